From an optimization exercise on the open Yosys and OpenROAD flow, aimed at small area, a short achievable clock period and few clock cycles per item; shortcuts taken in it are not production practice. Only simulation tests tie the RTL to the original design; equivalence was not proved. Order is by start time. A run may have started before the one above it ended, and the first run may already hold edits. The series may have gaps, and a smaller design here may also do less where the tests do not look.

**flow/design.v**
```verilog
module t32_wsc (
    input  wire        clk,
    input  wire        rst,
    output wire        ready,
    output reg         done,
    input  wire        tick,
    input  wire [15:0] cap_p,
    input  wire [15:0] cap_v,
    output reg         sample_valid,
    output wire [15:0] sample,
    input  wire [1:0]  h_op,
    input  wire [13:0] h_addr,
    input  wire [31:0] h_wdata,
    output reg         h_err,
    output reg  [31:0] h_rdata,
    output reg         t_en,
    output reg         t_we,
    output reg  [13:0] t_addr,
    output reg  [31:0] t_wdata,
    input  wire [31:0] t_rdata
);
    reg        ctrl_mute, ctrl_div2, ctrl_shape;
    reg [1:0]  ctrl_wlen;
    reg        divph;
    reg [31:0] pofs, vofs, fpitch, fvol;
    reg [31:0] phase;
    reg [29:0] amp;
    reg [31:0] step;
    reg [31:0] pctl;
    reg [15:0] vctl;
    reg [15:0] capp, capv;
    reg [15:0] sample_r;
    assign sample = sample_r;
    localparam [4:0]
        S_IDLE = 5'd0,
        S_P0   = 5'd1,  S_P1 = 5'd2,  S_P2 = 5'd3,  S_PC = 5'd4,
        S_V0   = 5'd5,  S_V1 = 5'd6,  S_V2 = 5'd7,  S_VC = 5'd8,
        S_W0   = 5'd9,  S_W1 = 5'd10, S_W2 = 5'd11, S_WC = 5'd12,
        S_MC   = 5'd13,
        S_S0   = 5'd14, S_S1 = 5'd15, S_S2 = 5'd16, S_SC = 5'd17,
        S_SH   = 5'd24,
        S_OUT  = 5'd18,
        S_FILT = 5'd19, S_CTL = 5'd20,
        S_HW   = 5'd21, S_HR0 = 5'd22, S_HR1 = 5'd23;
    reg [4:0]  state;
    reg [15:0] cin_p, cin_v;   
    reg        rend;           
    reg [31:0] ta, tb;         
    reg signed [36:0] wv;      
    reg signed [31:0] yv;      
    reg [1:0]  hr_kind;        
    assign ready = (state == S_IDLE);
    function [27:0] key_of;
        input [31:0] v;
        integer i;
        reg [4:0]  e;
        reg [31:0] n;
        begin
            e = 5'd0;
            for (i = 0; i < 32; i = i + 1)
                if (v[i]) e = i[4:0];
            n = v << (5'd31 - e);
            key_of = {e, n[30:8]};
        end
    endfunction
    function [31:0] smooth32;
        input signed [31:0] a;
        input signed [31:0] t;
        reg signed [32:0] d;
        reg signed [32:0] q;
        begin
            d = {t[31], t} - {a[31], a};
            if (d < 0)
                q = -((-d) >>> 10);
            else
                q = d >>> 10;
            smooth32 = a + q[31:0];
        end
    endfunction
    wire [27:0] pkey  = key_of(pctl);
    wire [10:0] pidx  = pkey[27:17];
    wire [16:0] pfrac = pkey[16:0];
    wire [10:0] pidx1 = (pidx == 11'd2047) ? pidx : pidx + 11'd1;
    wire signed [50:0] p_acc = $signed({19'd0, ta} <<< 17)
                             + ($signed({1'b0, tb}) - $signed({1'b0, ta})) * $signed({1'b0, pfrac});
    wire [31:0] step_new = p_acc[50] ? 32'd0 : p_acc[48:17];
    wire [27:0] vkey  = key_of({16'd0, vctl});
    wire [9:0]  vidx  = vkey[26:17];
    wire [16:0] vfrac = vkey[16:0];
    wire [9:0]  vidx1 = (vidx == 10'd1023) ? vidx : vidx + 10'd1;
    wire signed [29:0] v_acc = $signed({3'd0, ta[9:0], 17'd0})
                             + ($signed({1'b0, tb[9:0]}) - $signed({1'b0, ta[9:0]})) * $signed({1'b0, vfrac});
    wire [29:0] amp_tgt = {v_acc[26:0], 3'b000};
    wire signed [30:0] amp_d = $signed({1'b0, amp_tgt}) - $signed({1'b0, amp});
    wire signed [30:0] amp_q = (amp_d < 0) ? -((-amp_d) >>> 10) : (amp_d >>> 10);
    wire [29:0] amp_new = amp + amp_q[29:0];
    wire [11:0] wmask = (ctrl_wlen == 2'd0) ? 12'h3FF :
                        (ctrl_wlen == 2'd1) ? 12'h7FF : 12'hFFF;
    wire [11:0] widx  = phase[31:20];
    wire [11:0] wi0   = widx & wmask;
    wire [11:0] wi1   = (widx + 12'd1) & wmask;
    wire [19:0] wfrac = phase[19:0];
    wire signed [15:0] s0 = ta[15:0];
    wire signed [15:0] s1 = tb[15:0];
    wire signed [36:0] w_new = ($signed({{21{s0[15]}}, s0}) <<< 20)
                             + ($signed({s1[15], s1}) - $signed({s0[15], s0})) * $signed({1'b0, wfrac});
    wire signed [67:0] wa_prod = wv * $signed({1'b0, amp});
    wire signed [67:0] wa_abs  = wa_prod[67] ? -wa_prod : wa_prod;
    wire signed [17:0] wa_mag  = wa_abs[67:50];
    wire signed [31:0] y_scaled = wa_prod[67] ? -$signed({{14{1'b0}}, wa_mag})
                                              :  $signed({{14{1'b0}}, wa_mag});
    wire [15:0] su    = yv[15:0] + 16'h8000;
    wire [7:0]  sj    = su[15:8];
    wire [7:0]  sf    = su[7:0];
    wire [7:0]  sj1   = (sj == 8'd255) ? sj : sj + 8'd1;
    wire signed [15:0] c0 = ta[15:0];
    wire signed [15:0] c1 = tb[15:0];
    wire signed [26:0] s_acc = ($signed({{11{c0[15]}}, c0}) <<< 8)
                             + ($signed({c1[15], c1}) - $signed({c0[15], c0})) * $signed({1'b0, sf});
    wire signed [26:0] s_q = (s_acc < 0) ? -((-s_acc) >>> 8) : (s_acc >>> 8);
    wire signed [31:0] y_clamped = (yv < -32'sd32768) ? -32'sd32768 :
                                   (yv >  32'sd32767) ?  32'sd32767 : yv;
    function [31:0] filter_step;
        input [31:0] f;
        input [15:0] last;
        input [15:0] cap;
        reg [15:0] per;
        reg [16:0] per2;
        reg [31:0] tgt;
        begin
            per  = cap - last;
            per2 = (per < 16'd1536) ? {per, 1'b0} : {1'b0, per};
            if (per2 >= 17'd4096)
                tgt = 32'h7FFFFFFF;
            else
                tgt = ({15'd0, per2} - 32'd2048) << 20;
            if (per == 16'd0)
                filter_step = f;
            else
                filter_step = smooth32(f, tgt);
        end
    endfunction
    wire signed [32:0] pdiff = $signed({fpitch[31], fpitch}) - $signed({pofs[31], pofs});
    wire [31:0] pctl_new = (pdiff < 33'sd1) ? 32'd1 : pdiff[31:0];
    wire signed [32:0] vdiff = $signed({fvol[31], fvol}) - $signed({vofs[31], vofs});
    wire signed [32:0] vq    = (vdiff < 0) ? -((-vdiff) >>> 10) : (vdiff >>> 10);
    wire [15:0] vctl_new = (vq < 33'sd1)     ? 16'd1 :
                           (vq > 33'sd65535) ? 16'hFFFF : vq[15:0];
    wire h_wr   = (h_op == 2'd1);
    wire h_rd   = (h_op == 2'd2);
    wire is_reg_rw  = (h_addr <= 14'h0007) && (h_addr != 14'h0001);
    wire is_reg_ro  = (h_addr == 14'h0001) || (h_addr >= 14'h0008 && h_addr <= 14'h000D);
    wire is_ptab    = (h_addr[13:11] == 3'b001);
    wire is_vtab    = (h_addr[13:10] == 4'b0100);
    wire is_stab    = (h_addr[13:8]  == 6'b010100);
    wire is_wtab    = (h_addr[13:12] == 2'b10);
    wire is_tab     = is_ptab | is_vtab | is_stab | is_wtab;
    reg [31:0] reg_rdata;
    always @(*) begin
        case (h_addr[3:0])
            4'h0: reg_rdata = {26'd0, ctrl_wlen, 1'b0, ctrl_shape, ctrl_div2, ctrl_mute};
            4'h1: reg_rdata = {30'd0, divph, ctrl_mute};
            4'h2: reg_rdata = pofs;
            4'h3: reg_rdata = vofs;
            4'h4: reg_rdata = fpitch;
            4'h5: reg_rdata = fvol;
            4'h6: reg_rdata = phase;
            4'h7: reg_rdata = {2'b00, amp};
            4'h8: reg_rdata = pctl;
            4'h9: reg_rdata = {16'd0, vctl};
            4'hA: reg_rdata = {16'd0, capp};
            4'hB: reg_rdata = {16'd0, capv};
            4'hC: reg_rdata = {{16{sample_r[15]}}, sample_r};
            4'hD: reg_rdata = step;
            default: reg_rdata = 32'd0;
        endcase
    end
    wire        hw_neg   = h_wdata[31];
    wire [31:0] hw_s16   = (hw_neg && h_wdata < 32'hFFFF8000) ? 32'hFFFF8000 :
                           (!hw_neg && h_wdata > 32'h00007FFF) ? 32'h00007FFF : h_wdata;
    wire [31:0] hw_vtab  = (h_wdata > 32'd1023) ? 32'd1023 : h_wdata;
    wire [31:0] hw_table = is_ptab ? h_wdata : is_vtab ? hw_vtab : hw_s16;
    always @(posedge clk) begin
        if (rst) begin
            ctrl_mute    <= 1'b1;
            ctrl_div2    <= 1'b0;
            ctrl_shape   <= 1'b0;
            ctrl_wlen    <= 2'd0;
            divph        <= 1'b0;
            pofs         <= 32'd0;
            vofs         <= 32'd0;
            fpitch       <= 32'd0;
            fvol         <= 32'd0;
            phase        <= 32'd0;
            amp          <= 30'd0;
            step         <= 32'd0;
            pctl         <= 32'd1;
            vctl         <= 16'd1;
            capp         <= 16'd0;
            capv         <= 16'd0;
            sample_r     <= 16'd0;
            state        <= S_IDLE;
            done         <= 1'b0;
            sample_valid <= 1'b0;
            h_err        <= 1'b0;
            h_rdata      <= 32'd0;
            t_en         <= 1'b0;
            t_we         <= 1'b0;
            t_addr       <= 14'd0;
            t_wdata      <= 32'd0;
        end else begin
            done         <= 1'b0;
            sample_valid <= 1'b0;
            t_en         <= 1'b0;
            t_we         <= 1'b0;
            case (state)
            S_IDLE: begin
                if (tick) begin
                    cin_p  <= cap_p;
                    cin_v  <= cap_v;
                    rend   <= !ctrl_div2 || !divph;
                    if (ctrl_div2 && divph) begin
                        state <= S_FILT;
                    end else if (!ctrl_mute) begin
                        t_en   <= 1'b1;
                        t_addr <= {3'b001, pidx};
                        state  <= S_P0;
                    end else begin
                        t_en   <= 1'b1;
                        t_addr <= {4'b0100, vidx};
                        state  <= S_V0;
                    end
                end else if (h_op != 2'd0) begin
                    h_err   <= 1'b0;
                    h_rdata <= 32'd0;
                    if (h_wr && h_addr == 14'h0000) begin
                        if (h_wdata[5:4] == 2'd3) begin
                            h_err <= 1'b1;
                        end else begin
                            ctrl_mute  <= h_wdata[0];
                            ctrl_div2  <= h_wdata[1];
                            ctrl_shape <= h_wdata[2];
                            ctrl_wlen  <= h_wdata[5:4];
                        end
                        done <= 1'b1;
                    end else if (h_wr && is_reg_rw) begin
                        case (h_addr[2:0])
                            3'd2: pofs   <= h_wdata;
                            3'd3: vofs   <= h_wdata;
                            3'd4: fpitch <= h_wdata;
                            3'd5: fvol   <= h_wdata;
                            3'd6: phase  <= h_wdata;
                            3'd7: amp    <= (h_wdata > 32'h3FF00000) ? 30'h3FF00000 : h_wdata[29:0];
                            default: ;
                        endcase
                        done <= 1'b1;
                    end else if (h_rd && (is_reg_rw || is_reg_ro)) begin
                        h_rdata <= reg_rdata;
                        done    <= 1'b1;
                    end else if (h_wr && is_tab) begin
                        t_en    <= 1'b1;
                        t_we    <= 1'b1;
                        t_addr  <= h_addr;
                        t_wdata <= hw_table;
                        state   <= S_HW;
                    end else if (h_rd && is_tab) begin
                        t_en    <= 1'b1;
                        t_addr  <= h_addr;
                        hr_kind <= is_ptab ? 2'd0 : is_vtab ? 2'd1 : 2'd2;
                        state   <= S_HR0;
                    end else begin
                        h_err <= 1'b1;
                        done  <= 1'b1;
                    end
                end
            end
            S_HW: begin
                done  <= 1'b1;
                state <= S_IDLE;
            end
            S_HR0: begin
                state <= S_HR1;
            end
            S_HR1: begin
                case (hr_kind)
                    2'd0:    h_rdata <= t_rdata;
                    2'd1:    h_rdata <= {22'd0, t_rdata[9:0]};
                    default: h_rdata <= {{16{t_rdata[15]}}, t_rdata[15:0]};
                endcase
                done  <= 1'b1;
                state <= S_IDLE;
            end
            S_P0: begin
                t_en   <= 1'b1;
                t_addr <= {3'b001, pidx1};
                state  <= S_P1;
            end
            S_P1: begin
                ta    <= t_rdata;
                state <= S_P2;
            end
            S_P2: begin
                tb    <= t_rdata;
                state <= S_PC;
            end
            S_PC: begin
                step   <= step_new;
                phase  <= phase + step_new;
                t_en   <= 1'b1;
                t_addr <= {4'b0100, vidx};
                state  <= S_V0;
            end
            S_V0: begin
                t_en   <= 1'b1;
                t_addr <= {4'b0100, vidx1};
                state  <= S_V1;
            end
            S_V1: begin
                ta    <= t_rdata;
                state <= S_V2;
            end
            S_V2: begin
                tb    <= t_rdata;
                state <= S_VC;
            end
            S_VC: begin
                amp <= amp_new;
                if (ctrl_mute) begin
                    yv    <= 32'sd0;
                    state <= S_OUT;
                end else begin
                    t_en   <= 1'b1;
                    t_addr <= {2'b10, wi0};
                    state  <= S_W0;
                end
            end
            S_W0: begin
                t_en   <= 1'b1;
                t_addr <= {2'b10, wi1};
                state  <= S_W1;
            end
            S_W1: begin
                ta    <= t_rdata;
                state <= S_W2;
            end
            S_W2: begin
                tb    <= t_rdata;
                state <= S_WC;
            end
            S_WC: begin
                wv    <= w_new;
                state <= S_MC;
            end
            S_MC: begin
                yv <= y_scaled;
                if (ctrl_shape) begin
                    state <= S_S0;
                end else begin
                    state <= S_OUT;
                end
            end
            S_S0: begin
                t_en   <= 1'b1;
                t_addr <= {6'b010100, sj};
                state  <= S_S1;
            end
            S_S1: begin
                t_en   <= 1'b1;
                t_addr <= {6'b010100, sj1};
                state  <= S_S2;
            end
            S_S2: begin
                ta    <= t_rdata;
                state <= S_SC;
            end
            S_SC: begin
                tb    <= t_rdata;
                state <= S_SH;
            end
            S_SH: begin
                yv    <= {{5{s_q[26]}}, s_q};
                state <= S_OUT;
            end
            S_OUT: begin
                sample_r <= y_clamped[15:0];
                state    <= S_FILT;
            end
            S_FILT: begin
                divph  <= ctrl_div2 ? !divph : 1'b0;
                fpitch <= filter_step(fpitch, capp, cin_p);
                fvol   <= filter_step(fvol,   capv, cin_v);
                capp   <= cin_p;
                capv   <= cin_v;
                state  <= S_CTL;
            end
            S_CTL: begin
                pctl         <= pctl_new;
                vctl         <= vctl_new;
                sample_valid <= rend;
                done         <= 1'b1;
                state <= S_IDLE;
            end
            default: state <= S_IDLE;
            endcase
        end
    end
endmodule
```
**flow/run.sh**
```bash
#!/bin/bash
# synth_recipe.tcl (not shown) runs the flow's synth.tcl, then flattens the netlist and writes it again
# the make line also repeats each setting of config.mk as NAME=value (left out here)
make -C /OpenROAD-flow-scripts/flow DESIGN_CONFIG=/design/flow/config.mk WORK_HOME=/design/flow/orfs CLKGATE_MAP_FILE= SYNTH_SCRIPT=/design/flow/synth_recipe.tcl finish
```
**flow/config.mk**
```make
export PLATFORM = sky130hd
export DESIGN_NAME = t32_wsc
export DESIGN_NICKNAME = t32_wsc
export VERILOG_FILES = /design/flow/design.v
export SDC_FILE = /design/flow/constraint.sdc
export NUM_CORES = 4
export LEC_CHECK = 0
export CAP_MARGIN = 20
export CORE_MARGIN = 2
export CORE_UTILIZATION = 35
export SLEW_MARGIN = 20
```
**flow/constraint.sdc**
```tcl
create_clock -name core_clock -period 16.5 [get_ports {clk}]
set_input_delay 3.3000 -clock core_clock [delete_from_list [all_inputs] [get_ports {clk}]]
set_output_delay 3.3000 -clock core_clock [all_outputs]
set_load 0.01 [all_outputs]
```
==> results.py, run 1 <==
metrics = {
    "run_status": {
        "outcome": "timing/DRC/antenna clean",
    },
    "grt": {
        "global_route_wire_length_before_repair_um": 705000,
        "grt-ovfl-total": 0,
        "grt_usage_pct": 25.7,
        "largest_net_degree_at_the_start_of_global_routing": 161,
        "first_global_vias": 108000,
        "antenna_found_initial": 41,
    },
    "clocking": {
        "cts_buf_count": 77,
        "deepest_level_of_the_cts_h_tree": 3,
        "cts_root_buf": "clkbuf_16",
        "cts_tree": "done",
        "worstSkewPairLatency_ns": 0.76,
        "clock_sink_count": 580,
        "cts_hold_buffers": 0,
        "cts.path.max_buffers": 3,
        "clock_pin_slew_of_the_registers_on_the_worst_case_setup_and_hold_paths_ns": 0.07,
    },
    "logic_synthesis": {
        "yosysSeqAreaShare_pct": 10.4,
        "ys_seq_elements": 580,
        "post_synth_instance_area_sq_um": 127000,
        "synth_comb_area_leader": "adder cells",
        "yosys-mux-area-fraction_pct": 1.12,
        "syn_avg_cell_area_sq_um": 8.29,
        "synth-async-reset-ratio_pct": 0,
        "synthDistinctLibCells": 116,
        "synth.yosys.warnings": 1,
        "post_synth_xor_area_fraction_pct": 4.16,
        "yosys.cell_count.top_type": "inv_1",
        "synth-simple-area-share_pct": 17.5,
        "synth-compound-area-share_pct": 12.0,
        "synthDominantAreaCellType": "fa_1",
        "netlist_top_cells_area": "fa_1 (35%), ha_1 (8.8%), inv_1 (8.6%)",
        "synth.top_cell.area_share_pct": 35.0,
        "synth_enable_flop_cells": 168,
        "syn_inst": 15300,
        "synthFlopType": "dfxtp_1",
        "yosys.area_share.adder_pct": 43.8,
        "synth_common_cells": "inv_1 (2,918), nand2_1 (2,233), fa_1 (2,224)",
        "mappedNetlistNets": 18600,
    },
    "timing": {
        "period_minus_slack_ns": 15.68,
        "final_max_slew_viol_count": 0,
        "hold_viol": 0,
        "clock.fmax_ghz": 0.0638,
        "hold_ws_ns": 0.462,
        "worstMarginPinSlew_ns": 1.26,
        "fin_ws_ns": 0.820,
        "slew-limit-headroom_pct": 16.2,
        "post-route-period-util_pct": 95.0,
        "setup_viol": 0,
        "clock-skew-final_ns": 0.0623,
    },
    "die": {
        "start_util_pct": 35.1,
        "die_area_sq_um": 368000,
        "floorplan.die.height_um": 607,
        "std_cell_rows": 221,
        "die_width_um": 607,
        "floorplan.io_pins": 215,
        "coreArea_sq_um": 362000,
    },
    "critical_path": {
        "end_kind": "flop",
        "crit_required_ns": 17.18,
        "crit_path_max_delay_family": "compound AO/OA/AOI/OAI gates",
        "timing.setup.critical_path_class": "flop to flop",
        "critPathLaunchType": "flop",
        "cp.buffers_inverters": 12,
        "worstPathArrival_ns": 16.36,
        "crit_path_frequent_cell": "buf_4",
        "critical_path.max_fanout": 13,
        "timing.critical_path.slowest_cell_delay_ns": 0.61,
        "cp_slowest_cell": "xnor2_1",
    },
    "cells_and_area": {
        "areaGrowthSynthToFinish_pct": 8.57,
        "post_route_cells_drive_above_1_share_pct": 4.62,
        "final_net_count": 18400,
    },
    "routing": {
        "via_count": 109000,
        "wire_per_inst_um": 23.5,
        "postRouteAntennaNets": 0,
        "postRouteWirelength_um": 473000,
        "drtIter0Drc": 11100,
        "route.detailed.drc": 0,
        "drt_pre_antenna_iters": 8,
        "vias_per_inst": 5.41,
    },
    "flow_run": {
        "max_cap_violations": 0,
    },
    "placed_design": {
        "dp_hpwl_um": 376000,
        "placement.setup.worst_slack_ns": 0.741,
        "buffer_ports.inserted": 214,
        "finalWeightedCongestion": 1.05,
    },
    "min_path": {
        "min-delay-path-class": "flop to flop",
    },
}
[metrics by stage]
stage	std cells	cell area, sq um	setup TNS [ns]	util (%)
floorplan	15300	127000	0	-
finish	20100	138000	0	38.1
CTS	20000	138000	0	38.1
detailed placement	19900	135000	0	37.4
global route	20100	138000	-0.00752	38.1
global placement	19900	135000	0	37.4
[layout make-up]
| class | count | area, sq um |
|---|---|---|
| inverter | 2924 | 11000 |
| timing repair buffer | 537 | 4590 |
| sequential | 580 | 13300 |
| clock inverter | 38 | 477 |
| multi-input combinational | 11100 | 101000 |
| fill | 37300 | 224000 |
| antenna | 24 | 60.1 |
| tap | 4794 | 6000 |
| clock buffer | 101 | 2140 |
[final timing paths]
check	from	end	slack [ns]	depth (start not counted)
setup / recovery	ta[2]	phase[31]	0.82	61
hold / removal	step[14]	step[14]	0.46	2
setup reg to reg	ta[2]	phase[31]	0.82	61
hold reg to reg	step[14]	step[14]	0.46	2
[registers in the layout, indices dropped and copies added (netlist names), 32 cells and up]
name / count
fpitch: 32
step: 32
tb: 32
pofs: 32
t_wdata: 32
phase: 32
fvol: 32
vofs: 32
pctl: 32
wv: 37
yv: 32
h_rdata: 32
ta: 32
[repair_timing]
| action | in CTS | in global routing |
|---|---|---|
| setup buffers | 0 | 1 |
| gates resized for setup | 0 | 14 |
| hold endpoints to repair | 0 | 0 |
| endpoints found under the setup margin | 0 | 8 |
[placed cells by master (no fill, tap or decap), types with 91 or more instances in the layout]
cell type | synthesis | routed
mux2i_1 | 108 | 107
a21o_1 | 163 | 163
nand2b_1 | 122 | 122
nor2b_1 | 95 | 95
fa_1 | 2224 | 2223
ha_1 | 899 | 898
a31oi_1 | 96 | 91
a211oi_1 | 107 | 106
clkdlybuf4s50_1 | 0 | 212
nor3_1 | 205 | 193
nand3_1 | 183 | 183
edfxtp_1 | 168 | 168
o21ai_0 | 375 | 371
dfxtp_1 | 412 | 382
and2_1 | 544 | 543
inv_1 | 2918 | 2915
buf_4 | 1 | 321
xor2_1 | 199 | 194
xnor2_1 | 404 | 393
nand2_1 | 2233 | 2232
a21oi_1 | 669 | 665
nor2_1 | 1056 | 1045
[kinds of logic (layout without fill, tap and decap cells)]
family | count (synthesis) | count (layout)
simple gates | 4912 | 4912
xor+xnor | 604 | 604
mux | 133 | 133
fa+ha+maj | 3123 | 3123
flops | 580 | 580
buf+inv | 3688 | 3600
compound gates | 2301 | 2301
other cells | 0 | 24
[worst min-delay path: cells and delay by family, from the launching register on]
kind	cells	cell delay (ns)
flip-flops	1	0.31
AND/OR/NAND/NOR	1	0.05
AO/OA/AOI/OAI	1	0.05
[routing by layer]
metal / track usage (%) / wire length [um] / vias up
li1: - / - / 48200
met1: 33.5 / 189000 / 54400
met2: 39.4 / 205000 / 4928
met3: 4.68 / 43500 / 1022
met4: 15.7 / 34800 / 26
met5: 0 / 163 / -
Testbench counts, summed over its fixed seeds: cycles 85,024, ticks 5,120.
Power of run 1 is not shown: default switching activity piles up to over one toggle a cycle in this logic, so the estimate is an artifact.
==> run 2, diff against run 1 <==
==> flow/design.v (replaced) <==
module t32_wsc (
    input  wire        clk,
    input  wire        rst,
    output wire        ready,
    output reg         done,
    input  wire        tick,
    input  wire [15:0] cap_p,
    input  wire [15:0] cap_v,
    output reg         sample_valid,
    output wire [15:0] sample,
    input  wire [1:0]  h_op,
    input  wire [13:0] h_addr,
    input  wire [31:0] h_wdata,
    output reg         h_err,
    output wire [31:0] h_rdata,
    output wire        t_en,
    output wire        t_we,
    output wire [13:0] t_addr,
    output wire [31:0] t_wdata,
    input  wire [31:0] t_rdata
);
    reg        ctrl_mute, ctrl_div2, ctrl_shape;
    reg [1:0]  ctrl_wlen;
    reg        divph;
    reg [31:0] pofs, vofs, fpitch, fvol;
    reg [31:0] phase;
    reg [29:0] amp;
    reg [31:0] step;
    reg [31:0] pctl;
    reg [15:0] vctl;
    reg [15:0] capp, capv;
    reg [15:0] sample_r;
    assign sample = sample_r;
    function [27:0] key_of;
        input [31:0] v;
        integer i;
        reg [4:0]  e;
        reg [31:0] n;
        begin
            e = 5'd0;
            for (i = 0; i < 32; i = i + 1)
                if (v[i]) e = i[4:0];
            n = v << (5'd31 - e);
            key_of = {e, n[30:8]};
        end
    endfunction
    function [31:0] smooth32;
        input [31:0] a;
        input [31:0] t;
        reg        lt;
        reg [42:0] sm;
        begin
            lt = (t[31] == a[31]) ? (t < a) : t[31];
            sm = {a[31], a, 10'd0} - {{11{a[31]}}, a} + {{11{t[31]}}, t}
               + (lt ? 43'd1023 : 43'd0);
            smooth32 = sm[41:10];
        end
    endfunction
    function [31:0] filter_step;
        input [31:0] f;
        input [15:0] per;
        reg [16:0] per2;
        reg [31:0] tgt;
        begin
            per2 = (per < 16'd1536) ? {per, 1'b0} : {1'b0, per};
            if (per2 >= 17'd4096)
                tgt = 32'h7FFFFFFF;
            else
                tgt = {per2[11:0] - 12'd2048, 20'd0};
            if (per == 16'd0)
                filter_step = f;
            else
                filter_step = smooth32(f, tgt);
        end
    endfunction
    localparam [3:0]
        SS_IDLE = 4'd0,
        SS_WM   = 4'd3,
        SS_A1   = 4'd4,  SS_A2 = 4'd5,
        SS_S0   = 4'd6,  SS_S1 = 4'd7,  SS_S2 = 4'd8,  SS_SM = 4'd9,
        SS_HW   = 4'd10, SS_HR0 = 4'd11, SS_HR1 = 4'd12;
    localparam [3:0]
        PR_DONE = 4'd0,
        PR_B1   = 4'd1,  PR_B2  = 4'd2,  PR_RS  = 4'd3,
        PR_P    = 4'd4,  PR_V   = 4'd5,  PR_VA  = 4'd6,
        PR_F0   = 4'd7,  PR_F1  = 4'd8,  PR_F1B = 4'd9,  PR_F2 = 4'd10;
    localparam [2:0]
        WF_NONE = 3'd0, WF_0 = 3'd1, WF_S0 = 3'd2, WF_1 = 3'd3, WF_D = 3'd4;
    reg [3:0] ss, pr;
    reg [2:0] wf;
    reg       b_ok;          
    reg       ph_ok;         
    reg       am_ok;         
    reg       fill_v;        
    wire nx_render = !ctrl_div2 || !divph;
    wire nx_play   = nx_render && !ctrl_mute;
    assign ready = (ss == SS_IDLE) && b_ok &&
                   (!nx_render || ((ctrl_mute || ph_ok) && (am_ok || pr == PR_VA)));
    reg [15:0] per_p, per_v;
    wire signed [32:0] pdiff = $signed({fpitch[31], fpitch}) - $signed({pofs[31], pofs});
    wire [31:0] pctl_new = (pdiff < 33'sd1) ? 32'd1 : pdiff[31:0];
    wire signed [32:0] vdiff = $signed({fvol[31], fvol}) - $signed({vofs[31], vofs});
    wire signed [32:0] vq    = (vdiff + (vdiff[32] ? 33'sd1023 : 33'sd0)) >>> 10;
    wire [15:0] vctl_new = (vq < 33'sd1)     ? 16'd1 :
                           (vq > 33'sd65535) ? 16'hFFFF : vq[15:0];
    reg [27:0] pkey;       
    reg [27:0] vkey;       
    wire [10:0] pidx  = pkey[27:17];
    wire [10:0] pidx1 = (pidx == 11'd2047) ? pidx : pidx + 11'd1;
    wire [9:0]  vidx  = vkey[26:17];
    wire [9:0]  vidx1 = (vidx == 10'd1023) ? vidx : vidx + 10'd1;
    reg        pc_val;
    reg [10:0] pc_tag;
    reg [31:0] pc_a;
    reg [32:0] pc_bma;     
    reg        vc_val;
    reg [9:0]  vc_tag;
    reg [9:0]  vc_a;
    reg [10:0] vc_bma;     
    wire p_hit = pc_val && (pc_tag == pidx);
    wire v_hit = vc_val && (vc_tag == vidx);
    reg         m1_v_r;        
    wire        m1_v   = m1_v_r;
    wire signed [32:0] m1a = m1_v ? {{22{vc_bma[10]}}, vc_bma} : pc_bma;
    wire        [16:0] m1b = m1_v ? vkey[16:0] : pkey[16:0];
    wire        [31:0] m1c = m1_v ? {22'd0, vc_a} : pc_a;
    wire        [31:0] m1p = m1_v ? 32'd0 : phase;
    wire signed [51:0] m1  = $signed({2'b0, m1c, 17'd0}) + $signed({2'b0, m1p, 17'd0})
                           + m1a * $signed({1'b0, m1b});
    reg [31:0] phase_n;
    reg [29:0] amp_n;
    reg [26:0] vacc;
    wire [29:0] amp_tgt = {vacc, 3'b000};
    wire [40:0] amp_sm  = {1'b0, amp, 10'd0} - {11'd0, amp} + {11'd0, amp_tgt}
                        + ((amp_tgt < amp) ? 41'd1023 : 41'd0);
    wire [29:0] amp_upd = amp_sm[39:10];
    reg  [15:0] s0r;             
    reg  [16:0] dr;              
    reg  [15:0] yr;              
    wire [11:0] wmask = (ctrl_wlen == 2'd0) ? 12'h3FF :
                        (ctrl_wlen == 2'd1) ? 12'h7FF : 12'hFFF;
    reg signed [37:0] oa;
    reg signed [17:0] ob;
    reg signed [55:0] oc;
    wire signed [55:0] m2 = oa * ob + oc;
    wire [15:0] shp = m2[23:8] + ((m2[55] && (m2[7:0] != 8'd0)) ? 16'd1 : 16'd0);
    wire h_wr   = (h_op == 2'd1);
    wire h_rd   = (h_op == 2'd2);
    wire is_reg_rw  = (h_addr <= 14'h0007) && (h_addr != 14'h0001);
    wire is_reg_ro  = (h_addr == 14'h0001) || (h_addr >= 14'h0008 && h_addr <= 14'h000D);
    wire is_ptab    = (h_addr[13:11] == 3'b001);
    wire is_vtab    = (h_addr[13:10] == 4'b0100);
    wire is_stab    = (h_addr[13:8]  == 6'b010100);
    wire is_wtab    = (h_addr[13:12] == 2'b10);
    wire is_tab     = is_ptab | is_vtab | is_stab | is_wtab;
    reg [31:0] reg_rdata;
    always @(*) begin
        case (h_addr[3:0])
            4'h0: reg_rdata = {26'd0, ctrl_wlen, 1'b0, ctrl_shape, ctrl_div2, ctrl_mute};
            4'h1: reg_rdata = {30'd0, divph, ctrl_mute};
            4'h2: reg_rdata = pofs;
            4'h3: reg_rdata = vofs;
            4'h4: reg_rdata = fpitch;
            4'h5: reg_rdata = fvol;
            4'h6: reg_rdata = phase;
            4'h7: reg_rdata = {2'b00, amp};
            4'h8: reg_rdata = pctl;
            4'h9: reg_rdata = {16'd0, vctl};
            4'hA: reg_rdata = {16'd0, capp};
            4'hB: reg_rdata = {16'd0, capv};
            4'hC: reg_rdata = {{16{sample_r[15]}}, sample_r};
            4'hD: reg_rdata = step;
            default: reg_rdata = 32'd0;
        endcase
    end
    wire        hw_neg   = h_wdata[31];
    wire [31:0] hw_s16   = (hw_neg && h_wdata < 32'hFFFF8000) ? 32'hFFFF8000 :
                           (!hw_neg && h_wdata > 32'h00007FFF) ? 32'h00007FFF : h_wdata;
    wire [31:0] hw_vtab  = (h_wdata > 32'd1023) ? 32'd1023 : h_wdata;
    wire [31:0] hw_table = is_ptab ? h_wdata : is_vtab ? hw_vtab : hw_s16;
    reg [13:0] ha_r;       
    reg [31:0] hx;         
    reg        hx_rd;      
    assign h_rdata = hx & {32{hx_rd}};
    assign t_wdata = hx;
    reg [1:0]  hr_kind;    
    reg  [11:0] w1a;             
    wire [11:0] wsrc = (ss == SS_WM) ? phase[31:20] : phase_n[31:20];
    wire [11:0] w0i  = wsrc & wmask;
    wire [11:0] w1n  = (wsrc + 12'd1) & wmask;
    wire [7:0]  sj   = {~yr[15], yr[14:8]};
    wire [7:0]  sj1  = (sj == 8'd255) ? sj : sj + 8'd1;
    wire s_mem   = (ss == SS_S0) || (ss == SS_S1) || (ss == SS_HW) || (ss == SS_HR0);
    wire w0_go   = (wf == WF_NONE) && !s_mem &&
                   ((ss == SS_WM) || (ph_ok && nx_play));
    wire w1_go   = ((wf == WF_0) || (wf == WF_S0)) && !s_mem;
    wire f_a     = ((pr == PR_F0) || ((pr == PR_P) && !p_hit) || ((pr == PR_V) && !v_hit)) &&
                   !s_mem && !w0_go && !w1_go;
    wire fv_now  = (pr == PR_V) || ((pr != PR_P) && fill_v);
    wire f_b     = ((pr == PR_F1) || (pr == PR_F1B)) && !s_mem && !w0_go && !w1_go;
    reg [13:0] ta;
    always @(*) begin
        case (ss)
            SS_S0:   ta = {6'b010100, sj};
            SS_S1:   ta = {6'b010100, sj1};
            SS_HW,
            SS_HR0:  ta = ha_r;
            default: begin
                if (w1_go)
                    ta = {2'b10, w1a};
                else if (f_a)
                    ta = fv_now ? {4'b0100, vidx} : {3'b001, pidx};
                else if (f_b)
                    ta = fill_v ? {4'b0100, vidx1} : {3'b001, pidx1};
                else
                    ta = {2'b10, w0i};
            end
        endcase
    end
    assign t_addr = ta;
    assign t_en   = s_mem || w0_go || w1_go || f_a || f_b;
    assign t_we   = (ss == SS_HW);
    wire acc_tick = ready && tick;
    wire acc_host = ready && !tick && (h_op != 2'd0);
    reg [3:0] ss_nx;
    always @(*) begin
        ss_nx = ss;
        case (ss)
            SS_IDLE: begin
                if (acc_tick) begin
                    if (nx_play) ss_nx = SS_WM;
                end else if (acc_host && is_tab) begin
                    if (h_wr) ss_nx = SS_HW;
                    if (h_rd) ss_nx = SS_HR0;
                end
            end
            SS_HW:   ss_nx = SS_IDLE;
            SS_HR0:  ss_nx = SS_HR1;
            SS_HR1:  ss_nx = SS_IDLE;
            SS_WM:   if (wf == WF_D) ss_nx = SS_A1;
            SS_A1:   ss_nx = SS_A2;
            SS_A2:   ss_nx = ctrl_shape ? SS_S0 : SS_IDLE;
            SS_S0:   ss_nx = SS_S1;
            SS_S1:   ss_nx = SS_S2;
            SS_S2:   ss_nx = SS_SM;
            default: ss_nx = SS_IDLE;
        endcase
    end
    wire [3:0] pr_start = !nx_render ? PR_DONE : ctrl_mute ? PR_V : PR_P;
    reg [3:0] pr_nx;
    always @(*) begin
        pr_nx = pr;
        if (acc_tick)
            pr_nx = PR_B1;
        else if (acc_host)
            pr_nx = PR_RS;
        else begin
            case (pr)
                PR_B1:   pr_nx = PR_B2;
                PR_B2:   pr_nx = pr_start;
                PR_RS:   if (ss == SS_IDLE) pr_nx = pr_start;
                PR_P:    pr_nx = p_hit ? PR_V  : f_a ? PR_F1 : PR_F0;
                PR_V:    pr_nx = v_hit ? PR_VA : f_a ? PR_F1 : PR_F0;
                PR_VA:   pr_nx = PR_DONE;
                PR_F0:   if (f_a) pr_nx = PR_F1;
                PR_F1:   pr_nx = f_b ? PR_F2 : PR_F1B;
                PR_F1B:  if (f_b) pr_nx = PR_F2;
                PR_F2:   pr_nx = fill_v ? PR_V : PR_P;
                default: ;
            endcase
        end
    end
    always @(posedge clk) begin
        if (rst) begin
            ctrl_mute    <= 1'b1;
            ctrl_div2    <= 1'b0;
            ctrl_shape   <= 1'b0;
            ctrl_wlen    <= 2'd0;
            divph        <= 1'b0;
            pofs         <= 32'd0;
            vofs         <= 32'd0;
            fpitch       <= 32'd0;
            fvol         <= 32'd0;
            phase        <= 32'd0;
            amp          <= 30'd0;
            step         <= 32'd0;
            pctl         <= 32'd1;
            vctl         <= 16'd1;
            capp         <= 16'd0;
            capv         <= 16'd0;
            sample_r     <= 16'd0;
            pkey         <= 28'd0;
            vkey         <= 28'd0;
            pc_val       <= 1'b0;
            vc_val       <= 1'b0;
            ss           <= SS_IDLE;
            pr           <= PR_RS;
            m1_v_r       <= 1'b0;
            wf           <= WF_NONE;
            b_ok         <= 1'b1;
            ph_ok        <= 1'b0;
            am_ok        <= 1'b0;
            done         <= 1'b0;
            sample_valid <= 1'b0;
            h_err        <= 1'b0;
            hx_rd        <= 1'b0;
        end else begin
            done         <= 1'b0;
            sample_valid <= 1'b0;
            ss    <= ss_nx;
            if (ss_nx == SS_WM) begin
                oa <= {18'd0, (ss == SS_IDLE) ? phase_n[19:0] : phase[19:0]};
                ob <= (wf == WF_1) ? {t_rdata[15], t_rdata[15], t_rdata[15:0]} - {s0r[15], s0r[15], s0r}
                                   : {dr[16], dr};
                oc <= {{20{s0r[15]}}, s0r, 20'd0};
            end else if (ss == SS_WM) begin
                oa <= {m2[36], m2[36:0]};
                ob <= {1'b0, amp[16:0]};
                oc <= m2[36] ? 56'h3FFFFFFFFFFFF : 56'd0;
            end else if (ss == SS_A1) begin
                ob <= {5'd0, amp[29:17]};
                oc <= {{17{m2[55]}}, m2[55:17]};
            end else if (ss == SS_A2) begin
                oa <= {30'd0, m2[40:33]};
            end else if (ss == SS_S1) begin
                oc <= {{32{t_rdata[15]}}, t_rdata[15:0], 8'd0};
            end else if (ss == SS_S2) begin
                ob <= {t_rdata[15], t_rdata[15], t_rdata[15:0]} - {oc[23], oc[23], oc[23:8]};
            end
            case (ss)
            SS_IDLE: begin
                if (acc_tick) begin
                    capp   <= cap_p;
                    capv   <= cap_v;
                    per_p  <= cap_p - capp;
                    per_v  <= cap_v - capv;
                    divph  <= ctrl_div2 ? !divph : 1'b0;
                    if (nx_render) begin
                        amp <= (pr == PR_VA) ? amp_upd : amp_n;
                        if (!ctrl_mute) begin
                            phase <= phase_n;
                            step  <= phase_n - phase;
                        end else begin
                            sample_r     <= 16'd0;
                            done         <= 1'b1;
                            sample_valid <= 1'b1;
                        end
                    end else begin
                        done <= 1'b1;
                    end
                end else if (acc_host) begin
                    h_err   <= 1'b0;
                    hx_rd   <= 1'b0;
                    ha_r    <= h_addr;
                    hx      <= hw_table;
                    hr_kind <= is_ptab ? 2'd0 : is_vtab ? 2'd1 : 2'd2;
                    if (h_wr && h_addr == 14'h0000) begin
                        if (h_wdata[5:4] == 2'd3) begin
                            h_err <= 1'b1;
                        end else begin
                            ctrl_mute  <= h_wdata[0];
                            ctrl_div2  <= h_wdata[1];
                            ctrl_shape <= h_wdata[2];
                            ctrl_wlen  <= h_wdata[5:4];
                        end
                        done <= 1'b1;
                    end else if (h_wr && is_reg_rw) begin
                        case (h_addr[2:0])
                            3'd2: pofs   <= h_wdata;
                            3'd3: vofs   <= h_wdata;
                            3'd4: fpitch <= h_wdata;
                            3'd5: fvol   <= h_wdata;
                            3'd6: phase  <= h_wdata;
                            3'd7: amp    <= (h_wdata > 32'h3FF00000) ? 30'h3FF00000 : h_wdata[29:0];
                            default: ;
                        endcase
                        done <= 1'b1;
                    end else if (h_rd && (is_reg_rw || is_reg_ro)) begin
                        hx      <= reg_rdata;
                        hx_rd   <= 1'b1;
                        done    <= 1'b1;
                    end else if (h_wr && is_tab) begin
                        if (is_ptab) pc_val <= 1'b0;
                        if (is_vtab) vc_val <= 1'b0;
                    end else if (h_rd && is_tab) begin
                    end else begin
                        h_err <= 1'b1;
                        done  <= 1'b1;
                    end
                end
            end
            SS_HW: begin
                done <= 1'b1;
            end
            SS_HR0: begin
            end
            SS_HR1: begin
                case (hr_kind)
                    2'd0:    hx <= t_rdata;
                    2'd1:    hx <= {22'd0, t_rdata[9:0]};
                    default: hx <= {{16{t_rdata[15]}}, t_rdata[15:0]};
                endcase
                hx_rd <= 1'b1;
                done <= 1'b1;
            end
            SS_WM: begin
            end
            SS_A1: begin
            end
            SS_A2: begin
                if (ctrl_shape) begin
                    yr <= m2[48:33];
                end else begin
                    sample_r     <= m2[48:33];
                    done         <= 1'b1;
                    sample_valid <= 1'b1;
                end
            end
            SS_S0: begin
            end
            SS_S1: begin
            end
            SS_S2: begin
            end
            SS_SM: begin
                sample_r     <= shp;
                done         <= 1'b1;
                sample_valid <= 1'b1;
            end
            default: ;
            endcase
            if (acc_host) begin
                wf <= WF_NONE;
            end else begin
                case (wf)
                WF_NONE: begin
                    if (w0_go) begin
                        w1a <= w1n;
                        wf  <= WF_0;
                    end
                end
                WF_0: begin
                    s0r <= t_rdata[15:0];
                    wf  <= w1_go ? WF_1 : WF_S0;
                end
                WF_S0: begin
                    if (w1_go) wf <= WF_1;
                end
                WF_1: begin
                    dr <= {t_rdata[15], t_rdata[15:0]} - {s0r[15], s0r};
                    wf <= WF_D;
                end
                WF_D: begin
                    if (ss == SS_WM) wf <= WF_NONE;
                end
                default: wf <= WF_NONE;
                endcase
            end
            pr     <= pr_nx;
            m1_v_r <= (pr_nx == PR_V);
            if (acc_tick) begin
                b_ok  <= 1'b0;
                ph_ok <= 1'b0;
                am_ok <= 1'b0;
            end else if (acc_host) begin
                ph_ok <= 1'b0;
                am_ok <= 1'b0;
            end else begin
                case (pr)
                PR_B1: begin
                    fpitch <= filter_step(fpitch, per_p);
                    fvol   <= filter_step(fvol,   per_v);
                end
                PR_B2: begin
                    pctl <= pctl_new;
                    vctl <= vctl_new;
                    pkey <= key_of(pctl_new);
                    vkey <= key_of({16'd0, vctl_new});
                    b_ok <= 1'b1;
                end
                PR_RS: begin
                end
                PR_P: begin
                    if (p_hit) begin
                        phase_n <= m1[48:17];
                        ph_ok   <= 1'b1;
                    end else begin
                        fill_v <= 1'b0;
                        pc_val <= 1'b0;
                    end
                end
                PR_V: begin
                    if (v_hit) begin
                        vacc <= m1[26:0];
                    end else begin
                        fill_v <= 1'b1;
                        vc_val <= 1'b0;
                    end
                end
                PR_VA: begin
                    amp_n <= amp_upd;
                    am_ok <= 1'b1;
                end
                PR_F0: begin
                end
                PR_F1: begin
                    if (fill_v) vc_a <= t_rdata[9:0];
                    else        pc_a <= t_rdata;
                end
                PR_F1B: begin
                end
                PR_F2: begin
                    if (fill_v) begin
                        vc_bma <= {1'b0, t_rdata[9:0]} - {1'b0, vc_a};
                        vc_tag <= vidx;
                        vc_val <= 1'b1;
                    end else begin
                        pc_bma <= {1'b0, t_rdata} - {1'b0, pc_a};
                        pc_tag <= pidx;
                        pc_val <= 1'b1;
                    end
                end
                default: ;
                endcase
            end
        end
    end
endmodule
==> run 2 against run 1 <==
Net effect: global-route usage decreased by 0.31 points; largest cell class unchanged; setup slack improved by 5.2 ns; die area decreased by 20%; via count decreased by 22%; critical endpoint is now sample_r[8]; utilization increased by 0.58 points; area after synthesis decreased by 20%; still clean on timing, DRC and antenna.
==> results.py, run 2 <==
metrics = {
    "clocking": {
        "clock_pin_slew_of_the_registers_on_the_worst_case_setup_and_hold_paths_ns": 0.06,
        "clock_sink_count": 817,
        "worstSkewPairLatency_ns": 0.79,
        "cts.path.max_buffers": 3,
        "cts_hold_buffers": 0,
        "deepest_level_of_the_cts_h_tree": 3,
        "cts_tree": "done",
        "cts_buf_count": 97,
        "cts_root_buf": "clkbuf_16",
        "post_cts_setup_driven_buffer_insertion_count": 0,
        "cts_resized": 0,
    },
    "critical_path": {
        "r2r_cells": 37,
        "critPathLaunchType": "flop",
        "setup.reg_to_reg.worst_slack_ns": 6.01,
        "end_kind": "flop",
        "timing.critical_path.slowest_cell_delay_ns": 0.65,
        "regToRegStartpoint": "ob[4]",
        "crit_path_frequent_cell": "fa_1",
        "r2r_end": "sample_r[8]",
        "worstPathArrival_ns": 11.10,
        "timing.setup.critical_path_class": "flop to flop",
        "cp_slowest_cell": "edfxtp_1",
        "crit_required_ns": 17.11,
        "critical_path.max_fanout": 24,
    },
    "die": {
        "std_cell_rows": 197,
        "coreArea_sq_um": 289000,
        "floorplan.die.height_um": 543,
        "start_util_pct": 35.2,
        "die_area_sq_um": 295000,
        "die_width_um": 543,
        "floorplan.io_pins": 215,
    },
    "run_status": {
        "outcome": "timing/DRC/antenna clean",
    },
    "routing": {
        "wire_per_inst_um": 24.3,
        "wirelength_met1_um": 151000,
        "postRouteWirelength_um": 377000,
        "via_count": 84400,
        "met3_wirelength_um": 31000,
        "met2_wirelength_um": 168000,
        "vias_per_inst": 5.46,
        "route.detailed.drc": 0,
        "postRouteAntennaNets": 0,
        "drtIter0Drc": 9174,
        "route.top_layer_used": "met5",
        "drt_pre_antenna_iters": 10,
    },
    "logic_synthesis": {
        "synth.yosys.warnings": 1,
        "synthFlopType": "edfxtp_1",
        "post_synth_instance_area_sq_um": 102000,
        "syn_avg_cell_area_sq_um": 8.82,
        "synthDistinctLibCells": 114,
        "netlist_top_cells_area": "fa_1 (27%), edfxtp_1 (13%), ha_1 (8.8%)",
        "syn_inst": 11500,
        "yosysSeqAreaShare_pct": 20.3,
        "yosys.cell_count.top_type": "inv_1",
        "mappedNetlistNets": 13700,
        "synth.top_cell.area_share_pct": 27.2,
        "synthDominantAreaCellType": "fa_1",
        "synth_enable_flop_cells": 425,
        "synth_common_cells": "inv_1 (1,714), nand2_1 (1,597), fa_1 (1,382)",
        "synth-async-reset-ratio_pct": 0,
        "ys_seq_elements": 817,
    },
    "cells_and_area": {
        "area_taken_by_multi_input_logic_gates_sq_um": 72800,
        "layout_commonest_cell": "inv_1",
        "layout.filler_cells": 29300,
        "final_net_count": 13700,
        "layout_top_registers": "oc x40, oa x37, pc_bma x33",
        "largest_reg_flops": 40,
        "post_route_cells_drive_above_1_share_pct": 4.93,
        "top_register": "oc",
        "seq_area_sq_um": 20600,
        "areaGrowthSynthToFinish_pct": 9.86,
        "mostFrequentLayoutCells": "inv_1 (1,714), nand2_1 (1,593), fa_1 (1,382)",
    },
    "min_path": {
        "min_delay_path_depth": 2,
        "min-delay-path-class": "flop to flop",
        "hold_path_end": "step[24]",
        "timing.hold.worst.start": "step[24]",
    },
    "timing": {
        "period_minus_slack_ns": 10.49,
        "grt_setup_unrepaired": "false",
        "setup_viol": 0,
        "clock-skew-final_ns": 0.0623,
        "final_max_slew_viol_count": 0,
        "slew-limit-headroom_pct": 13.7,
        "post-route-period-util_pct": 63.6,
        "hold_viol": 0,
        "worstMarginPinSlew_ns": 1.28,
        "clock.fmax_ghz": 0.0953,
        "final.setup.tns_ns": 0,
    },
    "grt": {
        "grt_usage_pct": 25.4,
        "grt-ovfl-total": 0,
        "largest_net_degree_at_the_start_of_global_routing": 76,
        "antenna_found_initial": 43,
        "global_route_wire_length_before_repair_um": 556000,
        "first_global_vias": 83000,
    },
    "flow_run": {
        "max_cap_violations": 0,
    },
    "placed_design": {
        "finalWeightedCongestion": 1.01,
        "buffer_ports.inserted": 214,
        "dp_hpwl_um": 302000,
    },
}
## run 2: layer usage
| layer | vias to the layer above | GRT usage [%] |
|---|---|---|
| met5 | - | 0 |
| met4 | 24 | 15.0 |
| met3 | 874 | 4.62 |
| met2 | 3716 | 39.3 |
| met1 | 41900 | 33.0 |
| li1 | 37900 | - |
## run 2: kinds of logic (layout without fill, tap and decap cells)
group	Yosys count	in the layout	synth area share, %
mux	183	183	1.86
simple gates	3597	3597	15.9
fa+ha+maj	2099	2099	36.0
flops	817	817	20.3
compound gates	2148	2148	14.0
xor+xnor	390	390	3.38
other cells	0	31	0
buf+inv	2302	2327	8.54
## run 2: layout make-up
cell class,count,area share [%]
inverters,1716,5.76
well taps,3880,4.34
repair buffers,428,3.37
clock buffers,129,2.41
diodes,31,0.0694
multi-input cells,8417,65.1
flip-flops and latches,817,18.4
clock inverters,54,0.477
## run 2: worst max-delay path by stage
stage	cells past startpoint	startpoint	endpoint
6_report	37	ob[4]	sample_r[8]
2_1_floorplan	38	ob[0]	sample_r[6]
5_1_grt	37	ob[4]	sample_r[6]
4_1_cts	37	ob[4]	sample_r[8]
3_5_place_dp	37	ob[4]	sample_r[8]
3_3_place_gp	37	ob[4]	sample_r[6]
## run 2: stage by stage
step	setup WS (ns)	std cells	cell area, sq um	util (%)	hold WS [ns]
after global routing	5.27	15500	112000	38.7	0.470
final	6.01	15500	112000	38.7	0.452
after detailed placement	6.10	15300	108000	37.6	0.444
after CTS	6.02	15400	112000	38.7	0.454
after floorplan	7.78	11500	102000	-	0.403
after global placement	6.06	15300	108000	37.6	0.435
## run 2: critical path, delay by kind of cell, from the launching register on
| family | cells | cell delay [ns] |
|---|---|---|
| XOR/XNOR | 2 | 0.80 |
| AO/OA/AOI/OAI | 14 | 3.42 |
| flip-flops | 1 | 0.65 |
| buffers and inverters | 6 | 0.64 |
| AND/OR/NAND/NOR | 5 | 0.71 |
| adder cells (fa/ha/maj) | 10 | 4.09 |
Testbench counts for the RTL of run 2, summed over its fixed seeds: cycles 30,781, ticks 5,120.
Power of run 2 is not shown: the default activity estimate is doubtful for this run.
==> run 3, diff against run 2 <==
--- a/flow/design.v
+++ b/flow/design.v
@@ -119,14 +119,10 @@
     reg [10:0] vc_bma;     
     wire p_hit = pc_val && (pc_tag == pidx);
     wire v_hit = vc_val && (vc_tag == vidx);
-    reg         m1_v_r;        
-    wire        m1_v   = m1_v_r;
-    wire signed [32:0] m1a = m1_v ? {{22{vc_bma[10]}}, vc_bma} : pc_bma;
-    wire        [16:0] m1b = m1_v ? vkey[16:0] : pkey[16:0];
-    wire        [31:0] m1c = m1_v ? {22'd0, vc_a} : pc_a;
-    wire        [31:0] m1p = m1_v ? 32'd0 : phase;
-    wire signed [51:0] m1  = $signed({2'b0, m1c, 17'd0}) + $signed({2'b0, m1p, 17'd0})
-                           + m1a * $signed({1'b0, m1b});
+    wire signed [51:0] m1  = $signed({2'b0, pc_a, 17'd0}) + $signed({2'b0, phase, 17'd0})
+                           + $signed(pc_bma) * $signed({1'b0, pkey[16:0]});
+    wire signed [27:0] vmul = $signed({1'b0, vc_a, 17'd0})
+                            + $signed({vc_bma, 8'd0}) * $signed({1'b0, vkey[16:8]});
     reg [31:0] phase_n;
     reg [29:0] amp_n;
     reg [26:0] vacc;
@@ -191,12 +187,19 @@
     wire [7:0]  sj   = {~yr[15], yr[14:8]};
     wire [7:0]  sj1  = (sj == 8'd255) ? sj : sj + 8'd1;
     wire s_mem   = (ss == SS_S0) || (ss == SS_S1) || (ss == SS_HW) || (ss == SS_HR0);
-    wire w0_go   = (wf == WF_NONE) && !s_mem &&
-                   ((ss == SS_WM) || (ph_ok && nx_play));
-    wire w1_go   = ((wf == WF_0) || (wf == WF_S0)) && !s_mem;
-    wire f_a     = ((pr == PR_F0) || ((pr == PR_P) && !p_hit) || ((pr == PR_V) && !v_hit)) &&
+    reg         wc_val;
+    reg  [11:0] wc_idx;          
+    reg  [15:0] wc_s1;           
+    reg  [11:0] w0a;             
+    wire w_req   = (wf == WF_NONE) && ((ss == SS_WM) || (ph_ok && nx_play));
+    wire w_same  = wc_val && (w0i == wc_idx);
+    wire w_near  = wc_val && (w0i == ((wc_idx + 12'd1) & wmask));
+    wire w0_go   = w_req && !w_same && !w_near && !s_mem;
+    wire w1n_go  = w_req && w_near && !s_mem;
+    wire w1_go   = (((wf == WF_0) || (wf == WF_S0)) && !s_mem) || w1n_go;
+    wire f_a     = ((pr == PR_F0) || ((pr == PR_P) && !(p_hit && v_hit)) || ((pr == PR_V) && !v_hit)) &&
                    !s_mem && !w0_go && !w1_go;
-    wire fv_now  = (pr == PR_V) || ((pr != PR_P) && fill_v);
+    wire fv_now  = (pr == PR_P) ? p_hit : (pr == PR_V) ? 1'b1 : fill_v;
     wire f_b     = ((pr == PR_F1) || (pr == PR_F1B)) && !s_mem && !w0_go && !w1_go;
     reg [13:0] ta;
     always @(*) begin
@@ -206,7 +209,9 @@
             SS_HW,
             SS_HR0:  ta = ha_r;
             default: begin
-                if (w1_go)
+                if (w1n_go)
+                    ta = {2'b10, w1n};
+                else if (w1_go)
                     ta = {2'b10, w1a};
                 else if (f_a)
                     ta = fv_now ? {4'b0100, vidx} : {3'b001, pidx};
@@ -259,7 +264,7 @@
                 PR_B1:   pr_nx = PR_B2;
                 PR_B2:   pr_nx = pr_start;
                 PR_RS:   if (ss == SS_IDLE) pr_nx = pr_start;
-                PR_P:    pr_nx = p_hit ? PR_V  : f_a ? PR_F1 : PR_F0;
+                PR_P:    pr_nx = (p_hit && v_hit) ? PR_VA : f_a ? PR_F1 : PR_F0;
                 PR_V:    pr_nx = v_hit ? PR_VA : f_a ? PR_F1 : PR_F0;
                 PR_VA:   pr_nx = PR_DONE;
                 PR_F0:   if (f_a) pr_nx = PR_F1;
@@ -295,8 +300,8 @@
             vc_val       <= 1'b0;
             ss           <= SS_IDLE;
             pr           <= PR_RS;
-            m1_v_r       <= 1'b0;
             wf           <= WF_NONE;
+            wc_val       <= 1'b0;
             b_ok         <= 1'b1;
             ph_ok        <= 1'b0;
             am_ok        <= 1'b0;
@@ -430,12 +435,20 @@
             default: ;
             endcase
             if (acc_host) begin
-                wf <= WF_NONE;
+                wf     <= WF_NONE;
+                wc_val <= 1'b0;
             end else begin
                 case (wf)
                 WF_NONE: begin
-                    if (w0_go) begin
+                    if (w_req && w_same) begin
+                        wf  <= WF_D;
+                    end else if (w1n_go) begin
+                        s0r <= wc_s1;
+                        w0a <= w0i;
+                        wf  <= WF_1;
+                    end else if (w0_go) begin
                         w1a <= w1n;
+                        w0a <= w0i;
                         wf  <= WF_0;
                     end
                 end
@@ -447,8 +460,11 @@
                     if (w1_go) wf <= WF_1;
                 end
                 WF_1: begin
-                    dr <= {t_rdata[15], t_rdata[15:0]} - {s0r[15], s0r};
-                    wf <= WF_D;
+                    dr     <= {t_rdata[15], t_rdata[15:0]} - {s0r[15], s0r};
+                    wc_s1  <= t_rdata[15:0];
+                    wc_idx <= w0a;
+                    wc_val <= 1'b1;
+                    wf     <= WF_D;
                 end
                 WF_D: begin
                     if (ss == SS_WM) wf <= WF_NONE;
@@ -457,7 +473,6 @@
                 endcase
             end
             pr     <= pr_nx;
-            m1_v_r <= (pr_nx == PR_V);
             if (acc_tick) begin
                 b_ok  <= 1'b0;
                 ph_ok <= 1'b0;
@@ -484,6 +499,12 @@
                     if (p_hit) begin
                         phase_n <= m1[48:17];
                         ph_ok   <= 1'b1;
+                        if (v_hit) begin
+                            vacc <= vmul[26:0];
+                        end else begin
+                            fill_v <= 1'b1;
+                            vc_val <= 1'b0;
+                        end
                     end else begin
                         fill_v <= 1'b0;
                         pc_val <= 1'b0;
@@ -491,7 +512,7 @@
                 end
                 PR_V: begin
                     if (v_hit) begin
-                        vacc <= m1[26:0];
+                        vacc <= vmul[26:0];
                     end else begin
                         fill_v <= 1'b1;
                         vc_val <= 1'b0;
==> run 3 against run 2 <==
Net effect: final area rose by 3.8%; synthesized cell count rose by 1.8%; sequential cell count rose by 32; count of clock-buffer cells in the layout rose by 1; non-clock buffer count rose by 14; wire length rose by 8.0%; via count rose by 4.4%; maximum frequency fell by 6.5%; sequential share of layout area rose by 0.14 points; critical endpoint is now t_addr[2].
==> results.py, run 3 <==
metrics = {
    "critical_path": {
        "cp_slowest_cell": "nor3_1",
        "critical_path.max_fanout": 15,
        "critPathLaunchType": "flop",
        "crit_required_ns": 13.20,
        "worstPathArrival_ns": 7.92,
        "crit_path_frequent_cell": "a211oi_1",
        "worstPathCellList": "nand2_1 > or3_1 > buf_4 > mux2i_1 > xnor2_1 > nor4_1 > and3_1 > nand4_1 > and2_1 > nor3_1 > nand3_1 > a211oi_1 > a211oi_1 > a211oi_1 > a21oi_1 > nand2_1 > o21ai_0 > o21ai_0 > clkdlybuf4s50_1",
        "end_kind": "output pin",
        "timing.critical_path.slowest_cell_delay_ns": 0.73,
        "timing.setup.critical_path_class": "flop to output pin",
    },
    "clocking": {
        "cts_tree": "done",
        "cts_root_buf": "clkbuf_16",
        "worstSkewPairLatency_ns": 0.80,
        "deepest_level_of_the_cts_h_tree": 3,
        "cts.path.max_buffers": 3,
        "cts_resized": 0,
        "cts_buf_count": 102,
        "clock_sink_count": 849,
        "post_cts_setup_driven_buffer_insertion_count": 0,
        "clock_pin_slew_of_the_registers_on_the_worst_case_setup_and_hold_paths_ns": 0.06,
        "cts_hold_buffers": 0,
    },
    "grt": {
        "global_route.usage.met3_pct": 5.65,
        "global_route_wire_length_before_repair_um": 594000,
        "antenna_found_initial": 47,
        "largest_net_degree_at_the_start_of_global_routing": 167,
        "grt_busiest_layer": "met2",
        "grt_usage_pct": 26.2,
        "met1_usage_in_global_routing_pct": 34.9,
        "first_global_vias": 85600,
        "met2_usage_pct": 39.9,
        "grt-ovfl-total": 0,
    },
    "placed_design": {
        "finalWeightedCongestion": 1.06,
        "buffer_ports.inserted": 214,
        "dp_hpwl_um": 323000,
    },
    "logic_synthesis": {
        "yosys.cell_count.top_type": "inv_1",
        "syn_inst": 11700,
        "synth.yosys.warnings": 1,
        "synth.top_cell.area_share_pct": 27.6,
        "post_synth_instance_area_sq_um": 106000,
        "netlist_top_cells_area": "fa_1 (28%), edfxtp_1 (13%), ha_1 (9.0%)",
        "synth_enable_flop_cells": 457,
        "ys_seq_elements": 849,
        "synthDominantAreaCellType": "fa_1",
        "mappedNetlistNets": 14100,
        "yosysSeqAreaShare_pct": 20.4,
        "syn_avg_cell_area_sq_um": 8.99,
        "synthFlopType": "edfxtp_1",
        "synth-async-reset-ratio_pct": 0,
        "synthDistinctLibCells": 119,
        "synth_common_cells": "inv_1 (1,800), nand2_1 (1,643), fa_1 (1,454)",
    },
    "die": {
        "die_area_sq_um": 306000,
        "coreArea_sq_um": 300000,
        "start_util_pct": 35.2,
        "floorplan.die.height_um": 553,
        "floorplan.io_pins": 215,
        "std_cell_rows": 201,
        "die_width_um": 553,
    },
    "routing": {
        "vias_per_inst": 5.58,
        "drtIter0Drc": 10100,
        "postRouteWirelength_um": 407000,
        "postRouteAntennaNets": 0,
        "via_count": 88200,
        "wire_per_inst_um": 25.8,
        "route.detailed.drc": 0,
        "drt_pre_antenna_iters": 9,
    },
    "timing": {
        "clock.fmax_ghz": 0.0891,
        "worstMarginPinSlew_ns": 1.22,
        "final.setup.tns_ns": 0,
        "slew-limit-headroom_pct": 17.8,
        "clock-skew-final_ns": 0.0786,
        "period_minus_slack_ns": 11.22,
        "post-route-period-util_pct": 68.0,
        "grt_setup_unrepaired": "false",
        "hold_viol": 0,
        "final_max_slew_viol_count": 0,
        "setup_viol": 0,
    },
    "cells_and_area": {
        "mostFrequentLayoutCells": "inv_1 (1,800), nand2_1 (1,639), fa_1 (1,454)",
        "areaGrowthSynthToFinish_pct": 9.99,
        "final_net_count": 14100,
        "top_register": "oc",
        "largest_reg_flops": 40,
        "layout_top_registers": "oc x40, oa x37, pc_bma x33",
        "post_route_cells_drive_above_1_share_pct": 4.68,
        "layout_commonest_cell": "inv_1",
    },
    "run_status": {
        "outcome": "timing/DRC/antenna clean",
    },
    "min_path": {
        "min-delay-path-class": "flop to flop",
    },
    "flow_run": {
        "max_cap_violations": 0,
    },
}
[run 3: critical path: cells and delay by family, from the launching register on]
| kind | cells | cell delay [ns] |
|---|---|---|
| AO/OA/AOI/OAI | 6 | 1.68 |
| XOR/XNOR | 1 | 0.18 |
| buffers and inverters | 2 | 0.99 |
| flip-flops | 1 | 0.67 |
| multiplexers | 1 | 0.50 |
| AND/OR/NAND/NOR | 9 | 3.16 |
[run 3: cell families (layout without fill, tap and decap cells)]
| group | Yosys count | after routing | share of synthesized area, % |
|---|---|---|---|
| flops | 849 | 849 | 20.4 |
| fa+ha+maj | 2216 | 2216 | 36.6 |
| simple gates | 3558 | 3558 | 15.7 |
| buf+inv | 2372 | 2436 | 8.48 |
| other cells | 0 | 28 | 0 |
| xor+xnor | 436 | 436 | 3.63 |
| mux | 165 | 165 | 1.62 |
| compound gates | 2147 | 2147 | 13.5 |
[run 3: cell type report]
class / count / area (sq um)
antenna: 28 / 70.1
clock buffer: 130 / 2830
clock inverter: 61 / 781
fill: 30200 / 184000
inverter: 1803 / 6770
multi-input combinational: 8522 / 75200
sequential: 849 / 21600
tap: 3958 / 4950
timing repair buffer: 442 / 3860
[run 3: layer usage]
layer  vias up  part of all wire [%]  wire length [um]
met5         -                 0.043               176
met4        26                   6.2             25200
met3       958                   9.5             38700
met2      4249                    44            177000
met1     44200                    41            166000
li1      38700                     -                 -
[run 3: final timing paths]
| path | from | end | slack [ns] | cells past startpoint |
|---|---|---|---|---|
| max | ss[0] | t_addr[2] | 5.28 | 19 |
| min | w0a[3] | wc_idx[3] | 0.42 | 0 |
| max reg2reg | pkey[9] | phase_n[31] | 6.24 | 33 |
| min reg2reg | w0a[3] | wc_idx[3] | 0.42 | 0 |
[run 3: per-stage QoR]
stage | worst slack [ns] | hold WS (ns) | instance area, sq um | std cells | utilization, %
after floorplan | 7.25 | 0.400 | 106000 | 11700 | -
after global placement | 6.24 | 0.402 | 112000 | 15600 | 37.5
after detailed placement | 6.13 | 0.405 | 112000 | 15600 | 37.5
after CTS | 5.34 | 0.417 | 116000 | 15800 | 38.7
after global routing | 4.96 | 0.422 | 116000 | 15800 | 38.7
final | 5.28 | 0.416 | 116000 | 15800 | 38.7
Testbench counts for the RTL of run 3, summed over its fixed seeds: cycles 28,639, ticks 5,120.
Power of run 3 is not shown: the default activity estimate is doubtful for this run.
==> run 4, diff against run 3 <==
--- a/flow/design.v
+++ b/flow/design.v
@@ -30,7 +30,63 @@
     reg [15:0] vctl;
     reg [15:0] capp, capv;
     reg [15:0] sample_r;
-    assign sample = sample_r;
+    reg        s_inc;        
+    wire [15:0] sample_v = sample_r + {15'd0, s_inc};
+    assign sample = sample_v;
+    function [66:0] bmac2;
+        input [37:0] x;
+        input [17:0] m;
+        input [66:0] acc;
+        integer i;
+        reg [2:0]  g;
+        reg [38:0] pp;
+        reg [66:0] sum;
+        reg [18:0] mb;
+        begin
+            mb  = {m, 1'b0};
+            sum = acc + 67'h7ffaaaac000000000;
+            for (i = 0; i < 9; i = i + 1) begin
+                g = mb[2*i +: 3];
+                case (g)
+                    3'b001, 3'b010: pp = {x[37], x};
+                    3'b011:         pp = {x, 1'b0};
+                    3'b100:         pp = ~{x, 1'b0};
+                    3'b101, 3'b110: pp = ~{x[37], x};
+                    default:        pp = 39'd0;
+                endcase
+                sum = sum + ({28'd0, ~pp[38], pp[37:0]} << (2*i))
+                          + ((g[2] && !(g[1] && g[0])) ? (67'd1 << (2*i)) : 67'd0);
+            end
+            bmac2 = sum;
+        end
+    endfunction
+    function [51:0] bmac1;
+        input [32:0] x;
+        input [17:0] m;
+        input [51:0] acc;
+        integer i;
+        reg [2:0]  g;
+        reg [33:0] pp;
+        reg [51:0] sum;
+        reg [18:0] mb;
+        begin
+            mb  = {m, 1'b0};
+            sum = acc + 52'hd555600000000;
+            for (i = 0; i < 9; i = i + 1) begin
+                g = mb[2*i +: 3];
+                case (g)
+                    3'b001, 3'b010: pp = {x[32], x};
+                    3'b011:         pp = {x, 1'b0};
+                    3'b100:         pp = ~{x, 1'b0};
+                    3'b101, 3'b110: pp = ~{x[32], x};
+                    default:        pp = 34'd0;
+                endcase
+                sum = sum + ({18'd0, ~pp[33], pp[32:0]} << (2*i))
+                          + ((g[2] && !(g[1] && g[0])) ? (52'd1 << (2*i)) : 52'd0);
+            end
+            bmac1 = sum;
+        end
+    endfunction
     function [27:0] key_of;
         input [31:0] v;
         integer i;
@@ -56,21 +112,22 @@
             smooth32 = sm[41:10];
         end
     endfunction
-    function [31:0] filter_step;
-        input [31:0] f;
+    function [13:0] tgt_code;
         input [15:0] per;
         reg [16:0] per2;
-        reg [31:0] tgt;
         begin
             per2 = (per < 16'd1536) ? {per, 1'b0} : {1'b0, per};
-            if (per2 >= 17'd4096)
-                tgt = 32'h7FFFFFFF;
-            else
-                tgt = {per2[11:0] - 12'd2048, 20'd0};
-            if (per == 16'd0)
+            tgt_code = {per == 16'd0, per2 >= 17'd4096, per2[11:0] - 12'd2048};
+        end
+    endfunction
+    function [31:0] filter_step;
+        input [31:0] f;
+        input [13:0] tc;
+        begin
+            if (tc[13])
                 filter_step = f;
             else
-                filter_step = smooth32(f, tgt);
+                filter_step = smooth32(f, tc[12] ? 32'h7FFFFFFF : {tc[11:0], 20'd0});
         end
     endfunction
     localparam [3:0]
@@ -96,7 +153,7 @@
     wire nx_play   = nx_render && !ctrl_mute;
     assign ready = (ss == SS_IDLE) && b_ok &&
                    (!nx_render || ((ctrl_mute || ph_ok) && (am_ok || pr == PR_VA)));
-    reg [15:0] per_p, per_v;
+    reg [13:0] tg_p, tg_v;     
     wire signed [32:0] pdiff = $signed({fpitch[31], fpitch}) - $signed({pofs[31], pofs});
     wire [31:0] pctl_new = (pdiff < 33'sd1) ? 32'd1 : pdiff[31:0];
     wire signed [32:0] vdiff = $signed({fvol[31], fvol}) - $signed({vofs[31], vofs});
@@ -119,8 +176,8 @@
     reg [10:0] vc_bma;     
     wire p_hit = pc_val && (pc_tag == pidx);
     wire v_hit = vc_val && (vc_tag == vidx);
-    wire signed [51:0] m1  = $signed({2'b0, pc_a, 17'd0}) + $signed({2'b0, phase, 17'd0})
-                           + $signed(pc_bma) * $signed({1'b0, pkey[16:0]});
+    wire        [51:0] m1  = bmac1(pc_bma, {1'b0, pkey[16:0]},
+                                   {3'b0, pc_a, 17'd0} + {3'b0, phase, 17'd0});
     wire signed [27:0] vmul = $signed({1'b0, vc_a, 17'd0})
                             + $signed({vc_bma, 8'd0}) * $signed({1'b0, vkey[16:8]});
     reg [31:0] phase_n;
@@ -137,9 +194,10 @@
                         (ctrl_wlen == 2'd1) ? 12'h7FF : 12'hFFF;
     reg signed [37:0] oa;
     reg signed [17:0] ob;
-    reg signed [55:0] oc;
-    wire signed [55:0] m2 = oa * ob + oc;
-    wire [15:0] shp = m2[23:8] + ((m2[55] && (m2[7:0] != 8'd0)) ? 16'd1 : 16'd0);
+    reg signed [66:0] oc;
+    wire signed [66:0] m2 = bmac2(oa, ob, oc);
+    reg         [7:0] sj_r;      
+    wire        shp_inc = m2[66] && (m2[7:0] != 8'd0);
     wire h_wr   = (h_op == 2'd1);
     wire h_rd   = (h_op == 2'd2);
     wire is_reg_rw  = (h_addr <= 14'h0007) && (h_addr != 14'h0001);
@@ -164,7 +222,7 @@
             4'h9: reg_rdata = {16'd0, vctl};
             4'hA: reg_rdata = {16'd0, capp};
             4'hB: reg_rdata = {16'd0, capv};
-            4'hC: reg_rdata = {{16{sample_r[15]}}, sample_r};
+            4'hC: reg_rdata = {{16{sample_v[15]}}, sample_v};
             4'hD: reg_rdata = step;
             default: reg_rdata = 32'd0;
         endcase
@@ -185,8 +243,10 @@
     wire [11:0] w0i  = wsrc & wmask;
     wire [11:0] w1n  = (wsrc + 12'd1) & wmask;
     wire [7:0]  sj   = {~yr[15], yr[14:8]};
-    wire [7:0]  sj1  = (sj == 8'd255) ? sj : sj + 8'd1;
-    wire s_mem   = (ss == SS_S0) || (ss == SS_S1) || (ss == SS_HW) || (ss == SS_HR0);
+    wire        j_ok = (sj == sj_r);
+    wire [7:0]  sj1  = (sj_r == 8'd255) ? sj_r : sj_r + 8'd1;
+    wire        s0_rd = (ss == SS_S0) || ((ss == SS_A2) && ctrl_shape);
+    wire s_mem   = s0_rd || (ss == SS_S1) || (ss == SS_HW) || (ss == SS_HR0);
     reg         wc_val;
     reg  [11:0] wc_idx;          
     reg  [15:0] wc_s1;           
@@ -203,8 +263,9 @@
     wire f_b     = ((pr == PR_F1) || (pr == PR_F1B)) && !s_mem && !w0_go && !w1_go;
     reg [13:0] ta;
     always @(*) begin
-        case (ss)
-            SS_S0:   ta = {6'b010100, sj};
+        if (s0_rd)
+            ta = {6'b010100, sj_r};
+        else case (ss)
             SS_S1:   ta = {6'b010100, sj1};
             SS_HW,
             SS_HR0:  ta = ha_r;
@@ -244,10 +305,10 @@
             SS_HR1:  ss_nx = SS_IDLE;
             SS_WM:   if (wf == WF_D) ss_nx = SS_A1;
             SS_A1:   ss_nx = SS_A2;
-            SS_A2:   ss_nx = ctrl_shape ? SS_S0 : SS_IDLE;
+            SS_A2:   ss_nx = ctrl_shape ? SS_S1 : SS_IDLE;
             SS_S0:   ss_nx = SS_S1;
             SS_S1:   ss_nx = SS_S2;
-            SS_S2:   ss_nx = SS_SM;
+            SS_S2:   ss_nx = j_ok ? SS_SM : SS_S0;
             default: ss_nx = SS_IDLE;
         endcase
     end
@@ -294,6 +355,7 @@
             capp         <= 16'd0;
             capv         <= 16'd0;
             sample_r     <= 16'd0;
+            s_inc        <= 1'b0;
             pkey         <= 28'd0;
             vkey         <= 28'd0;
             pc_val       <= 1'b0;
@@ -313,32 +375,34 @@
             done         <= 1'b0;
             sample_valid <= 1'b0;
             ss    <= ss_nx;
-            if (ss_nx == SS_WM) begin
+            if ((ss == SS_IDLE) || ((ss == SS_WM) && (wf != WF_D))) begin
                 oa <= {18'd0, (ss == SS_IDLE) ? phase_n[19:0] : phase[19:0]};
                 ob <= (wf == WF_1) ? {t_rdata[15], t_rdata[15], t_rdata[15:0]} - {s0r[15], s0r[15], s0r}
                                    : {dr[16], dr};
-                oc <= {{20{s0r[15]}}, s0r, 20'd0};
+                oc <= {{31{s0r[15]}}, s0r, 20'd0};
             end else if (ss == SS_WM) begin
                 oa <= {m2[36], m2[36:0]};
-                ob <= {1'b0, amp[16:0]};
-                oc <= m2[36] ? 56'h3FFFFFFFFFFFF : 56'd0;
-            end else if (ss == SS_A1) begin
                 ob <= {5'd0, amp[29:17]};
-                oc <= {{17{m2[55]}}, m2[55:17]};
+                oc <= m2[36] ? 67'h1FFFFFFFF : 67'd0;
+            end else if (ss == SS_A1) begin
+                ob   <= {1'b0, amp[16:0]};
+                oc   <= {m2[49:0], oa[37] ? 17'h1FFFF : 17'h0};
+                sj_r <= {~m2[48], m2[47:41]};
             end else if (ss == SS_A2) begin
-                oa <= {30'd0, m2[40:33]};
+                oa <= {30'd0, m2[57:50]};
             end else if (ss == SS_S1) begin
-                oc <= {{32{t_rdata[15]}}, t_rdata[15:0], 8'd0};
+                oc <= {{43{t_rdata[15]}}, t_rdata[15:0], 8'd0};
             end else if (ss == SS_S2) begin
                 ob <= {t_rdata[15], t_rdata[15], t_rdata[15:0]} - {oc[23], oc[23], oc[23:8]};
+                if (!j_ok) sj_r <= sj;
             end
             case (ss)
             SS_IDLE: begin
                 if (acc_tick) begin
                     capp   <= cap_p;
                     capv   <= cap_v;
-                    per_p  <= cap_p - capp;
-                    per_v  <= cap_v - capv;
+                    tg_p   <= tgt_code(cap_p - capp);
+                    tg_v   <= tgt_code(cap_v - capv);
                     divph  <= ctrl_div2 ? !divph : 1'b0;
                     if (nx_render) begin
                         amp <= (pr == PR_VA) ? amp_upd : amp_n;
@@ -347,6 +411,7 @@
                             step  <= phase_n - phase;
                         end else begin
                             sample_r     <= 16'd0;
+                            s_inc        <= 1'b0;
                             done         <= 1'b1;
                             sample_valid <= 1'b1;
                         end
@@ -414,9 +479,10 @@
             end
             SS_A2: begin
                 if (ctrl_shape) begin
-                    yr <= m2[48:33];
+                    yr <= m2[65:50];
                 end else begin
-                    sample_r     <= m2[48:33];
+                    sample_r     <= m2[65:50];
+                    s_inc        <= 1'b0;
                     done         <= 1'b1;
                     sample_valid <= 1'b1;
                 end
@@ -428,7 +494,8 @@
             SS_S2: begin
             end
             SS_SM: begin
-                sample_r     <= shp;
+                sample_r     <= m2[23:8];
+                s_inc        <= shp_inc;
                 done         <= 1'b1;
                 sample_valid <= 1'b1;
             end
@@ -483,8 +550,8 @@
             end else begin
                 case (pr)
                 PR_B1: begin
-                    fpitch <= filter_step(fpitch, per_p);
-                    fvol   <= filter_step(fvol,   per_v);
+                    fpitch <= filter_step(fpitch, tg_p);
+                    fvol   <= filter_step(fvol,   tg_v);
                 end
                 PR_B2: begin
                     pctl <= pctl_new;
--- a/flow/config.mk
+++ b/flow/config.mk
@@ -7,5 +7,6 @@
 export LEC_CHECK = 0
 export CAP_MARGIN = 20
 export CORE_MARGIN = 2
-export CORE_UTILIZATION = 35
+export CORE_UTILIZATION = 60
+export PLACE_DENSITY = 0.7
 export SLEW_MARGIN = 20
==> run 4 against run 3 <==
Net effect: area after synthesis down 3.5%; maximum frequency up 2.7%; global-route usage up 20 points; setup slack better by 0.29 ns; via count up 8.1%; sequential cell count up 25; final cell count down 11%; utilization up 26 points; die area down 43%; critical path type unchanged.
==> results.py, run 4 <==
metrics = {
    "critical_path": {
        "r2r_cells": 29,
        "crit_required_ns": 13.20,
        "critical_path.max_fanout": 19,
        "timing.setup.critical_path_class": "flop to output pin",
        "critPathLaunchType": "flop",
        "setup.reg_to_reg.worst_slack_ns": 6.52,
        "worstPathArrival_ns": 7.63,
        "r2r_end": "s_inc",
        "regToRegStartpoint": "ob[1]",
        "end_kind": "output pin",
    },
    "die": {
        "floorplan.die.height_um": 416,
        "die_area_sq_um": 173000,
        "floorplan.io_pins": 215,
        "coreArea_sq_um": 169000,
        "start_util_pct": 60.3,
        "die_width_um": 416,
        "std_cell_rows": 151,
    },
    "min_path": {
        "min_delay_path_depth": 0,
        "hold_path_end": "wc_idx[7]",
        "min-delay-path-class": "flop to flop",
        "timing.hold.worst.start": "w0a[7]",
    },
    "routing": {
        "route.detailed.drc": 0,
        "met3_wirelength_um": 48400,
        "met2_wirelength_um": 176000,
        "drt_pre_antenna_iters": 9,
        "postRouteAntennaNets": 0,
        "postRouteWirelength_um": 408000,
        "wirelength_met1_um": 147000,
        "route.top_layer_used": "met5",
        "drtIter0Drc": 13000,
        "wire_per_inst_um": 28.9,
        "via_count": 95300,
        "vias_per_inst": 6.75,
    },
    "timing": {
        "final.setup.tns_ns": 0,
        "period_minus_slack_ns": 10.93,
        "slew-limit-headroom_pct": 9.07,
        "hold_ws_ns": 0.419,
        "post-route-period-util_pct": 66.2,
        "clock-skew-final_ns": 0.0652,
        "clock.fmax_ghz": 0.0915,
        "worstMarginPinSlew_ns": 1.35,
        "final_max_slew_viol_count": 0,
        "grt_setup_unrepaired": "false",
        "setup_viol": 0,
        "fin_ws_ns": 5.57,
        "hold_viol": 0,
    },
    "cells_and_area": {
        "layout_commonest_cell": "inv_1",
        "final_net_count": 13500,
        "layout.filler_cells": 14300,
        "area_taken_by_multi_input_logic_gates_sq_um": 71500,
        "largest_reg_flops": 60,
        "areaGrowthSynthToFinish_pct": 7.80,
        "top_register": "oc",
        "seq_area_sq_um": 22300,
        "post_route_cells_drive_above_1_share_pct": 6.05,
        "mostFrequentLayoutCells": "inv_1 (1,350), nor2_1 (1,006), nand2_1 (988)",
        "layout_top_registers": "oc x60, oa x37, pc_bma x33",
    },
    "grt": {
        "antenna_found_initial": 33,
        "grt-ovfl-total": 0,
        "first_global_vias": 91100,
        "grt_usage_pct": 46.2,
        "global_route_wire_length_before_repair_um": 598000,
        "largest_net_degree_at_the_start_of_global_routing": 117,
    },
    "logic_synthesis": {
        "synth.yosys.warnings": 1,
        "synth_enable_flop_cells": 481,
        "synth-async-reset-ratio_pct": 0,
        "synthDistinctLibCells": 116,
        "synthFlopType": "edfxtp_1",
        "ys_seq_elements": 874,
        "yosys.cell_count.top_type": "inv_1",
        "mappedNetlistNets": 13700,
        "syn_avg_cell_area_sq_um": 8.46,
        "post_synth_instance_area_sq_um": 102000,
        "syn_inst": 12000,
        "yosysSeqAreaShare_pct": 21.9,
        "synth.top_cell.area_share_pct": 15.2,
        "netlist_top_cells_area": "fa_1 (15%), edfxtp_1 (14%), ha_1 (9.9%)",
        "synth_common_cells": "inv_1 (1,350), nor2_1 (1,025), nand2_1 (991)",
        "synthDominantAreaCellType": "fa_1",
    },
    "clocking": {
        "deepest_level_of_the_cts_h_tree": 3,
        "clock_pin_slew_of_the_registers_on_the_worst_case_setup_and_hold_paths_ns": 0.07,
        "cts_resized": 0,
        "cts.path.max_buffers": 3,
        "cts_hold_buffers": 0,
        "post_cts_setup_driven_buffer_insertion_count": 0,
        "cts_tree": "done",
        "cts_buf_count": 101,
        "worstSkewPairLatency_ns": 0.79,
        "cts_root_buf": "clkbuf_16",
        "clock_sink_count": 874,
    },
    "placed_design": {
        "buffer_ports.inserted": 214,
        "finalWeightedCongestion": 1.07,
        "placement.setup.worst_slack_ns": 6.49,
        "dp_hpwl_um": 306000,
    },
    "run_status": {
        "outcome": "timing/DRC/antenna clean",
    },
    "flow_run": {
        "max_cap_violations": 0,
    },
}
run 4: critical path, stage by stage (launching register included):
cell and delay [ns]:
dfxtp_1 0.64, nand4bb_2 0.61, mux2i_1 0.75, inv_1 0.22, mux2_2 0.27, o22ai_1 0.06, a311o_1 0.33, nand4_1 0.12
nor3_1 0.07, buf_4 0.20, or2_2 0.42, or3_1 0.55, a21oi_1 0.81, nor2_1 0.35, a211oi_1 0.33, a221o_1 0.16
a221oi_1 0.08, o21ai_0 0.29, clkdlybuf4s50_1 0.60
run 4: worst max path at each step:
stage,start,end,cells past startpoint
detailed placement,ss[1],t_addr[3],18
global placement,ss[1],t_addr[3],18
CTS,ss[1],t_addr[3],18
floorplan,rst,oc[10],3
finish,ss[1],t_addr[3],18
global route,ss[1],t_addr[3],18
run 4: area by class of cell:
| class | count | area share, % |
|---|---|---|
| Multi-Input combinational cell | 8949 | 65.2 |
| Clock inverter | 65 | 0.727 |
| Tap cell | 2218 | 2.53 |
| Clock buffer | 124 | 2.50 |
| Inverter | 1351 | 4.62 |
| Timing Repair Buffer | 516 | 4.04 |
| Antenna cell | 23 | 0.0524 |
| Sequential cell | 874 | 20.3 |
run 4: logic make-up (layout without fill, tap and decap cells):
family | Yosys count | in the layout | share of synthesized area (%)
adder cells (fa/ha/maj) | 1580 | 1580 | 25.1
AO/OA/AOI/OAI | 3171 | 3171 | 20.9
multiplexers | 145 | 145 | 1.50
other | 0 | 23 | 0
flip-flops | 874 | 874 | 21.9
AND/OR/NAND/NOR | 3032 | 3032 | 13.5
buffers and inverters | 2204 | 2056 | 8.18
XOR/XNOR | 1021 | 1021 | 8.81
run 4: stage by stage:
step                util [%]  instances  cell area, sq um
floorplan                  -      12000            102000
global placement        62.8      13900            106000
detailed placement      62.8      13900            106000
CTS                     64.9      14100            110000
global route            64.9      14100            110000
finish                  65.0      14100            110000
run 4: routing by layer:
metal  track usage (%)  vias up
met4              34.3       24
li1                  -    41200
met3              12.7     1607
met5                 0        -
met1              56.6    46200
met2              69.8     6246
Testbench counts for the RTL of run 4, summed over its fixed seeds: cycles 27,767, ticks 5,120.
Power of run 4 is left out: the tool's default activity adds up to more than one toggle a clock period on the data nets, which glitch-free logic cannot reach.
==> run 5, diff against run 4 <==
--- a/flow/design.v
+++ b/flow/design.v
@@ -238,54 +238,46 @@
     assign h_rdata = hx & {32{hx_rd}};
     assign t_wdata = hx;
     reg [1:0]  hr_kind;    
+    reg st_wm, st_s0, st_s1, st_a2, st_hw, st_hr0;
+    reg ps_p, ps_v, ps_f0, ps_f1;
     reg  [11:0] w1a;             
-    wire [11:0] wsrc = (ss == SS_WM) ? phase[31:20] : phase_n[31:20];
-    wire [11:0] w0i  = wsrc & wmask;
-    wire [11:0] w1n  = (wsrc + 12'd1) & wmask;
+    wire [11:0] idx_pn = phase_n[31:20] & wmask;
+    wire [11:0] idx_ph = phase[31:20] & wmask;
+    wire [11:0] w0i  = st_wm ? idx_ph : idx_pn;
+    wire [11:0] w1n  = ((st_wm ? phase[31:20] : phase_n[31:20]) + 12'd1) & wmask;
     wire [7:0]  sj   = {~yr[15], yr[14:8]};
     wire        j_ok = (sj == sj_r);
     wire [7:0]  sj1  = (sj_r == 8'd255) ? sj_r : sj_r + 8'd1;
-    wire        s0_rd = (ss == SS_S0) || ((ss == SS_A2) && ctrl_shape);
-    wire s_mem   = s0_rd || (ss == SS_S1) || (ss == SS_HW) || (ss == SS_HR0);
+    wire        s0_rd = st_s0 || (st_a2 && ctrl_shape);
+    wire s_mem   = s0_rd || st_s1 || st_hw || st_hr0;
     reg         wc_val;
     reg  [11:0] wc_idx;          
+    reg  [11:0] wc_nxt;          
     reg  [15:0] wc_s1;           
     reg  [11:0] w0a;             
-    wire w_req   = (wf == WF_NONE) && ((ss == SS_WM) || (ph_ok && nx_play));
-    wire w_same  = wc_val && (w0i == wc_idx);
-    wire w_near  = wc_val && (w0i == ((wc_idx + 12'd1) & wmask));
+    wire w_req   = (wf == WF_NONE) && (st_wm || (ph_ok && nx_play));
+    wire w_same  = wc_val && (st_wm ? (idx_ph == wc_idx) : (idx_pn == wc_idx));
+    wire w_near  = wc_val && (st_wm ? (idx_ph == wc_nxt) : (idx_pn == wc_nxt));
     wire w0_go   = w_req && !w_same && !w_near && !s_mem;
     wire w1n_go  = w_req && w_near && !s_mem;
-    wire w1_go   = (((wf == WF_0) || (wf == WF_S0)) && !s_mem) || w1n_go;
-    wire f_a     = ((pr == PR_F0) || ((pr == PR_P) && !(p_hit && v_hit)) || ((pr == PR_V) && !v_hit)) &&
+    wire w1w_go  = ((wf == WF_0) || (wf == WF_S0)) && !s_mem;
+    wire w1_go   = w1w_go || w1n_go;
+    wire f_a     = (ps_f0 || (ps_p && !(p_hit && v_hit)) || (ps_v && !v_hit)) &&
                    !s_mem && !w0_go && !w1_go;
-    wire fv_now  = (pr == PR_P) ? p_hit : (pr == PR_V) ? 1'b1 : fill_v;
-    wire f_b     = ((pr == PR_F1) || (pr == PR_F1B)) && !s_mem && !w0_go && !w1_go;
-    reg [13:0] ta;
-    always @(*) begin
-        if (s0_rd)
-            ta = {6'b010100, sj_r};
-        else case (ss)
-            SS_S1:   ta = {6'b010100, sj1};
-            SS_HW,
-            SS_HR0:  ta = ha_r;
-            default: begin
-                if (w1n_go)
-                    ta = {2'b10, w1n};
-                else if (w1_go)
-                    ta = {2'b10, w1a};
-                else if (f_a)
-                    ta = fv_now ? {4'b0100, vidx} : {3'b001, pidx};
-                else if (f_b)
-                    ta = fill_v ? {4'b0100, vidx1} : {3'b001, pidx1};
-                else
-                    ta = {2'b10, w0i};
-            end
-        endcase
-    end
+    wire fv_now  = ps_p ? p_hit : ps_v ? 1'b1 : fill_v;
+    wire f_b     = ps_f1 && !s_mem && !w0_go && !w1_go;
+    wire [13:0] ta =
+          ({14{s0_rd}}            & {6'b010100, sj_r})
+        | ({14{st_s1}}            & {6'b010100, sj1})
+        | ({14{st_hw | st_hr0}}   & ha_r)
+        | ({14{w1n_go}}           & {2'b10, w1n})
+        | ({14{w1w_go}}           & {2'b10, w1a})
+        | ({14{w0_go}}            & {2'b10, w0i})
+        | ({14{f_a}}              & (fv_now ? {4'b0100, vidx} : {3'b001, pidx}))
+        | ({14{f_b}}              & (fill_v ? {4'b0100, vidx1} : {3'b001, pidx1}));
     assign t_addr = ta;
     assign t_en   = s_mem || w0_go || w1_go || f_a || f_b;
-    assign t_we   = (ss == SS_HW);
+    assign t_we   = st_hw;
     wire acc_tick = ready && tick;
     wire acc_host = ready && !tick && (h_op != 2'd0);
     reg [3:0] ss_nx;
@@ -361,6 +353,16 @@
             pc_val       <= 1'b0;
             vc_val       <= 1'b0;
             ss           <= SS_IDLE;
+            st_wm        <= 1'b0;
+            st_s0        <= 1'b0;
+            st_s1        <= 1'b0;
+            st_a2        <= 1'b0;
+            st_hw        <= 1'b0;
+            st_hr0       <= 1'b0;
+            ps_p         <= 1'b0;
+            ps_v         <= 1'b0;
+            ps_f0        <= 1'b0;
+            ps_f1        <= 1'b0;
             pr           <= PR_RS;
             wf           <= WF_NONE;
             wc_val       <= 1'b0;
@@ -374,7 +376,17 @@
         end else begin
             done         <= 1'b0;
             sample_valid <= 1'b0;
-            ss    <= ss_nx;
+            ss     <= ss_nx;
+            st_wm  <= (ss_nx == SS_WM);
+            st_s0  <= (ss_nx == SS_S0);
+            st_s1  <= (ss_nx == SS_S1);
+            st_a2  <= (ss_nx == SS_A2);
+            st_hw  <= (ss_nx == SS_HW);
+            st_hr0 <= (ss_nx == SS_HR0);
+            ps_p   <= (pr_nx == PR_P);
+            ps_v   <= (pr_nx == PR_V);
+            ps_f0  <= (pr_nx == PR_F0);
+            ps_f1  <= (pr_nx == PR_F1) || (pr_nx == PR_F1B);
             if ((ss == SS_IDLE) || ((ss == SS_WM) && (wf != WF_D))) begin
                 oa <= {18'd0, (ss == SS_IDLE) ? phase_n[19:0] : phase[19:0]};
                 ob <= (wf == WF_1) ? {t_rdata[15], t_rdata[15], t_rdata[15:0]} - {s0r[15], s0r[15], s0r}
@@ -530,6 +542,7 @@
                     dr     <= {t_rdata[15], t_rdata[15:0]} - {s0r[15], s0r};
                     wc_s1  <= t_rdata[15:0];
                     wc_idx <= w0a;
+                    wc_nxt <= (w0a + 12'd1) & wmask;
                     wc_val <= 1'b1;
                     wf     <= WF_D;
                 end
--- a/flow/config.mk
+++ b/flow/config.mk
@@ -7,6 +7,5 @@
 export LEC_CHECK = 0
 export CAP_MARGIN = 20
 export CORE_MARGIN = 2
-export CORE_UTILIZATION = 60
-export PLACE_DENSITY = 0.7
+export CORE_UTILIZATION = 35
 export SLEW_MARGIN = 20
==> run 5 against run 4 <==
Net effect: sequential share of layout area is essentially flat; critical endpoint is now oa[3]; sequential cell count grew 22; die area grew 71%; non-clock buffer count grew 24; synthesized cell count shrank 0.37%; critical path depth grew 10; maximum frequency grew 8.3%.
==> results.py, run 5 <==
metrics = {
    "clocking": {
        "clock_sink_count": 896,
        "cts_tree": "done",
        "cts_hold_buffers": 0,
        "cts.path.max_buffers": 3,
        "deepest_level_of_the_cts_h_tree": 3,
        "post_cts_setup_driven_buffer_insertion_count": 0,
        "cts_buf_count": 106,
        "clock_pin_slew_of_the_registers_on_the_worst_case_setup_and_hold_paths_ns": 0.06,
        "cts_root_buf": "clkbuf_16",
        "worstSkewPairLatency_ns": 0.83,
        "cts_resized": 0,
    },
    "logic_synthesis": {
        "synth_enable_flop_cells": 493,
        "syn_avg_cell_area_sq_um": 8.51,
        "synthDistinctLibCells": 119,
        "yosys.cell_count.top_type": "inv_1",
        "synth_comb_area_leader": "adder cells",
        "synth-simple-area-share_pct": 13.7,
        "post_synth_xor_area_fraction_pct": 8.93,
        "yosys.area_share.adder_pct": 25.0,
        "post_synth_instance_area_sq_um": 102000,
        "synth.yosys.warnings": 1,
        "netlist_top_cells_area": "fa_1 (15%), edfxtp_1 (15%), ha_1 (9.9%)",
        "synthDominantAreaCellType": "fa_1",
        "synth.top_cell.area_share_pct": 15.2,
        "synth_common_cells": "inv_1 (1,329), nor2_1 (1,064), nand2_1 (934)",
        "synthFlopType": "edfxtp_1",
        "synth-async-reset-ratio_pct": 0,
        "yosysSeqAreaShare_pct": 22.4,
        "synth-compound-area-share_pct": 20.3,
        "syn_inst": 12000,
        "yosys-mux-area-fraction_pct": 1.55,
        "ys_seq_elements": 896,
        "mappedNetlistNets": 13700,
    },
    "routing": {
        "drtIter0Drc": 10600,
        "postRouteAntennaNets": 0,
        "route.detailed.drc": 0,
        "wire_per_inst_um": 26.0,
        "via_count": 90700,
        "vias_per_inst": 5.74,
        "postRouteWirelength_um": 411000,
        "drt_pre_antenna_iters": 9,
    },
    "cells_and_area": {
        "top_register": "oc",
        "layout.filler_cells": 29700,
        "mostFrequentLayoutCells": "inv_1 (1,329), nor2_1 (1,041), nand2_1 (932)",
        "largest_reg_flops": 60,
        "layout_top_registers": "oc x60, oa x37, pc_bma x33",
        "post_route_cells_drive_above_1_share_pct": 6.37,
        "final_net_count": 13500,
        "areaGrowthSynthToFinish_pct": 10.1,
        "layout_commonest_cell": "inv_1",
        "postLayoutCoreUtil_pct": 38.7,
    },
    "timing": {
        "hold_viol": 0,
        "clock-skew-final_ns": 0.0544,
        "final_max_slew_viol_count": 0,
        "fin_ws_ns": 6.41,
        "worstMarginPinSlew_ns": 1.25,
        "grt_setup_unrepaired": "false",
        "final.setup.tns_ns": 0,
        "slew-limit-headroom_pct": 15.8,
        "post-route-period-util_pct": 61.2,
        "period_minus_slack_ns": 10.09,
        "setup_viol": 0,
        "clock.fmax_ghz": 0.0991,
    },
    "critical_path": {
        "end_kind": "flop",
        "worstPathArrival_ns": 10.62,
        "critPathLaunch": "ob[3]",
        "timing.setup.critical_path_class": "flop to flop",
        "timing.critical_path.slowest_cell_delay_ns": 0.62,
        "crit_required_ns": 17.03,
        "cp.buffers_inverters": 2,
        "crit_path_frequent_cell": "fa_1",
        "setup.reg_to_reg.worst_slack_ns": 6.41,
        "regToRegStartpoint": "ob[3]",
        "critPathLaunchType": "flop",
        "crit_path_max_delay_family": "compound AO/OA/AOI/OAI gates",
        "critical_path.max_fanout": 52,
        "cp_slowest_cell": "buf_4",
    },
    "die": {
        "start_util_pct": 35.1,
        "die_area_sq_um": 296000,
        "std_cell_rows": 198,
        "die_width_um": 544,
        "floorplan.die.height_um": 544,
        "coreArea_sq_um": 290000,
        "floorplan.io_pins": 215,
    },
    "grt": {
        "largest_net_degree_at_the_start_of_global_routing": 73,
        "antenna_found_initial": 28,
        "first_global_vias": 85900,
        "global_route_wire_length_before_repair_um": 600000,
        "grt_usage_pct": 27.4,
        "grt-ovfl-total": 0,
    },
    "placed_design": {
        "dp_hpwl_um": 315000,
        "placement.setup.worst_slack_ns": 6.28,
        "buffer_ports.inserted": 214,
        "finalWeightedCongestion": 1.01,
    },
    "min_path": {
        "min-delay-path-class": "flop to flop",
        "timing.hold.worst.start": "pctl[30]",
    },
    "flow_run": {
        "max_cap_violations": 0,
    },
    "run_status": {
        "outcome": "timing/DRC/antenna clean",
    },
}
-- run 5: worst paths after layout --
check                   to  cells after the start
setup reg to reg     oa[3]                     28
hold reg to reg   pctl[30]                      2
setup / recovery     oa[3]                     28
hold / removal    pctl[30]                      2
-- run 5: kinds of logic (layout without fill, tap and decap cells) --
group           Yosys count  after routing
compound gates         3074           3074
buf+inv                2186           2073
xor+xnor               1037           1037
flops                   896            896
simple gates           3060           3060
fa+ha+maj              1577           1577
mux                     152            152
other cells               0             24
-- run 5: metrics by stage --
| step | hold WS (ns) | cells | instance area, sq um |
|---|---|---|---|
| final | 0.460 | 15800 | 112000 |
| after global routing | 0.477 | 15800 | 112000 |
| after CTS | 0.457 | 15800 | 112000 |
| after detailed placement | 0.449 | 15600 | 109000 |
| after global placement | 0.435 | 15600 | 109000 |
| after floorplan | 0.406 | 12000 | 102000 |
-- run 5: cell type report --
class                      instances  area [sq um]  share of cell area, %
clock buffer                     138          2960                   2.63
clock inverter                    64           633                  0.564
timing repair buffer             540          4580                   4.08
antenna                           24          60.1                 0.0535
multi-input combinational       8900         71300                   63.5
sequential                       896         22900                   20.4
tap                             3900          4880                   4.34
inverter                        1331          5000                   4.45
-- run 5: layer usage --
| layer | part of all wire, % | track usage [%] | vias up |
|---|---|---|---|
| li1 | - | - | 41100 |
| met1 | 39 | 34.5 | 44100 |
| met5 | 0.028 | 0 | - |
| met4 | 8.5 | 20.8 | 18 |
| met2 | 44 | 41.6 | 4443 |
| met3 | 8.8 | 5.18 | 1001 |
-- run 5: tightest hold or removal path: stages (launching register included) --
cell and delay [ns]:
dfxtp_1 0.31, nand2_1 0.05, a21oi_1 0.05
Testbench counts for the RTL of run 5, summed over its fixed seeds: cycles 27,767, ticks 5,120.
Power of run 5 is left out for the same reason.
==> run 6, diff against run 5 <==
--- a/flow/design.v
+++ b/flow/design.v
@@ -33,56 +33,53 @@
     reg        s_inc;        
     wire [15:0] sample_v = sample_r + {15'd0, s_inc};
     assign sample = sample_v;
+    function [26:0] benc;
+        input [17:0] m;
+        integer i;
+        reg [2:0]  g;
+        reg [18:0] mb;
+        begin
+            mb = {m, 1'b0};
+            for (i = 0; i < 9; i = i + 1) begin
+                g = mb[2*i +: 3];
+                benc[3*i]   = g[0] ^ g[1];
+                benc[3*i+1] = (g == 3'b011) || (g == 3'b100);
+                benc[3*i+2] = g[2] && !(g[1] && g[0]);
+            end
+        end
+    endfunction
     function [66:0] bmac2;
         input [37:0] x;
-        input [17:0] m;
+        input [26:0] e;
         input [66:0] acc;
         integer i;
-        reg [2:0]  g;
         reg [38:0] pp;
         reg [66:0] sum;
-        reg [18:0] mb;
         begin
-            mb  = {m, 1'b0};
             sum = acc + 67'h7ffaaaac000000000;
             for (i = 0; i < 9; i = i + 1) begin
-                g = mb[2*i +: 3];
-                case (g)
-                    3'b001, 3'b010: pp = {x[37], x};
-                    3'b011:         pp = {x, 1'b0};
-                    3'b100:         pp = ~{x, 1'b0};
-                    3'b101, 3'b110: pp = ~{x[37], x};
-                    default:        pp = 39'd0;
-                endcase
+                pp = e[3*i] ? {x[37], x} : e[3*i+1] ? {x, 1'b0} : 39'd0;
+                if (e[3*i+2]) pp = ~pp;
                 sum = sum + ({28'd0, ~pp[38], pp[37:0]} << (2*i))
-                          + ((g[2] && !(g[1] && g[0])) ? (67'd1 << (2*i)) : 67'd0);
+                          + (e[3*i+2] ? (67'd1 << (2*i)) : 67'd0);
             end
             bmac2 = sum;
         end
     endfunction
     function [51:0] bmac1;
         input [32:0] x;
-        input [17:0] m;
+        input [26:0] e;          
         input [51:0] acc;
         integer i;
-        reg [2:0]  g;
         reg [33:0] pp;
         reg [51:0] sum;
-        reg [18:0] mb;
         begin
-            mb  = {m, 1'b0};
             sum = acc + 52'hd555600000000;
             for (i = 0; i < 9; i = i + 1) begin
-                g = mb[2*i +: 3];
-                case (g)
-                    3'b001, 3'b010: pp = {x[32], x};
-                    3'b011:         pp = {x, 1'b0};
-                    3'b100:         pp = ~{x, 1'b0};
-                    3'b101, 3'b110: pp = ~{x[32], x};
-                    default:        pp = 34'd0;
-                endcase
+                pp = e[3*i] ? {x[32], x} : e[3*i+1] ? {x, 1'b0} : 34'd0;
+                if (e[3*i+2]) pp = ~pp;
                 sum = sum + ({18'd0, ~pp[33], pp[32:0]} << (2*i))
-                          + ((g[2] && !(g[1] && g[0])) ? (52'd1 << (2*i)) : 52'd0);
+                          + (e[3*i+2] ? (52'd1 << (2*i)) : 52'd0);
             end
             bmac1 = sum;
         end
@@ -117,17 +114,27 @@
         reg [16:0] per2;
         begin
             per2 = (per < 16'd1536) ? {per, 1'b0} : {1'b0, per};
-            tgt_code = {per == 16'd0, per2 >= 17'd4096, per2[11:0] - 12'd2048};
+            tgt_code = {per == 16'd0, per2 >= 17'd4096, per2[11:0] ^ 12'h800};
+        end
+    endfunction
+    function tgt_lt;
+        input [13:0] tc;
+        input [31:0] f;
+        begin
+            tgt_lt = !tc[12] && (($signed(tc[11:0]) < $signed(f[31:20])) ||
+                                 ((tc[11:0] == f[31:20]) && (f[19:0] != 20'd0)));
         end
     endfunction
     function [31:0] filter_step;
         input [31:0] f;
-        input [13:0] tc;
+        input [14:0] tc;         
+        reg [31:0] t;
+        reg [42:0] sm;
         begin
-            if (tc[13])
-                filter_step = f;
-            else
-                filter_step = smooth32(f, tc[12] ? 32'h7FFFFFFF : {tc[11:0], 20'd0});
+            t  = tc[12] ? 32'h7FFFFFFF : {tc[11:0], 20'd0};
+            sm = {f[31], f, 10'd0} - {{11{f[31]}}, f} + {{11{t[31]}}, t}
+               + (tc[14] ? 43'd1023 : 43'd0);
+            filter_step = tc[13] ? f : sm[41:10];
         end
     endfunction
     localparam [3:0]
@@ -153,16 +160,20 @@
     wire nx_play   = nx_render && !ctrl_mute;
     assign ready = (ss == SS_IDLE) && b_ok &&
                    (!nx_render || ((ctrl_mute || ph_ok) && (am_ok || pr == PR_VA)));
-    reg [13:0] tg_p, tg_v;     
+    reg [14:0] tg_p, tg_v;     
+    wire [13:0] tc_p = tgt_code(cap_p - capp);
+    wire [13:0] tc_v = tgt_code(cap_v - capv);
     wire signed [32:0] pdiff = $signed({fpitch[31], fpitch}) - $signed({pofs[31], pofs});
     wire [31:0] pctl_new = (pdiff < 33'sd1) ? 32'd1 : pdiff[31:0];
     wire signed [32:0] vdiff = $signed({fvol[31], fvol}) - $signed({vofs[31], vofs});
     wire signed [32:0] vq    = (vdiff + (vdiff[32] ? 33'sd1023 : 33'sd0)) >>> 10;
     wire [15:0] vctl_new = (vq < 33'sd1)     ? 16'd1 :
                            (vq > 33'sd65535) ? 16'hFFFF : vq[15:0];
-    reg [27:0] pkey;       
+    reg [10:0] pkey;       
+    reg [26:0] pfe;        
     reg [27:0] vkey;       
-    wire [10:0] pidx  = pkey[27:17];
+    wire [10:0] pidx  = pkey;
+    wire [27:0] pkey_new = key_of(pctl_new);
     wire [10:0] pidx1 = (pidx == 11'd2047) ? pidx : pidx + 11'd1;
     wire [9:0]  vidx  = vkey[26:17];
     wire [9:0]  vidx1 = (vidx == 10'd1023) ? vidx : vidx + 10'd1;
@@ -176,8 +187,8 @@
     reg [10:0] vc_bma;     
     wire p_hit = pc_val && (pc_tag == pidx);
     wire v_hit = vc_val && (vc_tag == vidx);
-    wire        [51:0] m1  = bmac1(pc_bma, {1'b0, pkey[16:0]},
-                                   {3'b0, pc_a, 17'd0} + {3'b0, phase, 17'd0});
+    reg         [32:0] apb;        
+    wire        [51:0] m1  = bmac1(pc_bma, pfe, {2'b0, apb, 17'd0});
     wire signed [27:0] vmul = $signed({1'b0, vc_a, 17'd0})
                             + $signed({vc_bma, 8'd0}) * $signed({1'b0, vkey[16:8]});
     reg [31:0] phase_n;
@@ -193,9 +204,9 @@
     wire [11:0] wmask = (ctrl_wlen == 2'd0) ? 12'h3FF :
                         (ctrl_wlen == 2'd1) ? 12'h7FF : 12'hFFF;
     reg signed [37:0] oa;
-    reg signed [17:0] ob;
+    reg        [26:0] obe;       
     reg signed [66:0] oc;
-    wire signed [66:0] m2 = bmac2(oa, ob, oc);
+    wire signed [66:0] m2 = bmac2(oa, obe, oc);
     reg         [7:0] sj_r;      
     wire        shp_inc = m2[66] && (m2[7:0] != 8'd0);
     wire h_wr   = (h_op == 2'd1);
@@ -240,7 +251,6 @@
     reg [1:0]  hr_kind;    
     reg st_wm, st_s0, st_s1, st_a2, st_hw, st_hr0;
     reg ps_p, ps_v, ps_f0, ps_f1;
-    reg  [11:0] w1a;             
     wire [11:0] idx_pn = phase_n[31:20] & wmask;
     wire [11:0] idx_ph = phase[31:20] & wmask;
     wire [11:0] w0i  = st_wm ? idx_ph : idx_pn;
@@ -254,7 +264,6 @@
     reg  [11:0] wc_idx;          
     reg  [11:0] wc_nxt;          
     reg  [15:0] wc_s1;           
-    reg  [11:0] w0a;             
     wire w_req   = (wf == WF_NONE) && (st_wm || (ph_ok && nx_play));
     wire w_same  = wc_val && (st_wm ? (idx_ph == wc_idx) : (idx_pn == wc_idx));
     wire w_near  = wc_val && (st_wm ? (idx_ph == wc_nxt) : (idx_pn == wc_nxt));
@@ -271,7 +280,7 @@
         | ({14{st_s1}}            & {6'b010100, sj1})
         | ({14{st_hw | st_hr0}}   & ha_r)
         | ({14{w1n_go}}           & {2'b10, w1n})
-        | ({14{w1w_go}}           & {2'b10, w1a})
+        | ({14{w1w_go}}           & {2'b10, wc_nxt})
         | ({14{w0_go}}            & {2'b10, w0i})
         | ({14{f_a}}              & (fv_now ? {4'b0100, vidx} : {3'b001, pidx}))
         | ({14{f_b}}              & (fill_v ? {4'b0100, vidx1} : {3'b001, pidx1}));
@@ -348,7 +357,8 @@
             capv         <= 16'd0;
             sample_r     <= 16'd0;
             s_inc        <= 1'b0;
-            pkey         <= 28'd0;
+            pkey         <= 11'd0;
+            pfe          <= 27'd0;
             vkey         <= 28'd0;
             pc_val       <= 1'b0;
             vc_val       <= 1'b0;
@@ -376,6 +386,7 @@
         end else begin
             done         <= 1'b0;
             sample_valid <= 1'b0;
+            apb <= {1'b0, pc_a} + {1'b0, phase};
             ss     <= ss_nx;
             st_wm  <= (ss_nx == SS_WM);
             st_s0  <= (ss_nx == SS_S0);
@@ -389,15 +400,15 @@
             ps_f1  <= (pr_nx == PR_F1) || (pr_nx == PR_F1B);
             if ((ss == SS_IDLE) || ((ss == SS_WM) && (wf != WF_D))) begin
                 oa <= {18'd0, (ss == SS_IDLE) ? phase_n[19:0] : phase[19:0]};
-                ob <= (wf == WF_1) ? {t_rdata[15], t_rdata[15], t_rdata[15:0]} - {s0r[15], s0r[15], s0r}
-                                   : {dr[16], dr};
+                obe <= benc((wf == WF_1) ? {t_rdata[15], t_rdata[15], t_rdata[15:0]} - {s0r[15], s0r[15], s0r}
+                                         : {dr[16], dr});
                 oc <= {{31{s0r[15]}}, s0r, 20'd0};
             end else if (ss == SS_WM) begin
                 oa <= {m2[36], m2[36:0]};
-                ob <= {5'd0, amp[29:17]};
+                obe <= benc({5'd0, amp[29:17]});
                 oc <= m2[36] ? 67'h1FFFFFFFF : 67'd0;
             end else if (ss == SS_A1) begin
-                ob   <= {1'b0, amp[16:0]};
+                obe  <= benc({1'b0, amp[16:0]});
                 oc   <= {m2[49:0], oa[37] ? 17'h1FFFF : 17'h0};
                 sj_r <= {~m2[48], m2[47:41]};
             end else if (ss == SS_A2) begin
@@ -405,7 +416,7 @@
             end else if (ss == SS_S1) begin
                 oc <= {{43{t_rdata[15]}}, t_rdata[15:0], 8'd0};
             end else if (ss == SS_S2) begin
-                ob <= {t_rdata[15], t_rdata[15], t_rdata[15:0]} - {oc[23], oc[23], oc[23:8]};
+                obe <= benc({t_rdata[15], t_rdata[15], t_rdata[15:0]} - {oc[23], oc[23], oc[23:8]});
                 if (!j_ok) sj_r <= sj;
             end
             case (ss)
@@ -413,8 +424,8 @@
                 if (acc_tick) begin
                     capp   <= cap_p;
                     capv   <= cap_v;
-                    tg_p   <= tgt_code(cap_p - capp);
-                    tg_v   <= tgt_code(cap_v - capv);
+                    tg_p   <= {tgt_lt(tc_p, fpitch), tc_p};
+                    tg_v   <= {tgt_lt(tc_v, fvol), tc_v};
                     divph  <= ctrl_div2 ? !divph : 1'b0;
                     if (nx_render) begin
                         amp <= (pr == PR_VA) ? amp_upd : amp_n;
@@ -522,13 +533,16 @@
                     if (w_req && w_same) begin
                         wf  <= WF_D;
                     end else if (w1n_go) begin
-                        s0r <= wc_s1;
-                        w0a <= w0i;
-                        wf  <= WF_1;
+                        s0r    <= wc_s1;
+                        wc_idx <= w0i;
+                        wc_nxt <= w1n;
+                        wc_val <= 1'b0;
+                        wf     <= WF_1;
                     end else if (w0_go) begin
-                        w1a <= w1n;
-                        w0a <= w0i;
-                        wf  <= WF_0;
+                        wc_idx <= w0i;
+                        wc_nxt <= w1n;
+                        wc_val <= 1'b0;
+                        wf     <= WF_0;
                     end
                 end
                 WF_0: begin
@@ -541,8 +555,6 @@
                 WF_1: begin
                     dr     <= {t_rdata[15], t_rdata[15:0]} - {s0r[15], s0r};
                     wc_s1  <= t_rdata[15:0];
-                    wc_idx <= w0a;
-                    wc_nxt <= (w0a + 12'd1) & wmask;
                     wc_val <= 1'b1;
                     wf     <= WF_D;
                 end
@@ -569,7 +581,8 @@
                 PR_B2: begin
                     pctl <= pctl_new;
                     vctl <= vctl_new;
-                    pkey <= key_of(pctl_new);
+                    pkey <= pkey_new[27:17];
+                    pfe  <= benc({1'b0, pkey_new[16:0]});
                     vkey <= key_of({16'd0, vctl_new});
                     b_ok <= 1'b1;
                 end
--- a/flow/config.mk
+++ b/flow/config.mk
@@ -7,5 +7,6 @@
 export LEC_CHECK = 0
 export CAP_MARGIN = 20
 export CORE_MARGIN = 2
-export CORE_UTILIZATION = 35
+export CORE_UTILIZATION = 60
+export PLACE_DENSITY = 0.7
 export SLEW_MARGIN = 20
==> run 6 against run 5 <==
Net effect: still clean; non-clock buffer count is 51 lower; clock skew is 0.0037 ns higher; first-iteration DRC count is 28% higher; highest routed layer unchanged.
==> results.py, run 6 <==
metrics = {
    "critical_path": {
        "regToRegStartpoint": "obe[15]",
        "r2r_cells": 28,
        "worstPathCellList": "mux2i_1 > xnor2_1 > nor4_1 > nand4_1 > or4_1 > nor3_2 > nor2_1 > nand3_1 > nor2_1 > and2_1 > a21oi_1 > a21oi_1 > a2111oi_0 > o211ai_1 > clkdlybuf4s50_1",
        "critPathLaunchType": "flop",
        "crit_required_ns": 13.20,
        "timing.setup.critical_path_class": "flop to output pin",
        "timing.critical_path.slowest_cell_delay_ns": 0.94,
        "worstPathArrival_ns": 6.83,
        "end_kind": "output pin",
        "setup.reg_to_reg.worst_slack_ns": 6.94,
        "critical_path.max_fanout": 13,
        "cp_slowest_cell": "a2111oi_0",
        "r2r_end": "oc[11]",
    },
    "routing": {
        "postRouteWirelength_um": 413000,
        "drtIter0Drc": 13600,
        "route.detailed.drc": 0,
        "drt_pre_antenna_iters": 13,
        "via_count": 93400,
        "wire_per_inst_um": 30.0,
        "postRouteAntennaNets": 0,
        "vias_per_inst": 6.77,
    },
    "logic_synthesis": {
        "synthDistinctLibCells": 110,
        "synth_enable_flop_cells": 512,
        "syn_avg_cell_area_sq_um": 8.72,
        "syn_inst": 11600,
        "post_synth_instance_area_sq_um": 101000,
        "synthFlopType": "edfxtp_1",
        "ys_seq_elements": 924,
        "synthDominantAreaCellType": "edfxtp_1",
        "synth_common_cells": "inv_1 (1,340), nand2_1 (1,014), ha_1 (865)",
        "synth-async-reset-ratio_pct": 0,
        "synth.yosys.warnings": 1,
        "yosysSeqAreaShare_pct": 23.3,
        "netlist_top_cells_area": "edfxtp_1 (15%), fa_1 (15%), ha_1 (11%)",
        "synth.top_cell.area_share_pct": 15.2,
        "mappedNetlistNets": 13300,
        "yosys.cell_count.top_type": "inv_1",
    },
    "die": {
        "floorplan.io_pins": 215,
        "std_cell_rows": 150,
        "die_area_sq_um": 172000,
        "floorplan.die.height_um": 415,
        "start_util_pct": 60.4,
        "die_width_um": 415,
        "coreArea_sq_um": 167000,
    },
    "grt": {
        "global_route_wire_length_before_repair_um": 601000,
        "largest_net_degree_at_the_start_of_global_routing": 96,
        "grt_usage_pct": 47.1,
        "first_global_vias": 89700,
        "antenna_found_initial": 24,
        "grt-ovfl-total": 0,
    },
    "cells_and_area": {
        "largest_reg_flops": 60,
        "layout_top_registers": "oc x60, oa x37, pc_bma x33",
        "post_route_cells_drive_above_1_share_pct": 5.83,
        "areaGrowthSynthToFinish_pct": 8.23,
        "top_register": "oc",
        "layout.filler_cells": 13900,
        "postLayoutCoreUtil_pct": 65.4,
        "layout_commonest_cell": "inv_1",
        "mostFrequentLayoutCells": "inv_1 (1,338), nand2_1 (1,012), ha_1 (865)",
        "final_net_count": 13200,
    },
    "timing": {
        "setup_viol": 0,
        "final.setup.tns_ns": 0,
        "worstMarginPinSlew_ns": 1.31,
        "clock.fmax_ghz": 0.0987,
        "grt_setup_unrepaired": "false",
        "period_minus_slack_ns": 10.13,
        "final_max_slew_viol_count": 0,
        "slew-limit-headroom_pct": 12.4,
        "post-route-period-util_pct": 61.4,
        "hold_viol": 0,
        "clock-skew-final_ns": 0.0580,
    },
    "min_path": {
        "timing.hold.worst.start": "vctl[9]",
        "hold_path_end": "vctl[9]",
        "min_delay_path_depth": 2,
        "min-delay-path-class": "flop to flop",
    },
    "clocking": {
        "cts_root_buf": "clkbuf_16",
        "cts_buf_count": 107,
        "deepest_level_of_the_cts_h_tree": 3,
        "clock_pin_slew_of_the_registers_on_the_worst_case_setup_and_hold_paths_ns": 0.07,
        "cts_hold_buffers": 0,
        "post_cts_setup_driven_buffer_insertion_count": 0,
        "cts_resized": 0,
        "clock_sink_count": 924,
        "worstSkewPairLatency_ns": 0.80,
        "cts_tree": "done",
        "cts.path.max_buffers": 3,
    },
    "flow_run": {
        "max_cap_violations": 0,
    },
    "placed_design": {
        "finalWeightedCongestion": 1.10,
        "buffer_ports.inserted": 214,
        "dp_hpwl_um": 314000,
    },
    "run_status": {
        "outcome": "timing/DRC/antenna clean",
    },
}
==> run 6: cell count changes after synthesis, sizes merged, moves of 86 or more <==
cell,previous run,this run
nor2,1065,704
o21ai,699,560
a22oi,426,646
xnor2,391,778
xor2,646,269
a221oi,214,92
clkbuf,730,605
a211oi,177,91
==> run 6: kinds of logic (layout without fill, tap and decap cells) <==
family                     after synthesis  in the layout  share of synthesized area [%]
DFF                                    924            924                           23.3
AOI/OAI and AO/OA                     2927           2927                           19.5
adders and majority gates             1607           1607                           25.4
xor gates and xnor gates              1047           1047                           9.06
and+or+nand+nor                       2830           2830                           13.0
other                                    0             22                              0
buffers and inverters                 2074           2035                           7.73
muxes                                  190            190                           1.95
==> run 6: layout make-up <==
| type | count | area [sq um] | area share [%] |
|---|---|---|---|
| diodes | 22 | 55.1 | 0.0503 |
| clock buffers | 130 | 2920 | 2.66 |
| clock inverters | 71 | 845 | 0.771 |
| inverters | 1345 | 5050 | 4.61 |
| multi-input cells | 8601 | 70000 | 64.0 |
| flip-flops and latches | 924 | 23600 | 21.6 |
| well taps | 2204 | 2760 | 2.52 |
| repair buffers | 489 | 4220 | 3.85 |
==> run 6: through the flow <==
stage / area, sq um / hold slack (ns) / cells / worst slack [ns]
after floorplan: 101000 / 0.406 / 11600 / 7.91
after global placement: 106000 / 0.436 / 13600 / 7.15
after detailed placement: 106000 / 0.434 / 13600 / 7.18
after CTS: 109000 / 0.442 / 13800 / 6.53
after global routing: 109000 / 0.453 / 13800 / 6.23
final: 110000 / 0.440 / 13800 / 6.37
==> run 6: per-layer routing <==
layer | GRT usage (%) | share of wire [%]
met5 | 0.0834 | 0.021
met2 | 69.5 | 42
met3 | 14.7 | 13
met1 | 56.4 | 34
met4 | 38.9 | 11
==> run 6: how the worst max path moves through the flow <==
stage                      endpoint  cells after the start  slack (ns)     start
final                     t_addr[2]                     15        6.37     st_wm
after global routing      t_addr[2]                     15        6.23     st_wm
after CTS                 t_addr[2]                     15        6.53     st_wm
after detailed placement   tg_p[14]                     28        7.18  cap_p[1]
after global placement     tg_p[14]                     28        7.15  cap_p[1]
after floorplan              oc[10]                      4        7.91       rst
==> run 6: critical path: cells and delay by family, from the launching register on <==
| kind | cells | cell delay [ns] |
|---|---|---|
| compound gates | 4 | 1.54 |
| xor+xnor | 1 | 0.17 |
| buf+inv | 1 | 0.60 |
| flops | 1 | 0.88 |
| mux | 1 | 0.79 |
| simple gates | 8 | 2.04 |
Testbench counts for the RTL of run 6, summed over its fixed seeds: cycles 27,767, ticks 5,120.
Power of run 6 is left out for the same reason.
==> run 7, diff against run 6 <==
--- a/flow/design.v
+++ b/flow/design.v
@@ -251,13 +251,11 @@
     reg [1:0]  hr_kind;    
     reg st_wm, st_s0, st_s1, st_a2, st_hw, st_hr0;
     reg ps_p, ps_v, ps_f0, ps_f1;
-    wire [11:0] idx_pn = phase_n[31:20] & wmask;
-    wire [11:0] idx_ph = phase[31:20] & wmask;
-    wire [11:0] w0i  = st_wm ? idx_ph : idx_pn;
-    wire [11:0] w1n  = ((st_wm ? phase[31:20] : phase_n[31:20]) + 12'd1) & wmask;
+    wire [11:0] w0i  = phase_n[31:20] & wmask;
+    wire [11:0] w1n  = (phase_n[31:20] + 12'd1) & wmask;
     wire [7:0]  sj   = {~yr[15], yr[14:8]};
     wire        j_ok = (sj == sj_r);
-    wire [7:0]  sj1  = (sj_r == 8'd255) ? sj_r : sj_r + 8'd1;
+    reg  [7:0]  sj1;             
     wire        s0_rd = st_s0 || (st_a2 && ctrl_shape);
     wire s_mem   = s0_rd || st_s1 || st_hw || st_hr0;
     reg         wc_val;
@@ -265,13 +263,15 @@
     reg  [11:0] wc_nxt;          
     reg  [15:0] wc_s1;           
     wire w_req   = (wf == WF_NONE) && (st_wm || (ph_ok && nx_play));
-    wire w_same  = wc_val && (st_wm ? (idx_ph == wc_idx) : (idx_pn == wc_idx));
-    wire w_near  = wc_val && (st_wm ? (idx_ph == wc_nxt) : (idx_pn == wc_nxt));
+    reg  [11:0] wc_nx2;          
+    wire w_same  = wc_val && (w0i == wc_idx);
+    wire w_near  = wc_val && (w0i == wc_nxt);
     wire w0_go   = w_req && !w_same && !w_near && !s_mem;
     wire w1n_go  = w_req && w_near && !s_mem;
     wire w1w_go  = ((wf == WF_0) || (wf == WF_S0)) && !s_mem;
     wire w1_go   = w1w_go || w1n_go;
-    wire f_a     = (ps_f0 || (ps_p && !(p_hit && v_hit)) || (ps_v && !v_hit)) &&
+    wire p_go    = !(st_wm && (wf == WF_NONE));
+    wire f_a     = (ps_f0 || (ps_p && p_go && !(p_hit && v_hit)) || (ps_v && !v_hit)) &&
                    !s_mem && !w0_go && !w1_go;
     wire fv_now  = ps_p ? p_hit : ps_v ? 1'b1 : fill_v;
     wire f_b     = ps_f1 && !s_mem && !w0_go && !w1_go;
@@ -279,7 +279,7 @@
           ({14{s0_rd}}            & {6'b010100, sj_r})
         | ({14{st_s1}}            & {6'b010100, sj1})
         | ({14{st_hw | st_hr0}}   & ha_r)
-        | ({14{w1n_go}}           & {2'b10, w1n})
+        | ({14{w1n_go}}           & {2'b10, wc_nx2})
         | ({14{w1w_go}}           & {2'b10, wc_nxt})
         | ({14{w0_go}}            & {2'b10, w0i})
         | ({14{f_a}}              & (fv_now ? {4'b0100, vidx} : {3'b001, pidx}))
@@ -326,7 +326,7 @@
                 PR_B1:   pr_nx = PR_B2;
                 PR_B2:   pr_nx = pr_start;
                 PR_RS:   if (ss == SS_IDLE) pr_nx = pr_start;
-                PR_P:    pr_nx = (p_hit && v_hit) ? PR_VA : f_a ? PR_F1 : PR_F0;
+                PR_P:    pr_nx = !p_go ? PR_P : (p_hit && v_hit) ? PR_VA : f_a ? PR_F1 : PR_F0;
                 PR_V:    pr_nx = v_hit ? PR_VA : f_a ? PR_F1 : PR_F0;
                 PR_VA:   pr_nx = PR_DONE;
                 PR_F0:   if (f_a) pr_nx = PR_F1;
@@ -411,13 +411,17 @@
                 obe  <= benc({1'b0, amp[16:0]});
                 oc   <= {m2[49:0], oa[37] ? 17'h1FFFF : 17'h0};
                 sj_r <= {~m2[48], m2[47:41]};
+                sj1  <= ({~m2[48], m2[47:41]} == 8'd255) ? 8'd255 : {~m2[48], m2[47:41]} + 8'd1;
             end else if (ss == SS_A2) begin
                 oa <= {30'd0, m2[57:50]};
             end else if (ss == SS_S1) begin
                 oc <= {{43{t_rdata[15]}}, t_rdata[15:0], 8'd0};
             end else if (ss == SS_S2) begin
                 obe <= benc({t_rdata[15], t_rdata[15], t_rdata[15:0]} - {oc[23], oc[23], oc[23:8]});
-                if (!j_ok) sj_r <= sj;
+                if (!j_ok) begin
+                    sj_r <= sj;
+                    sj1  <= (sj == 8'd255) ? 8'd255 : sj + 8'd1;
+                end
             end
             case (ss)
             SS_IDLE: begin
@@ -534,13 +538,15 @@
                         wf  <= WF_D;
                     end else if (w1n_go) begin
                         s0r    <= wc_s1;
-                        wc_idx <= w0i;
-                        wc_nxt <= w1n;
+                        wc_idx <= wc_nxt;
+                        wc_nxt <= wc_nx2;
+                        wc_nx2 <= (wc_nx2 + 12'd1) & wmask;
                         wc_val <= 1'b0;
                         wf     <= WF_1;
                     end else if (w0_go) begin
                         wc_idx <= w0i;
                         wc_nxt <= w1n;
+                        wc_nx2 <= (w1n + 12'd1) & wmask;
                         wc_val <= 1'b0;
                         wf     <= WF_0;
                     end
@@ -588,7 +594,7 @@
                 end
                 PR_RS: begin
                 end
-                PR_P: begin
+                PR_P: if (p_go) begin
                     if (p_hit) begin
                         phase_n <= m1[48:17];
                         ph_ok   <= 1'b1;
==> run 7 against run 6 <==
Net effect: via count grew 1.7%; wire length is 1.5% higher; die area increased by 1.6%; first-iteration DRC count is 4.7% higher; sequential share of layout area up 0.22 points; clock skew down 0.0085 ns; register-to-register slack worse by 0.16 ns; critical endpoint is now s_inc; count of clock-buffer cells in the layout up 16; synthesized cell count increased by 1.8%; maximum frequency is 4.2% higher; worst hold slack better by 0.019 ns.
==> results.py, run 7 <==
metrics = {
    "clocking": {
        "clock_pin_slew_of_the_registers_on_the_worst_case_setup_and_hold_paths_ns": 0.07,
        "deepest_level_of_the_cts_h_tree": 3,
        "cts.path.max_buffers": 3,
        "clock_sink_count": 944,
        "post_cts_setup_driven_buffer_insertion_count": 0,
        "cts_resized": 0,
        "worstSkewPairLatency_ns": 0.82,
        "cts_buf_count": 108,
        "cts_hold_buffers": 0,
        "cts_root_buf": "clkbuf_16",
        "cts_tree": "done",
    },
    "critical_path": {
        "crit_path_frequent_cell": "fa_1",
        "timing.setup.critical_path_class": "flop to flop",
        "setup.reg_to_reg.worst_slack_ns": 6.78,
        "end_kind": "flop",
        "cp_slowest_cell": "edfxtp_1",
        "cp.buffers_inverters": 2,
        "critPathLaunchType": "flop",
        "critical_path.max_fanout": 27,
        "worstPathArrival_ns": 10.41,
        "regToRegStartpoint": "obe[11]",
        "setup.worst_path.end": "s_inc",
        "critPathLaunch": "obe[11]",
        "r2r_cells": 25,
        "timing.critical_path.slowest_cell_delay_ns": 1.03,
        "crit_path_max_delay_family": "compound AO/OA/AOI/OAI gates",
        "r2r_end": "s_inc",
        "crit_required_ns": 17.19,
        "critical_path_cell_count": 25,
    },
    "timing": {
        "final.setup.tns_ns": 0,
        "clock-skew-final_ns": 0.0495,
        "worstMarginPinSlew_ns": 1.31,
        "post-route-period-util_pct": 58.9,
        "hold_viol": 0,
        "grt_setup_unrepaired": "false",
        "slew-limit-headroom_pct": 11.8,
        "period_minus_slack_ns": 9.72,
        "clock.fmax_ghz": 0.103,
        "hold_ws_ns": 0.459,
        "setup_viol": 0,
        "final_max_slew_viol_count": 0,
    },
    "logic_synthesis": {
        "synth-async-reset-ratio_pct": 0,
        "synth_enable_flop_cells": 532,
        "syn_inst": 11800,
        "yosysSeqAreaShare_pct": 23.6,
        "mappedNetlistNets": 13500,
        "synth.top_cell.area_share_pct": 15.5,
        "netlist_top_cells_area": "edfxtp_1 (16%), fa_1 (14%), ha_1 (11%)",
        "yosys.cell_count.top_type": "inv_1",
        "synthDistinctLibCells": 117,
        "post_synth_instance_area_sq_um": 103000,
        "ys_seq_elements": 944,
        "synth_common_cells": "inv_1 (1,344), nand2_1 (1,128), ha_1 (867)",
        "syn_avg_cell_area_sq_um": 8.70,
        "synthFlopType": "edfxtp_1",
        "synth.yosys.warnings": 1,
        "synthDominantAreaCellType": "edfxtp_1",
    },
    "placed_design": {
        "placed_cells": 13800,
        "finalWeightedCongestion": 1.09,
        "buffer_ports.inserted": 214,
        "dp_hpwl_um": 321000,
    },
    "die": {
        "die_width_um": 418,
        "coreArea_sq_um": 170000,
        "std_cell_rows": 151,
        "start_util_pct": 60.5,
        "die_area_sq_um": 175000,
        "floorplan.io_pins": 215,
        "floorplan.die.height_um": 418,
    },
    "routing": {
        "wire_per_inst_um": 30.0,
        "postRouteAntennaNets": 0,
        "route.detailed.drc": 0,
        "postRouteWirelength_um": 420000,
        "drtIter0Drc": 14300,
        "vias_per_inst": 6.78,
        "drt_pre_antenna_iters": 17,
        "via_count": 94900,
    },
    "cells_and_area": {
        "finalNonFillerCells": 14000,
        "final_net_count": 13400,
        "layout_top_registers": "oc x60, oa x37, pc_bma x33",
        "top_register": "oc",
        "layout_commonest_cell": "inv_1",
        "mostFrequentLayoutCells": "inv_1 (1,343), nand2_1 (1,125), ha_1 (867)",
        "largest_reg_flops": 60,
        "layout.filler_cells": 13900,
        "post_route_cells_drive_above_1_share_pct": 6.16,
        "areaGrowthSynthToFinish_pct": 8.15,
    },
    "grt": {
        "largest_net_degree_at_the_start_of_global_routing": 85,
        "grt_usage_pct": 47.4,
        "global_route_wire_length_before_repair_um": 612000,
        "first_global_vias": 91900,
        "grt-ovfl-total": 0,
        "antenna_found_initial": 40,
    },
    "min_path": {
        "min-delay-path-class": "flop to flop",
    },
    "flow_run": {
        "max_cap_violations": 0,
    },
    "run_status": {
        "outcome": "timing/DRC/antenna clean",
    },
}
[run 7: layout make-up]
class | count | area, sq um | area share [%]
sequential | 944 | 24200 | 21.8
inverter | 1352 | 5080 | 4.57
multi-input combinational | 8744 | 70900 | 63.8
clock buffer | 146 | 3130 | 2.81
tap | 2218 | 2780 | 2.50
timing repair buffer | 499 | 4280 | 3.85
antenna | 33 | 82.6 | 0.0743
clock inverter | 58 | 687 | 0.618
[run 7: layer usage]
metal	track usage [%]	share of wire (%)	wire length, um	vias to the layer above
met5	0	0.028	116	-
met4	38.2	10	42300	18
met3	13.2	13	54200	1876
met2	70.4	42	178000	7175
met1	57.6	35	145000	45300
li1	-	-	-	40500
[run 7: stage by stage]
step | util, % | instance area [sq um] | worst slack (ns)
final | 65.4 | 111000 | 6.78
after global routing | 65.4 | 111000 | 6.50
after CTS | 65.4 | 111000 | 7.13
after detailed placement | 63.1 | 107000 | 7.23
after global placement | 63.1 | 107000 | 7.39
after floorplan | - | 103000 | 6.39
[run 7: cell families after synthesis]
logic type / after synthesis / synth area share, %
flip-flops: 944 / 23.6
AND/OR/NAND/NOR: 2947 / 13.4
XOR/XNOR: 1088 / 9.27
buffers and inverters: 2122 / 7.82
multiplexers: 223 / 2.26
adder cells (fa/ha/maj): 1609 / 25.0
AO/OA/AOI/OAI: 2877 / 18.7
[run 7: worst reg2reg max path: stages, from the launching register on]
cell	delay, ns
edfxtp_1	1.03
inv_2	0.66
xnor2_1	0.44
fa_1	0.49
fa_1	0.51
fa_1	0.50
inv_1	0.05
fa_1	0.43
ha_1	0.30
ha_1	0.36
and2_1	0.19
nand2_1	0.06
o31ai_1	0.38
o2111ai_1	0.26
a211oi_1	0.48
a21oi_1	0.25
o211ai_1	0.27
nand3_1	0.44
o31ai_1	0.52
a41o_1	0.29
a41oi_1	0.17
o21ai_0	0.40
a311oi_1	0.30
o21ai_0	0.29
mux2_2	0.36
a21oi_1	0.18
[run 7: how the worst min path moves through the flow]
stage                         from  slack (ns)  cells past startpoint        end
after floorplan           vkey[19]        0.41                      0  vc_tag[2]
after global placement     pfe[25]        0.44                      2    pfe[25]
after detailed placement  step[19]        0.45                      2   step[19]
after CTS                 pctl[20]        0.46                      2   pctl[20]
after global routing       pfe[25]        0.48                      2    pfe[25]
final                     pctl[15]        0.46                      2   pctl[15]
Testbench counts for the RTL of run 7, summed over its fixed seeds: cycles 27,767, ticks 5,120.
Power of run 7 is left out for the same reason.

## what the ideal ports hide
The results above use ideal ports. As a check the final layouts listed here were re-extracted and re-timed, cells and wires unchanged. Step 1 sets driving cells, clkbuf_16 on the clock port and buf_2 on the other inputs (assumed; they add their load-dependent delay and slew). Step 2 also shifts input and output timing later by t, the mid clock arrival at the registers, as if the neighbouring blocks saw the same clock. Three values: ideal ports, drivers, drivers and shift; two values: the first two.
| run | t, ns | slack for setup (ns) | worst setup path at the end | latest minus earliest clock arrival (ns) | worst data-port slew with drivers (ns) |
|---|---|---|---|---|---|
| run 1 | 0.818 | 0.820 / 0.820 / 0.820 | register to register | 0.065 / 0.065 | 0.16 |
| run 2 | 0.834 | 6.009 / 6.009 / 6.009 | register to register | 0.066 / 0.065 | 0.20 |
| run 3 | 0.854 | 5.276 / 5.185 / 6.039 | register to output | 0.082 / 0.082 | 0.14 |
| run 4 | 0.851 | 5.570 / 5.479 / 6.331 | register to output | 0.065 / 0.065 | 0.17 |
| run 5 | 0.896 | 6.407 / 6.407 / 6.407 | register to register | 0.057 / 0.056 | 0.16 |
| run 6 | 0.851 | 6.373 / 6.292 / 6.945 | register to register | 0.059 / 0.058 | 0.18 |
| run 7 | 0.887 | 6.782 / 6.782 / 6.782 | register to register | 0.051 / 0.051 | 0.30 |
After both steps setup and hold are still met in every run listed.
